This is an optimization exercise on Yosys and OpenROAD, whose aim is small area, a short achievable clock period and few clock cycles, not a production implementation.
At most, simulation tests tie the RTL to the original design; equivalence was not proved.
Runs are listed by start time; runs that overlapped did not see each other's results, and the first one shown may already differ from the original design.
Some runs may be left out. An edit can pass the tests and still lose a function that they never use.
The RTL of runs 1 and 2 was laid out without a check of its function.
No activity file was given, so power comes from the tool's default toggle rates.

### flow/config.mk
export PLATFORM = sky130hd
export DESIGN_NAME = slc_ack_engine
export DESIGN_NICKNAME = slc_ack_engine
export VERILOG_FILES = /design/flow/design.v
export SDC_FILE = /design/flow/constraint.sdc
export NUM_CORES = 4
export LEC_CHECK = 0
export CAP_MARGIN = 20
export CORE_MARGIN = 2
export CORE_UTILIZATION = 40
export PLACE_DENSITY = 0.6
export SLEW_MARGIN = 20
### flow/constraint.sdc
create_clock -name core_clock -period 7.0 [get_ports {clk}]
set_input_delay 1.4000 -clock core_clock [delete_from_list [all_inputs] [get_ports {clk}]]
set_output_delay 1.4000 -clock core_clock [all_outputs]
set_load 0.01 [all_outputs]
### flow/design.v
module slc_ack_engine (
    input  wire        clk,
    input  wire        rst,           
    input  wire        cmd_valid,
    output wire        cmd_ready,
    input  wire [2:0]  cmd_code,
    input  wire [7:0]  cmd_op,
    input  wire [31:0] cmd_slid,
    input  wire [15:0] cmd_pkg,
    input  wire [7:0]  cmd_rssi,
    input  wire [6:0]  cmd_plen,
    input  wire [7:0]  cmd_arg,
    input  wire [31:0] cmd_now,
    input  wire        cmd_present,
    output reg         ev_valid,
    output reg  [1:0]  ev_kind,
    output reg  [3:0]  ev_h,
    output reg  [7:0]  ev_op,
    output reg  [31:0] ev_slid,
    output reg  [15:0] ev_pkg,
    output reg  [7:0]  ev_rssi,
    output reg  [6:0]  ev_plen,
    output reg         ev_fail,
    output reg  [7:0]  ev_code,
    output reg         res_valid,
    output reg  [4:0]  res_status,
    output reg  [2:0]  res_ack,
    output reg  [3:0]  res_exc,
    output reg  [7:0]  res_op,
    output reg  [31:0] res_slid,
    output reg  [15:0] res_pkg,
    output reg  [7:0]  res_h,
    output reg  [4:0]  res_n_resent,
    output reg  [4:0]  res_n_failed
);
    localparam N_OUT               = 16;
    localparam RETRY_MAX           = 2;
    localparam [31:0] ACK_TIMEOUT  = 32'd100;
    localparam MAX_FRAME           = 80;
    localparam [7:0] NODE_CONFIG_VERSION = 8'd1;
    localparam [2:0] C_RESET = 3'd0, C_CFG = 3'd1, C_RX = 3'd2, C_SEND = 3'd3,
                     C_TICK  = 3'd4, C_CANCEL = 3'd5, C_FWD = 3'd6, C_CALL = 3'd7;
    localparam [4:0] ST_NONE = 5'd0, ST_ACK_MATCHED = 5'd4, ST_ACK_UNMATCHED = 5'd5,
                     ST_RX_SIZE_ERR = 5'd7, ST_ERR_ADDR = 5'd10, ST_ERR_UNKNOWN_OP = 5'd11,
                     ST_BRIDGE_INERT = 5'd12, ST_SENT = 5'd14, ST_SENT_RELIABLE = 5'd15,
                     ST_OUT_FULL = 5'd16, ST_REFUSED_OP = 5'd17, ST_TOO_LONG = 5'd18,
                     ST_TICKED = 5'd19, ST_CANCELLED = 5'd20, ST_NO_ENTRY = 5'd21,
                     ST_CFG_OK = 5'd22, ST_CFG_FATAL = 5'd23, ST_NOT_RUNNING = 5'd24,
                     ST_REFUSED_STATE = 5'd25;
    localparam [2:0] ACK_SIZE_ERR = 3'd4, ACK_UNEXPECTED = 3'd2, ACK_NONE = 3'd7;
    localparam [1:0] RUN_UNCONF = 2'd0, RUN_RUNNING = 2'd1, RUN_FATAL = 2'd2;
    localparam [1:0] CL_APP = 2'd0, CL_ADMIN = 2'd1, CL_ACK = 2'd2, CL_BRIDGE = 2'd3;
    localparam [1:0] EV_TX = 2'd0, EV_TX_REL = 2'd1, EV_TX_RESEND = 2'd2, EV_DONE = 2'd3;
    function [12:0] optab;    
        input [7:0] op;
        begin
            if (op < 8'h30 || op > 8'h3F)
                optab = 13'd0;
            else begin
                case (op[3:0])
                    4'h0: optab = {1'b1, 1'b0, CL_APP,    1'b1, 8'h3C};   
                    4'h1: optab = {1'b1, 1'b1, CL_APP,    1'b1, 8'h3E};   
                    4'h2: optab = {1'b1, 1'b0, CL_BRIDGE, 1'b0, 8'h00};   
                    4'h3: optab = {1'b1, 1'b1, CL_BRIDGE, 1'b0, 8'h00};   
                    4'h8: optab = {1'b1, 1'b0, CL_ADMIN,  1'b1, 8'h3C};   
                    4'hC: optab = {1'b1, 1'b0, CL_ACK,    1'b0, 8'h00};   
                    4'hE: optab = {1'b1, 1'b0, CL_ACK,    1'b0, 8'h00};   
                    default: optab = {1'b1, op[0], CL_ADMIN, 1'b0, 8'h00};
                endcase
            end
        end
    endfunction
    reg [1:0]  run;
    reg [15:0] txseq;
    reg        out_sent     [0:N_OUT-1];
    reg [7:0]  out_op       [0:N_OUT-1];
    reg [31:0] out_slid     [0:N_OUT-1];
    reg [15:0] out_pkg      [0:N_OUT-1];
    reg [7:0]  out_reply_op [0:N_OUT-1];
    reg [7:0]  out_rssi     [0:N_OUT-1];
    reg [6:0]  out_plen     [0:N_OUT-1];
    reg [1:0]  out_retries  [0:N_OUT-1];
    reg [31:0] out_deadline [0:N_OUT-1];
    reg [2:0]  c_code;
    reg [7:0]  c_op;
    reg [31:0] c_slid;
    reg [15:0] c_pkg;
    reg [7:0]  c_rssi;
    reg [6:0]  c_plen;
    reg [7:0]  c_arg;
    reg [31:0] c_now;
    reg        c_present;
    localparam [1:0] S_IDLE = 2'd0, S_EXEC = 2'd1, S_SCAN = 2'd2;
    reg [1:0]  state;
    reg [3:0]  idx;
    reg        found;
    reg [3:0]  found_h;
    reg [4:0]  n_resent;
    reg [4:0]  n_failed;
    assign cmd_ready = (state == S_IDLE);
    wire [12:0] d         = optab(c_op);
    wire        d_known   = d[12];
    wire        d_data    = d[11];
    wire [1:0]  d_class   = d[10:9];
    wire        d_rel     = d[8];
    wire [7:0]  d_reply   = d[7:0];
    wire        slid_ok   = (c_slid >= 32'h100) && (c_slid <= 32'h10FF);
    wire [7:0]  hlen      = d_data ? 8'd8 : 8'd7;
    wire        too_long  = (hlen + {1'b0, c_plen}) > MAX_FRAME;
    wire [31:0] diff      = c_now - out_deadline[idx];
    wire        expired   = out_sent[idx] && !diff[31];
    wire        is_match   = out_sent[idx] && (out_slid[idx] == c_slid) &&
                            (out_pkg[idx] == c_pkg) && (out_reply_op[idx] == c_op);
    wire [15:0] txseq_next = txseq + 16'd1;
    integer i;
    task set_result;
        input [4:0]  st;
        input [2:0]  ack;
        input [3:0]  exc;
        input [7:0]  op;
        input [31:0] slid;
        input [15:0] pkg;
        input [7:0]  h;
        input [4:0]  nres;
        input [4:0]  nfail;
        begin
            res_valid    <= 1'b1;
            res_status   <= st;
            res_ack      <= ack;
            res_exc      <= exc;
            res_op       <= op;
            res_slid     <= slid;
            res_pkg      <= pkg;
            res_h        <= h;
            res_n_resent <= nres;
            res_n_failed <= nfail;
        end
    endtask
    task do_reset;
        begin
            run   <= RUN_UNCONF;
            txseq <= 16'd0;
            for (i = 0; i < N_OUT; i = i + 1)
                out_sent[i] <= 1'b0;
            res_status   <= ST_NONE;
            res_ack      <= ACK_NONE;
            res_exc      <= 4'd0;
            res_op       <= 8'd0;
            res_slid     <= 32'd0;
            res_pkg      <= 16'd0;
            res_h        <= 8'd0;
            res_n_resent <= 5'd0;
            res_n_failed <= 5'd0;
        end
    endtask
    always @(posedge clk) begin
        ev_valid  <= 1'b0;
        res_valid <= 1'b0;
        if (rst) begin
            do_reset;
            state <= S_IDLE;
        end else begin
            case (state)
            S_IDLE: begin
                if (cmd_valid) begin
                    c_code    <= cmd_code;
                    c_op      <= cmd_op;
                    c_slid    <= cmd_slid;
                    c_pkg     <= cmd_pkg;
                    c_rssi    <= cmd_rssi;
                    c_plen    <= cmd_plen;
                    c_arg     <= cmd_arg;
                    c_now     <= cmd_now;
                    c_present <= cmd_present;
                    state     <= S_EXEC;
                end
            end
            S_EXEC: begin
                idx      <= 4'd0;
                found    <= 1'b0;
                found_h  <= 4'd0;
                n_resent <= 5'd0;
                n_failed <= 5'd0;
                state    <= S_IDLE;
                if (c_code == C_RESET) begin
                    do_reset;
                    res_valid <= 1'b1;
                end else if (c_code == C_CFG) begin
                    if (run != RUN_UNCONF)
                        set_result(ST_REFUSED_STATE, ACK_NONE, 4'd0, 8'd0, 32'd0, 16'd0, 8'd0, 5'd0, 5'd0);
                    else if (!c_present) begin
                        run <= RUN_FATAL;
                        set_result(ST_CFG_FATAL, ACK_NONE, 4'd10, 8'd0, 32'd0, 16'd0, 8'd0, 5'd0, 5'd0);
                    end else if (c_arg != NODE_CONFIG_VERSION) begin
                        run <= RUN_FATAL;
                        set_result(ST_CFG_FATAL, ACK_NONE, 4'd9, 8'd0, 32'd0, 16'd0, 8'd0, 5'd0, 5'd0);
                    end else if (!slid_ok) begin
                        run <= RUN_FATAL;
                        set_result(ST_CFG_FATAL, ACK_NONE, 4'd1, 8'd0, c_slid, 16'd0, 8'd0, 5'd0, 5'd0);
                    end else begin
                        run      <= RUN_RUNNING;
                        set_result(ST_CFG_OK, ACK_NONE, 4'd0, 8'd0, c_slid, 16'd0, 8'd0, 5'd0, 5'd0);
                    end
                end else if (run != RUN_RUNNING) begin
                    set_result(ST_NOT_RUNNING, ACK_NONE, 4'd0, 8'd0, 32'd0, 16'd0, 8'd0, 5'd0, 5'd0);
                end else begin
                    case (c_code)
                    C_RX: begin
                        if (!d_known)
                            set_result(ST_ERR_UNKNOWN_OP, ACK_UNEXPECTED, 4'd3, c_op, 32'd0, 16'd0, 8'd0, 5'd0, 5'd0);
                        else if (!slid_ok)
                            set_result(ST_ERR_ADDR, ACK_NONE, 4'd1, c_op, c_slid, c_pkg, 8'd0, 5'd0, 5'd0);
                        else if (d_class != CL_ACK)
                            set_result(ST_REFUSED_OP, ACK_NONE, 4'd0, c_op, c_slid, c_pkg, 8'd0, 5'd0, 5'd0);
                        else if (c_plen != 7'd1)
                            set_result(ST_RX_SIZE_ERR, ACK_SIZE_ERR, 4'd0, c_op, c_slid, c_pkg, 8'd0, 5'd0, 5'd0);
                        else
                            state <= S_SCAN;
                    end
                    C_SEND: begin
                        if (!d_known)
                            set_result(ST_ERR_UNKNOWN_OP, ACK_NONE, 4'd3, c_op, 32'd0, 16'd0, 8'd0, 5'd0, 5'd0);
                        else if (d_class == CL_ACK || d_class == CL_BRIDGE)
                            set_result(ST_REFUSED_OP, ACK_NONE, 4'd0, c_op, 32'd0, 16'd0, 8'd0, 5'd0, 5'd0);
                        else if (!slid_ok)
                            set_result(ST_ERR_ADDR, ACK_NONE, 4'd1, c_op, c_slid, 16'd0, 8'd0, 5'd0, 5'd0);
                        else if (too_long)
                            set_result(ST_TOO_LONG, ACK_NONE, 4'd0, 8'd0, 32'd0, 16'd0, 8'd0, 5'd0, 5'd0);
                        else if (d_rel)
                            state <= S_SCAN;
                        else begin
                            txseq    <= txseq_next;
                            ev_valid <= 1'b1;
                            ev_kind  <= EV_TX;
                            ev_h     <= 4'd0;
                            ev_op    <= c_op;
                            ev_slid  <= c_slid;
                            ev_pkg   <= txseq_next;
                            ev_rssi  <= c_rssi;
                            ev_plen  <= c_plen;
                            ev_fail  <= 1'b0;
                            ev_code  <= 8'd0;
                            set_result(ST_SENT, ACK_NONE, 4'd0, c_op, c_slid, txseq_next, 8'd0, 5'd0, 5'd0);
                        end
                    end
                    C_TICK, C_CALL:
                        state <= S_SCAN;
                    C_CANCEL: begin
                        if (c_arg >= N_OUT || !out_sent[c_arg[3:0]])
                            set_result(ST_NO_ENTRY, ACK_NONE, 4'd0, 8'd0, 32'd0, 16'd0, c_arg, 5'd0, 5'd0);
                        else begin
                            out_sent[c_arg[3:0]] <= 1'b0;
                            set_result(ST_CANCELLED, ACK_NONE, 4'd0, 8'd0, 32'd0, 16'd0, c_arg, 5'd0, 5'd0);
                        end
                    end
                    default:  
                        set_result(ST_BRIDGE_INERT, ACK_NONE, 4'd0, 8'd0, 32'd0, 16'd0, 8'd0, 5'd0, 5'd0);
                    endcase
                end
            end
            S_SCAN: begin
                idx <= idx + 4'd1;
                case (c_code)
                C_SEND, C_RX: begin
                    if (!found && ((c_code == C_SEND) ? !out_sent[idx] : is_match)) begin
                        found   <= 1'b1;
                        found_h <= idx;
                    end
                end
                C_TICK: begin
                    if (expired) begin
                        ev_valid <= 1'b1;
                        ev_h     <= idx;
                        ev_op    <= out_op[idx];
                        ev_slid  <= out_slid[idx];
                        ev_pkg   <= out_pkg[idx];
                        ev_rssi  <= out_rssi[idx];
                        ev_plen  <= out_plen[idx];
                        ev_code  <= 8'd0;
                        if (out_retries[idx] < RETRY_MAX) begin
                            ev_kind  <= EV_TX_RESEND;
                            ev_fail  <= 1'b0;
                            out_retries[idx]  <= out_retries[idx] + 2'd1;
                            out_deadline[idx] <= c_now + ACK_TIMEOUT;
                            n_resent <= n_resent + 5'd1;
                        end else begin
                            ev_kind  <= EV_DONE;
                            ev_fail  <= 1'b1;
                            out_sent[idx] <= 1'b0;
                            n_failed <= n_failed + 5'd1;
                        end
                    end
                end
                default: begin  
                    if (out_sent[idx]) begin
                        out_sent[idx] <= 1'b0;
                        n_failed <= n_failed + 5'd1;
                    end
                end
                endcase
                if (idx == N_OUT - 1) begin
                    state <= S_IDLE;
                    case (c_code)
                    C_SEND: begin
                        if (!found && out_sent[idx])
                            set_result(ST_OUT_FULL, ACK_NONE, 4'd0, 8'd0, 32'd0, 16'd0, 8'd0, 5'd0, 5'd0);
                        else begin
                            txseq    <= txseq_next;
                            out_sent    [found ? found_h : idx] <= 1'b1;
                            out_op      [found ? found_h : idx] <= c_op;
                            out_slid    [found ? found_h : idx] <= c_slid;
                            out_pkg     [found ? found_h : idx] <= txseq_next;
                            out_reply_op[found ? found_h : idx] <= d_reply;
                            out_rssi    [found ? found_h : idx] <= c_rssi;
                            out_plen    [found ? found_h : idx] <= c_plen;
                            out_retries [found ? found_h : idx] <= 2'd0;
                            out_deadline[found ? found_h : idx] <= c_now + ACK_TIMEOUT;
                            ev_valid <= 1'b1;
                            ev_kind  <= EV_TX_REL;
                            ev_h     <= found ? found_h : idx;
                            ev_op    <= c_op;
                            ev_slid  <= c_slid;
                            ev_pkg   <= txseq_next;
                            ev_rssi  <= c_rssi;
                            ev_plen  <= c_plen;
                            ev_fail  <= 1'b0;
                            ev_code  <= 8'd0;
                            set_result(ST_SENT_RELIABLE, ACK_NONE, 4'd0, c_op, c_slid, txseq_next,
                                       {4'd0, found ? found_h : idx}, 5'd0, 5'd0);
                        end
                    end
                    C_RX: begin
                        if (found || is_match) begin
                            out_sent[found ? found_h : idx] <= 1'b0;
                            ev_valid <= 1'b1;
                            ev_kind  <= EV_DONE;
                            ev_h     <= found ? found_h : idx;
                            ev_op    <= 8'd0;
                            ev_slid  <= 32'd0;
                            ev_pkg   <= 16'd0;
                            ev_rssi  <= 8'd0;
                            ev_plen  <= 7'd0;
                            ev_fail  <= 1'b0;
                            ev_code  <= c_arg;
                            set_result(ST_ACK_MATCHED, ACK_NONE, 4'd0, c_op, c_slid, c_pkg,
                                       {4'd0, found ? found_h : idx}, 5'd0, 5'd0);
                        end else
                            set_result(ST_ACK_UNMATCHED, ACK_UNEXPECTED, 4'd0, c_op, c_slid, c_pkg,
                                       8'd0, 5'd0, 5'd0);
                    end
                    C_TICK:
                        set_result(ST_TICKED, ACK_NONE, 4'd0, 8'd0, 32'd0, 16'd0, 8'd0,
                                   n_resent + {4'd0, expired && out_retries[idx] < RETRY_MAX},
                                   n_failed + {4'd0, expired && out_retries[idx] >= RETRY_MAX});
                    default:
                        set_result(ST_CANCELLED, ACK_NONE, 4'd0, 8'd0, 32'd0, 16'd0, 8'd0, 5'd0,
                                   n_failed + {4'd0, out_sent[idx]});
                    endcase
                end
            end
            default: state <= S_IDLE;
            endcase
        end
    end
endmodule
### flow/run.sh
#!/bin/bash
# synth_recipe.tcl (not shown) runs the flow's synth.tcl, then flattens the netlist and writes it again
# the make line also repeats each setting of config.mk as NAME=value (left out here)
make -C /OpenROAD-flow-scripts/flow DESIGN_CONFIG=/design/flow/config.mk WORK_HOME=/design/flow/orfs CLKGATE_MAP_FILE= SYNTH_SCRIPT=/design/flow/synth_recipe.tcl finish
==> summary.txt, run 1 <==
Synthesis
  • Post-synth EDFFs: 1948
  • Post-synthesis sequential area ratio: 0.7192
  • Netlist Area Pre-Place: 84540 um2
  • Synth Flop Type: edfxtp_1
  • Synth warn: 1
  • FFs w/ async S/R, synth: 0
  • Distinct cell type count of the synthesized netlist: 87
  • Post-synth top area cell: edfxtp_1
  • Synth top area cells: edfxtp_1, mux4_2, mux2i_1
  • #FFs+latches synth: 2063
  • Mapped Cells: 4712
  • Top-area cell type share of the netlist area: 0.6920
  • Mean Syn Cell Area: 17.94 um2

Route
  • Drt drc: 0
  • Final ANT Viol Nets: 0
  • First DRT Iteration DRCs: 5801
  • Via count: 47.68k
  • Initial DRT Pass Iterations: 6
  • Vias per inst: 5.871
  • WL/cell: about 30 um
  • DRT Wirelength: 246.5 mm

Clock network
  • Clock Latency Late Sink: 0.87 ns
  • Number of clock sinks: between 2k and 2.5k
  • Clock Tree Buf Depth: 3
  • CTS buffer count: ~210
  • Hold Buf Count CTS: 0
  • Post-CTS sizing: 0
  • CTS tree: built
  • Clock Root Buffer: clkbuf_16
  • CTS H-tree lvls: 4
  • Setup bufs post-CTS: 0
  • Clock slew at reported path FFs: about 0.07 ns

Die
  • Die height: 463.7 um
  • I/O pin count: between 200 and 300
  • Rows: 168
  • Die width: 463.7 um
  • Initial Utilization: 0.4030
  • Core Box Area: 209800 um2
  • Die ar.: between 200000 and 250000 um2

STA
  • Hold Fails Final Rpt: 0
  • WHS: 0.4525 ns
  • Slew HR: 0.2039
  • Final setup margin: 0.5921 ns
  • Setup violations, final: 0
  • Worst-Margin Slew: approximately 1.2 ns
  • Final Cycle Share: 0.9154
  • Unrepaired setup endpoints after global routing: no
  • Clock Skew: slightly above 0.07 ns
  • Max-slew violation count: 0
  • Tmin final: 6.408 ns
  • Fmax: roughly 160 MHz

Final layout
  • Layout area overhead: 17.44%
  • Area of the multi-input gates: 22660 um2
  • Most frequent cells in the layout: edfxtp_1, mux4_2, clkdlybuf4s50_1
  • Final core utilization: 0.4733
  • Most common cell after layout, fill and taps aside: edfxtp_1
  • Fin area: 99280 um2
  • Final Non-Filler Cells: 8121
  • Nets: around 5.3k
  • Layout cell share with drive strength beyond 1: 0.2029
  • FF/Latch Area: 60810 um2
  • Fillers: 17.72k

Global routing
  • Largest net degree at the start of global routing: just over 90
  • First-pass GRT wire length: 351.2 mm
  • Grt total ovfl: 0
  • Vias in the first global route: 47.46k
  • Initial antenna violation count: 7
  • Total GRT Usage: 0.2257

Critical path
  • Reg2reg start: c_op[5]
  • Worst r2r path cells: 18
  • Required @ worst endpoint: 7.76 ns
  • Crit path kind: reg -> reg
  • Reg-to-reg endpoint: res_op[2]
  • CP Max Fanout: 34
  • R2r setup slk: roughly 0.59 ns
  • Setup crit start kind: flip-flop
  • Arrival @ worst endpoint: about 7.2 ns
  • Crit. End Element: flip-flop

Status
  • Status: no timing/DRC/antenna violations

Pwr
  • Switching pwr: 0.005758 W
  • Internal power: 0.02065 W
  • Clock Power Share: 0.432
  • Reg power frac: 0.517
  • Pwr dens: 266.0 nW/um2
  • Combinational power share: 0.051
  • Sw Share: 0.2181
  • Peak VDD IR: 0.0002635 V
  • Lkg Pwr: between 30 and 40 nW

Run
  • Max_cap viols: 0

Placement
  • DP HPWL: 151.1 mm
  • Setup WS pre-CTS: 0.7259 ns
  • Placer congestion estimate: 0.9121
  • Placed inst area: 92100 um2
  • Dpl cells: 7735
  • Port-buffer cells: 291

Min path
  • Worst hold start: res_n_resent[3]
  • Worst Hold Class: reg -> reg
  • Hold depth: 2
  • Hold Path End: res_n_resent[3]
## layout make-up
type / instances / share of cell area
flip-flops and latches: 2063 / 0.6125
clock inverters: 115 / 0.01420
clock buffers: 266 / 0.05648
multi-input cells: 2306 / 0.2282
well taps: 2805 / 0.03535
repair buffers: 484 / 0.05003
inverters: 78 / 0.003050
diodes: 4 / 0.0001008
## registers in the layout, indices dropped and copies added, names as in the netlist, 32 cells and up, named ones only
register,count
out_reply_op,32
out_deadline,512
out_retries,32
out_slid,512
ev_slid,32
c_slid,32
out_rssi,128
c_now,32
res_slid,32
out_plen,112
out_pkg,256
out_op,128
## metal layers
metal,wire [um],global-route usage
met1,96300,0.2953
met3,18690,0.03951
met5,13,0
met2,120400,0.3730
met4,11120,0.09303
## worst max-delay path: stages (launching register included)
cell,delay (ns)
edfxtp_1,0.32
buf_4,0.28
nand2_1,0.33
nor3_1,0.94
nand2_1,0.11
buf_4,0.22
ha_1,0.22
fa_1,0.44
a21oi_1,0.17
o21bai_1,0.15
xor2_1,0.16
nand2_1,0.10
o221a_2,0.46
nand3_1,0.24
a21oi_1,0.23
nor2_4,0.52
buf_4,0.58
nand3_1,0.47
a21oi_1,0.28
## Yosys cell counts (7+ instances only)
library cell and number:
inv_1 75, ha_1 46, nand3_1 98, nand4b_1 8, buf_6 14, nor3b_1 10
a21o_1 15, nor3_1 66, a221oi_1 19, xor2_1 47, buf_2 47, a21oi_1 103
o22ai_1 37, a31oi_1 16, o32ai_1 7, buf_4 35, mux4_2 438, o2111ai_1 11
o31ai_1 12, a21boi_0 8, o211ai_1 14, edfxtp_1 1948, and3_1 21, nand2_1 281
nor2b_1 22, nor2_1 208, a211o_1 11, nand2b_1 28, a22oi_1 99, o311ai_0 8
nor4_1 20, mux2i_1 231, a22o_1 13, or4_1 11, mux2_2 51, buf_1 34
xnor2_1 53, dfxtp_1 115, and2_1 22, or2_2 7, a211oi_1 18, o21ai_0 134
nand4_1 26, clkbuf_1 135, nand3b_1 8
## worst max path at each step
stage | startpoint | endpoint | slack (ns) | cells past startpoint
finish | c_op[5] | res_op[2] | 0.59 | 18
global route | flip-flop | out_deadline[1][19] | 0.46 | 18
CTS | c_op[5] | res_op[0] | 0.67 | 18
detailed placement | c_op[5] | res_op[0] | 0.73 | 18
global placement | c_op[5] | res_op[3] | 0.79 | 17
floorplan | flip-flop | out_deadline[0][0] | -0.30 | 24
## per-stage QoR
step	total power (W)	TNS, ns
6_report	0.02640	0
5_1_grt	0.02714	0
4_1_cts	0.02659	0
3_5_place_dp	0.01526	0
3_3_place_gp	0.01524	0
2_1_floorplan	0.01467	-138.02
## kinds of logic (layout without fill, tap and decap cells)
group	after synthesis	count (layout)	synth area share
adders and majority gates	47	47	0.007045
muxes	721	721	0.1510
and+or+nand+nor	862	862	0.04828
xor gates and xnor gates	100	100	0.01036
AOI/OAI and AO/OA	575	575	0.04535
other	1	5	0.00004436
DFF	2063	2063	0.7192
buffers and inverters	343	943	0.01872
## power groups by stage
stage	clock network [W]	registers, W	logic, W
after floorplan	0	0.0139	0.000805
after global placement	0	0.0139	0.00133
after detailed placement	0	0.0139	0.00135
after CTS	0.0116	0.0136	0.00135
after global routing	0.0121	0.0137	0.00144
final	0.0114	0.0137	0.00135
==> inputs of run 2 (changes only) <==
==> flow/design.v (replaced) <==
module slc_ack_engine (
    input  wire        clk,
    input  wire        rst,           
    input  wire        cmd_valid,
    output wire        cmd_ready,
    input  wire [2:0]  cmd_code,
    input  wire [7:0]  cmd_op,
    input  wire [31:0] cmd_slid,
    input  wire [15:0] cmd_pkg,
    input  wire [7:0]  cmd_rssi,
    input  wire [6:0]  cmd_plen,
    input  wire [7:0]  cmd_arg,
    input  wire [31:0] cmd_now,
    input  wire        cmd_present,
    output reg         ev_valid,
    output reg  [1:0]  ev_kind,
    output reg  [3:0]  ev_h,
    output reg  [7:0]  ev_op,
    output reg  [31:0] ev_slid,
    output reg  [15:0] ev_pkg,
    output reg  [7:0]  ev_rssi,
    output reg  [6:0]  ev_plen,
    output reg         ev_fail,
    output reg  [7:0]  ev_code,
    output wire        res_valid,
    output reg  [4:0]  res_status,
    output reg  [2:0]  res_ack,
    output reg  [3:0]  res_exc,
    output wire [7:0]  res_op,
    output wire [31:0] res_slid,
    output wire [15:0] res_pkg,
    output wire [7:0]  res_h,
    output reg  [4:0]  res_n_resent,
    output reg  [4:0]  res_n_failed
);
    localparam N_OUT = 16;
    localparam [2:0] C_RESET = 3'd0, C_CFG = 3'd1, C_RX = 3'd2, C_SEND = 3'd3,
                     C_TICK  = 3'd4, C_CANCEL = 3'd5, C_FWD = 3'd6, C_CALL = 3'd7;
    localparam [4:0] ST_NONE = 5'd0, ST_ACK_MATCHED = 5'd4, ST_ACK_UNMATCHED = 5'd5,
                     ST_RX_SIZE_ERR = 5'd7, ST_ERR_ADDR = 5'd10, ST_ERR_UNKNOWN_OP = 5'd11,
                     ST_BRIDGE_INERT = 5'd12, ST_SENT = 5'd14, ST_SENT_RELIABLE = 5'd15,
                     ST_OUT_FULL = 5'd16, ST_REFUSED_OP = 5'd17, ST_TOO_LONG = 5'd18,
                     ST_TICKED = 5'd19, ST_CANCELLED = 5'd20, ST_NO_ENTRY = 5'd21,
                     ST_CFG_OK = 5'd22, ST_CFG_FATAL = 5'd23, ST_NOT_RUNNING = 5'd24,
                     ST_REFUSED_STATE = 5'd25;
    localparam [2:0] ACK_SIZE_ERR = 3'd4, ACK_UNEXPECTED = 3'd2, ACK_NONE = 3'd7;
    localparam [1:0] RUN_UNCONF = 2'd0, RUN_RUNNING = 2'd1, RUN_FATAL = 2'd2;
    function borrow31;
        input [30:0] a;
        input [30:0] b;
        reg   [31:0] gg, pp;
        integer w, j;
        begin
            gg = {(~a) & b, 1'b0};
            pp = {(~a) | b, 1'b0};
            for (w = 1; w < 32; w = w * 2)
                for (j = 0; j < 32; j = j + 2 * w) begin
                    gg[j + 2 * w - 1] = gg[j + 2 * w - 1] | (pp[j + 2 * w - 1] & gg[j + w - 1]);
                    pp[j + 2 * w - 1] = pp[j + 2 * w - 1] & pp[j + w - 1];
                end
            borrow31 = gg[31];
        end
    endfunction
    function [15:0] lowest16;
        input [15:0] v;
        reg   [15:0] below;
        integer j;
        begin
            below = 16'd0;
            for (j = 1; j < 16; j = j + 1)
                below[j] = below[j - 1] | v[j - 1];
            lowest16 = v & ~below;
        end
    endfunction
    function [3:0] enc16;
        input [15:0] oh;
        integer j;
        begin
            enc16 = 4'd0;
            for (j = 0; j < 16; j = j + 1)
                if (oh[j]) enc16 = enc16 | j[3:0];
        end
    endfunction
    function [4:0] pop16;
        input [15:0] v;
        integer j;
        begin
            pop16 = 5'd0;
            for (j = 0; j < 16; j = j + 1)
                pop16 = pop16 + {4'd0, v[j]};
        end
    endfunction
    reg [1:0]  run;
    reg [15:0] txseq;
    reg [1:0]  e_st   [0:N_OUT-1];
    reg [1:0]  e_op   [0:N_OUT-1];
    reg [11:0] e_slid [0:N_OUT-1];
    reg [15:0] e_pkg  [0:N_OUT-1];
    reg [7:0]  e_rssi [0:N_OUT-1];
    reg [6:0]  e_plen [0:N_OUT-1];
    reg [31:0] e_dl   [0:N_OUT-1];
    reg        act;           
    reg        more;          
    reg [15:0] p_res;         
    reg [15:0] p_fail;        
    reg        en_op, en_slid, en_pkg, en_h, en_hh;
    wire        running  = (run == RUN_RUNNING);
    wire [3:0]  lo       = cmd_op[3:0];
    wire        known    = (cmd_op[7:4] == 4'h3);
    wire        is_ack   = (lo == 4'hC) || (lo == 4'hE);
    wire        is_brg   = (lo == 4'h2) || (lo == 4'h3);
    wire        is_rel   = (lo == 4'h0) || (lo == 4'h1) || (lo == 4'h8);
    wire        slid_ok  = (cmd_slid[31:13] == 19'd0) &&
                           (cmd_slid[12] ? (cmd_slid[11:8] == 4'd0) : (cmd_slid[11:8] != 4'd0));
    wire [11:0] slid_e   = cmd_slid[12] ? {4'd0, cmd_slid[7:0]} : cmd_slid[11:0];
    wire        too_long = cmd_op[0] ? (cmd_plen > 7'd72) : (cmd_plen > 7'd73);
    wire [31:0] now_dl   = cmd_now + 32'd100;
    wire [15:0] txseq_n  = txseq + 16'd1;
    wire [15:0] sent, match, expd, fails;
    genvar g;
    generate
        for (g = 0; g < N_OUT; g = g + 1) begin : g_cmp
            wire neg = cmd_now[31] ^ e_dl[g][31] ^ borrow31(cmd_now[30:0], e_dl[g][30:0]);
            assign sent[g]  = (e_st[g] != 2'd0);
            assign match[g] = sent[g] && (e_slid[g] == slid_e) && (e_pkg[g] == cmd_pkg) &&
                              (e_op[g][0] == cmd_op[1]);
            assign expd[g]  = sent[g] && !neg;
            assign fails[g] = (e_st[g] == 2'd3);
        end
    endgenerate
    wire [15:0] free_oh  = lowest16(~sent);              
    wire [15:0] match_oh = lowest16(match);              
    wire        any_free = ~&sent;
    wire        any_match = |match;
    wire        can_arg  = (cmd_arg[7:4] == 4'd0) && sent[cmd_arg[3:0]];
    wire        step     = act && more;                  
    wire        accept   = cmd_valid && !step;
    wire        do_rx    = accept && running && cmd_code == C_RX && known && slid_ok &&
                           is_ack && cmd_plen == 7'd1;
    wire        do_send  = accept && running && cmd_code == C_SEND && known && !is_ack &&
                           !is_brg && slid_ok && !too_long && (!is_rel || any_free);
    wire        do_rel   = do_send && is_rel;
    wire        do_tick  = accept && running && cmd_code == C_TICK;
    wire        do_cancel= accept && running && cmd_code == C_CANCEL && can_arg;
    wire        do_call  = accept && running && cmd_code == C_CALL;
    wire        do_reset = rst || (accept && cmd_code == C_RESET);
    wire [15:0] t_res    = expd & ~fails;
    wire [15:0] t_fail   = expd & fails;
    wire [15:0] q_res    = step ? p_res  : t_res;
    wire [15:0] q_fail   = step ? p_fail : t_fail;
    wire [15:0] sel      = lowest16(q_res | q_fail);
    wire [15:0] n_res    = q_res  & ~sel;
    wire [15:0] n_fail   = q_fail & ~sel;
    wire        sel_fail = |(sel & q_fail);
    reg [1:0]  m_op;
    reg [11:0] m_slid;
    reg [15:0] m_pkg;
    reg [7:0]  m_rssi;
    reg [6:0]  m_plen;
    integer k;
    always @(*) begin
        m_op = 2'd0; m_slid = 12'd0; m_pkg = 16'd0; m_rssi = 8'd0; m_plen = 7'd0;
        for (k = 0; k < N_OUT; k = k + 1) begin
            m_op   = m_op   | (e_op[k]   & {2{sel[k]}});
            m_slid = m_slid | (e_slid[k] & {12{sel[k]}});
            m_pkg  = m_pkg  | (e_pkg[k]  & {16{sel[k]}});
            m_rssi = m_rssi | (e_rssi[k] & {8{sel[k]}});
            m_plen = m_plen | (e_plen[k] & {7{sel[k]}});
        end
    end
    wire [31:0] m_slid32 = (m_slid[11:8] == 4'd0) ? {19'd0, 1'b1, 4'd0, m_slid[7:0]}
                                                  : {20'd0, m_slid};
    integer i;
    always @(posedge clk) begin
        for (i = 0; i < N_OUT; i = i + 1) begin
            if (do_reset || do_call ||
                (do_rx && match_oh[i]) ||
                (do_cancel && cmd_arg[3:0] == i) ||
                (do_tick && t_fail[i]))
                e_st[i] <= 2'd0;
            else if (do_rel && free_oh[i])
                e_st[i] <= 2'd1;
            else if (do_tick && t_res[i])
                e_st[i] <= e_st[i] + 2'd1;
            if (do_rel && free_oh[i]) begin
                e_op[i]   <= {cmd_op[3], cmd_op[0]};
                e_slid[i] <= slid_e;
                e_pkg[i]  <= txseq_n;
                e_rssi[i] <= cmd_rssi;
                e_plen[i] <= cmd_plen;
            end
            if ((do_rel && free_oh[i]) || (do_tick && t_res[i]))
                e_dl[i] <= now_dl;
        end
    end
    always @(posedge clk) begin
        if (do_reset) begin
            run   <= RUN_UNCONF;
            txseq <= 16'd0;
        end else begin
            if (do_send)
                txseq <= txseq_n;
            if (accept && cmd_code == C_CFG && run == RUN_UNCONF)
                run <= (cmd_present && cmd_arg == 8'd1 && slid_ok) ? RUN_RUNNING : RUN_FATAL;
        end
    end
    always @(posedge clk) begin
        if (rst) begin
            act      <= 1'b0;
            more     <= 1'b0;
            ev_valid <= 1'b0;
        end else if (accept) begin
            act     <= 1'b1;
            more    <= 1'b0;
            p_res   <= 16'd0;
            p_fail  <= 16'd0;
            ev_valid <= 1'b0;
            ev_kind  <= 2'd0;
            ev_fail  <= 1'b0;
            ev_h     <= cmd_arg[3:0];
            ev_op    <= cmd_op;
            ev_slid  <= cmd_slid;
            ev_pkg   <= (cmd_code == C_SEND) ? txseq_n : cmd_pkg;
            ev_rssi  <= cmd_rssi;
            ev_plen  <= cmd_plen;
            ev_code  <= cmd_arg;
            en_op   <= 1'b0;
            en_slid <= 1'b0;
            en_pkg  <= 1'b0;
            en_h    <= 1'b0;
            en_hh   <= 1'b0;
            res_status   <= ST_NONE;
            res_ack      <= ACK_NONE;
            res_exc      <= 4'd0;
            res_n_resent <= 5'd0;
            res_n_failed <= 5'd0;
            if (cmd_code == C_RESET) begin
                res_status <= ST_NONE;
            end else if (cmd_code == C_CFG) begin
                if (run != RUN_UNCONF)
                    res_status <= ST_REFUSED_STATE;
                else if (!cmd_present) begin
                    res_status <= ST_CFG_FATAL;
                    res_exc    <= 4'd10;
                end else if (cmd_arg != 8'd1) begin
                    res_status <= ST_CFG_FATAL;
                    res_exc    <= 4'd9;
                end else if (!slid_ok) begin
                    res_status <= ST_CFG_FATAL;
                    res_exc    <= 4'd1;
                    en_slid    <= 1'b1;
                end else begin
                    res_status <= ST_CFG_OK;
                    en_slid    <= 1'b1;
                end
            end else if (!running) begin
                res_status <= ST_NOT_RUNNING;
            end else begin
                case (cmd_code)
                C_RX: begin
                    en_op <= 1'b1;
                    if (!known) begin
                        res_status <= ST_ERR_UNKNOWN_OP;
                        res_exc    <= 4'd3;
                        res_ack    <= ACK_UNEXPECTED;
                    end else begin
                        en_slid <= 1'b1;
                        en_pkg  <= 1'b1;
                        if (!slid_ok) begin
                            res_status <= ST_ERR_ADDR;
                            res_exc    <= 4'd1;
                        end else if (!is_ack)
                            res_status <= ST_REFUSED_OP;
                        else if (cmd_plen != 7'd1) begin
                            res_status <= ST_RX_SIZE_ERR;
                            res_ack    <= ACK_SIZE_ERR;
                        end else if (any_match) begin
                            res_status <= ST_ACK_MATCHED;
                            ev_valid   <= 1'b1;
                            ev_kind    <= 2'd3;
                            ev_h       <= enc16(match_oh);
                            en_h       <= 1'b1;
                        end else begin
                            res_status <= ST_ACK_UNMATCHED;
                            res_ack    <= ACK_UNEXPECTED;
                        end
                    end
                end
                C_SEND: begin
                    if (!known) begin
                        res_status <= ST_ERR_UNKNOWN_OP;
                        res_exc    <= 4'd3;
                        en_op      <= 1'b1;
                    end else if (is_ack || is_brg) begin
                        res_status <= ST_REFUSED_OP;
                        en_op      <= 1'b1;
                    end else if (!slid_ok) begin
                        res_status <= ST_ERR_ADDR;
                        res_exc    <= 4'd1;
                        en_op      <= 1'b1;
                        en_slid    <= 1'b1;
                    end else if (too_long)
                        res_status <= ST_TOO_LONG;
                    else if (is_rel && !any_free)
                        res_status <= ST_OUT_FULL;
                    else begin
                        res_status <= is_rel ? ST_SENT_RELIABLE : ST_SENT;
                        en_op    <= 1'b1;
                        en_slid  <= 1'b1;
                        en_pkg   <= 1'b1;
                        en_h     <= is_rel;
                        ev_valid <= 1'b1;
                        ev_kind  <= {1'b0, is_rel};
                        ev_h     <= enc16(free_oh);
                    end
                end
                C_TICK: begin
                    res_status   <= ST_TICKED;
                    res_n_resent <= pop16(t_res);
                    res_n_failed <= pop16(t_fail);
                    more     <= |(n_res | n_fail);
                    p_res    <= n_res;
                    p_fail   <= n_fail;
                    ev_valid <= |expd;
                    ev_kind  <= {1'b1, sel_fail};
                    ev_fail  <= sel_fail;
                    ev_h     <= enc16(sel);
                    ev_op    <= {4'h3, m_op[1], 2'b00, m_op[0]};
                    ev_slid  <= m_slid32;
                    ev_pkg   <= m_pkg;
                    ev_rssi  <= m_rssi;
                    ev_plen  <= m_plen;
                end
                C_CANCEL: begin
                    res_status <= can_arg ? ST_CANCELLED : ST_NO_ENTRY;
                    en_h       <= 1'b1;
                    en_hh      <= 1'b1;
                end
                C_FWD:
                    res_status <= ST_BRIDGE_INERT;
                default: begin  
                    res_status   <= ST_CANCELLED;
                    res_n_failed <= pop16(sent);
                end
                endcase
            end
        end else if (step) begin
            more     <= |(n_res | n_fail);
            p_res    <= n_res;
            p_fail   <= n_fail;
            ev_kind  <= {1'b1, sel_fail};
            ev_fail  <= sel_fail;
            ev_h     <= enc16(sel);
            ev_op    <= {4'h3, m_op[1], 2'b00, m_op[0]};
            ev_slid  <= m_slid32;
            ev_pkg   <= m_pkg;
            ev_rssi  <= m_rssi;
            ev_plen  <= m_plen;
        end else begin
            act      <= 1'b0;
            ev_valid <= 1'b0;
        end
    end
    assign cmd_ready = !step;
    assign res_valid = act && !more;
    assign res_op   = ev_op   & {8{en_op}};
    assign res_slid = ev_slid & {32{en_slid}};
    assign res_pkg  = ev_pkg  & {16{en_pkg}};
    assign res_h    = {ev_code[7:4] & {4{en_hh}}, ev_h & {4{en_h}}};
endmodule
--- a/flow/config.mk
+++ b/flow/config.mk
@@ -6,7 +6,9 @@
 export NUM_CORES = 4
 export LEC_CHECK = 0
+export ABC_CLOCK_PERIOD_IN_PS = 3500
 export CAP_MARGIN = 20
 export CORE_MARGIN = 2
 export CORE_UTILIZATION = 40
 export PLACE_DENSITY = 0.6
+export SETUP_SLACK_MARGIN = 2.5
 export SLEW_MARGIN = 20
==> run 2 against run 1 <==
Critical endpoint is now res_n_failed[2]. Critical path type is now in -> reg. Sequential cell count decreased by 634. Clock skew increased by 0.0011 ns. Highest routed layer unchanged. Synthesized cell count is 18% higher. First-iteration DRC count up 25%. Largest cell class unchanged.
==> summary.txt, run 2 <==
STA
  • Slew HR: 0.2095 (+0.005592)
  • Tmin final: 6.063 ns (-0.3449 ns)
  • Fmax: 164.9 MHz (+5.7%)
  • Clock Skew: 0.07193 ns (+0.001092 ns)
  • Worst-Margin Slew: 1.177 ns (-0.009686 ns)
  • Final setup margin: 0.9370 ns (+0.3449 ns)
  • Hold Fails Final Rpt: 0 (unchanged)
  • Unrepaired setup endpoints after global routing: yes
  • Max-slew violation count: 0 (unchanged)
  • WHS: 0.4723 ns (+0.01978 ns)
  • Setup TNS Final: 0 ns (unchanged)
  • Setup violations, final: 0 (unchanged)
  • Final Cycle Share: 0.8661 (-0.04927)

Clock network
  • Number of clock sinks: 1429 (-31%)
  • Clock Root Buffer: clkbuf_16
  • CTS buffer count: 159 (-25%)
  • CTS tree: built
  • Clock Latency Late Sink: 0.85 ns (-0.02 ns)
  • CTS H-tree lvls: 4 (unchanged)
  • Clock Tree Buf Depth: 3 (unchanged)
  • Hold Buf Count CTS: 0 (unchanged)
  • Clock slew at reported path FFs: 0.06 ns (about the same)

Synthesis
  • Post-synthesis sequential area ratio: 0.6088 (-0.1104)
  • Mean Syn Cell Area: 12.55 um2 (-30%)
  • Count leader, synth: edfxtp_1
  • Post-synth top area cell: edfxtp_1
  • Netlist Area Pre-Place: 69610 um2 (-18%)
  • Synth Flop Type: edfxtp_1
  • Top-area cell type share of the netlist area: 0.5936 (-0.09836)
  • Most frequent cells after synthesis: edfxtp_1, nand2_1, xnor2_1, inv_1, nor2_1
  • Synth top area cells: edfxtp_1, xnor2_1, xor2_1
  • #FFs+latches synth: 1429 (-31%)
  • FFs w/ async S/R, synth: 0 (unchanged)
  • Post-synth EDFFs: 1376 (-29%)
  • Mapped Cells: 5546 (+18%)
  • Distinct cell type count of the synthesized netlist: 112 (+29%)
  • Synth warn: 8 (+7)

Global routing
  • Largest net degree at the start of global routing: 62 (-32%)
  • First-pass GRT wire length: 373.1 mm (+6.2%)
  • GR Layer Usage met1: 0.3767 (+0.08137)
  • Total GRT Usage: 0.2876 (+0.06190)
  • M2 GR Usage: 0.4532 (+0.08024)
  • Grt total ovfl: 0 (unchanged)
  • Vias in the first global route: 52.32k (+10%)
  • Global routing's busiest layer: met2
  • GR Util met3: 0.05191 (+0.01240)
  • Initial antenna violation count: 12 (+5)

Critical path
  • Required @ worst endpoint: 7.55 ns (-0.21 ns)
  • Crit path kind: in -> reg
  • Arrival @ worst endpoint: 6.61 ns (-0.56 ns)
  • Setup crit start kind: input port
  • CP Max Fanout: 7 (-79%)
  • Crit. End Element: flip-flop

Final layout
  • Layout area overhead: 30.86%
  • Largest Register: e_dl
  • Nets: 6823 (+29%)
  • Most frequent cells in the layout: edfxtp_1, buf_4, nand2_1
  • Layout cell share with drive strength beyond 1: 0.2613 (+0.05838)
  • Top flop regs: e_dl (512), e_pkg (256), e_slid (192)
  • Fillers: 14.72k (-17%)
  • Largest register FFs: roughly 500
  • Most common cell after layout, fill and taps aside: edfxtp_1
  • Final core utilization: 0.5252 (+0.05195)

Placement
  • Placer congestion estimate: 1.001 (+9.7%)
  • DP HPWL: 183.7 mm (+22%)
  • Port-buffer cells: 291 (unchanged)
  • Setup WS pre-CTS: -0.9044 ns (-1.630 ns)

Die
  • Die ar.: 177400 um2 (-18%)
  • Die height: 421.2 um (-9.2%)
  • Core Box Area: 173400 um2 (-17%)
  • Initial Utilization: 0.4013 (-0.001631)
  • Rows: 153 (-8.9%)
  • Die width: 421.2 um (-9.2%)
  • I/O pin count: 293 (unchanged)

Route
  • Drt drc: 0 (unchanged)
  • Final ANT Viol Nets: 0 (unchanged)
  • DRT Wirelength: 264.9 mm (+7.5%)
  • Initial DRT Pass Iterations: 9 (+3)
  • Via count: 54.19k (+14%)
  • WL/cell: 29.15 um (-3.9%)
  • First DRT Iteration DRCs: 7237 (+25%)
  • Vias per inst: 5.964 (+1.6%)

Pwr
  • Internal power: 0.01475 W (-29%)
  • Overall Power: 0.01934 W (-27%)
  • Sw Share: 0.2373 (+0.01926)
  • Clock Power Share: 0.435 (+0.003)
  • Peak VDD IR: 0.0003058 V (+16%)
  • Combinational power share: 0.078 (+0.027)
  • Reg power frac: 0.487 (-0.030)
  • Lkg Pwr: 32.10 nW (+0.83%)
  • Pwr dens: 212.3 nW/um2 (-20%)
  • Switching pwr: 0.004590 W (-20%)

Min path
  • Worst Hold Class: reg -> reg

Status
  • Status: no timing/DRC/antenna violations

Run
  • Max_cap viols: 0 (unchanged)
run 2: area by class of cell:
class                   count  area, um2  area share
flip-flops and latches   1429      42380      0.4652
multi-input cells        3564      27870      0.3059
repair buffers           1218      11620      0.1276
repair inverters            1      5.005  0.00005494
clock inverters           102       1081     0.01187
well taps                2325       2909     0.03194
diodes                      4      10.01   0.0001099
clock buffers             193       4126     0.04530
inverters                 251       1092     0.01199
run 2: power by group through the flow:
stage / clock (W) / sequential, W / combinational [W]
floorplan: 0 / 0.00960 / 0.000622
global placement: 0 / 0.00960 / 0.00134
detailed placement: 0 / 0.00960 / 0.00135
CTS: 0.00851 / 0.00942 / 0.00143
global route: 0.00884 / 0.00942 / 0.00157
finish: 0.00842 / 0.00942 / 0.00150
run 2: critical path, cell delays in order:
cell and delay, ns:
buf_6 0.09, buf_6 0.13, nor2b_4 0.12, a2111o_1 0.45, a2111oi_4 0.31, buf_4 0.21, nand2_2 0.06, o311a_1 0.38
and3b_2 0.24, nor3_4 0.11, buf_6 0.15, nand2_4 0.05, fa_2 0.49, fa_1 0.54, fa_2 0.46, fa_1 0.53
inv_2 0.05, ha_4 0.15, fa_2 0.36, xor2_1 0.17, nand2_1 0.08, a21oi_2 0.05
run 2: through the flow:
step | cell area, um2 | cells
after global placement | 80690 | 8553
after global routing | 91080 | 9084
final | 91090 | 9087
after floorplan | 70390 | 5548
after detailed placement | 80690 | 8553
after CTS | 89230 | 9002
run 2: final timing paths:
path	start	depth (start not counted)	end	slack, ns
max	cmd_now[25]	22	res_n_failed[2]	0.94
min	ev_valid	2	ev_valid	0.47
max reg2reg	e_dl[15][4]	22	res_n_failed[2]	1.26
min reg2reg	ev_valid	2	ev_valid	0.47
run 2: cells by family (layout without fill, tap and decap cells):
family | after synthesis | in the layout | synth area share
xor+xnor | 563 | 563 | 0.07084
other cells | 1 | 7 | 0.00005387
compound gates | 1129 | 1129 | 0.1217
mux | 47 | 47 | 0.007909
buf+inv | 556 | 1765 | 0.03273
fa+ha+maj | 176 | 176 | 0.03146
flops | 1429 | 1429 | 0.6088
simple gates | 1645 | 1646 | 0.1265
run 2: what timing repair did:
item                       in CTS  in global routing
resized for setup             474                356
hold endpoints to repair        0                  0
setup endpoints to repair    1278                878
pin swaps                     218                180
setup buffers                 135                 74
cloned                         19                  3
run 2: layer usage:
| layer | routed length (um) | vias to the layer above | part of all wire |
|---|---|---|---|
| met1 | 102500 | 27090 | 0.39 |
| met4 | 16640 | 12 | 0.063 |
| met5 | 90 | - | 0.00034 |
| met2 | 121100 | 3141 | 0.46 |
| li1 | - | 23300 | - |
| met3 | 24540 | 652 | 0.093 |
==> inputs of run 3 (changes only) <==
==> flow/design.v (replaced) <==
module slc_ack_engine (
    input  wire        clk,
    input  wire        rst,           
    input  wire        cmd_valid,
    output wire        cmd_ready,
    input  wire [2:0]  cmd_code,
    input  wire [7:0]  cmd_op,
    input  wire [31:0] cmd_slid,
    input  wire [15:0] cmd_pkg,
    input  wire [7:0]  cmd_rssi,
    input  wire [6:0]  cmd_plen,
    input  wire [7:0]  cmd_arg,
    input  wire [31:0] cmd_now,
    input  wire        cmd_present,
    output wire        ev_valid,
    output wire [1:0]  ev_kind,
    output wire [3:0]  ev_h,
    output wire [7:0]  ev_op,
    output wire [31:0] ev_slid,
    output wire [15:0] ev_pkg,
    output wire [7:0]  ev_rssi,
    output wire [6:0]  ev_plen,
    output wire        ev_fail,
    output wire [7:0]  ev_code,
    output wire        res_valid,
    output reg  [4:0]  res_status,
    output reg  [2:0]  res_ack,
    output reg  [3:0]  res_exc,
    output wire [7:0]  res_op,
    output wire [31:0] res_slid,
    output wire [15:0] res_pkg,
    output wire [7:0]  res_h,
    output wire [4:0]  res_n_resent,
    output wire [4:0]  res_n_failed
);
    localparam N_OUT = 16;
    localparam [2:0] C_RESET = 3'd0, C_CFG = 3'd1, C_RX = 3'd2, C_SEND = 3'd3,
                     C_TICK  = 3'd4, C_CANCEL = 3'd5, C_FWD = 3'd6, C_CALL = 3'd7;
    localparam [4:0] ST_NONE = 5'd0, ST_ACK_MATCHED = 5'd4, ST_ACK_UNMATCHED = 5'd5,
                     ST_RX_SIZE_ERR = 5'd7, ST_ERR_ADDR = 5'd10, ST_ERR_UNKNOWN_OP = 5'd11,
                     ST_BRIDGE_INERT = 5'd12, ST_SENT = 5'd14, ST_SENT_RELIABLE = 5'd15,
                     ST_OUT_FULL = 5'd16, ST_REFUSED_OP = 5'd17, ST_TOO_LONG = 5'd18,
                     ST_TICKED = 5'd19, ST_CANCELLED = 5'd20, ST_NO_ENTRY = 5'd21,
                     ST_CFG_OK = 5'd22, ST_CFG_FATAL = 5'd23, ST_NOT_RUNNING = 5'd24,
                     ST_REFUSED_STATE = 5'd25;
    localparam [2:0] ACK_SIZE_ERR = 3'd4, ACK_UNEXPECTED = 3'd2, ACK_NONE = 3'd7;
    localparam [1:0] RUN_UNCONF = 2'd0, RUN_RUNNING = 2'd1, RUN_FATAL = 2'd2;
    reg [1:0]  run;
    reg [15:0] txseq;
    reg [1:0]  e_st   [0:N_OUT-1];
    reg [1:0]  e_op   [0:N_OUT-1];
    reg [11:0] e_slid [0:N_OUT-1];
    reg [15:0] e_pkg  [0:N_OUT-1];
    reg [7:0]  e_rssi [0:N_OUT-1];
    reg [6:0]  e_plen [0:N_OUT-1];
    reg [31:0] e_dl   [0:N_OUT-1];
    reg        act;           
    reg        more;          
    reg        evv;           
    reg        k_tab;         
    reg [1:0]  k_kind;        
    reg [15:0] cur;           
    reg [15:0] rest;          
    reg [15:0] t_res;         
    reg [15:0] t_fail;        
    reg        en_op, en_slid, en_pkg, en_arg, en_h;
    reg [7:0]  c_op;
    reg [31:0] c_slid;
    reg [15:0] c_pkg;
    reg [7:0]  c_rssi;
    reg [6:0]  c_plen;
    reg [7:0]  c_arg;
    wire        running  = (run == RUN_RUNNING);
    wire [3:0]  lo       = cmd_op[3:0];
    wire        known    = (cmd_op[7:4] == 4'h3);
    wire        is_ack   = (lo == 4'hC) || (lo == 4'hE);
    wire        is_brg   = (lo == 4'h2) || (lo == 4'h3);
    wire        is_rel   = (lo == 4'h0) || (lo == 4'h1) || (lo == 4'h8);
    wire        slid_ok  = (cmd_slid[31:13] == 19'd0) &&
                           (cmd_slid[12] ? (cmd_slid[11:8] == 4'd0) : (cmd_slid[11:8] != 4'd0));
    wire [11:0] slid_e   = cmd_slid[12] ? {4'd0, cmd_slid[7:0]} : cmd_slid[11:0];
    wire        too_long = cmd_op[0] ? (cmd_plen > 7'd72) : (cmd_plen > 7'd73);
    wire [31:0] now_dl   = cmd_now + 32'd100;
    wire [15:0] txseq_n  = txseq + 16'd1;
    wire [15:0] sent, match, expd, fails;
    genvar g;
    generate
        for (g = 0; g < N_OUT; g = g + 1) begin : g_cmp
            wire [31:0] diff = cmd_now - e_dl[g];
            assign sent[g]  = (e_st[g] != 2'd0);
            assign match[g] = sent[g] && (e_slid[g] == slid_e) && (e_pkg[g] == cmd_pkg) &&
                              (e_op[g][0] == cmd_op[1]);
            assign expd[g]  = sent[g] && !diff[31];
            assign fails[g] = (e_st[g] == 2'd3);
        end
    endgenerate
    wire [15:0] free_oh  = ~sent & (sent + 16'd1);       
    wire [15:0] match_oh = match & (~match + 16'd1);     
    wire [15:0] expd_oh  = expd & (~expd + 16'd1);       
    wire        any_free = ~&sent;
    wire        any_match = |match;
    wire        can_arg  = (cmd_arg[7:4] == 4'd0) && sent[cmd_arg[3:0]];
    wire        accept   = cmd_valid && (!act || !more);
    wire        ok       = running || cmd_code == C_RESET || cmd_code == C_CFG;
    wire        do_rx    = accept && running && cmd_code == C_RX && known && slid_ok &&
                           is_ack && cmd_plen == 7'd1;
    wire        do_send  = accept && running && cmd_code == C_SEND && known && !is_ack &&
                           !is_brg && slid_ok && !too_long && (!is_rel || any_free);
    wire        do_rel   = do_send && is_rel;
    wire        do_tick  = accept && running && cmd_code == C_TICK;
    wire        do_cancel= accept && running && cmd_code == C_CANCEL && can_arg;
    wire        do_call  = accept && running && cmd_code == C_CALL;
    wire        do_reset = rst || (accept && cmd_code == C_RESET);
    integer i;
    always @(posedge clk) begin
        for (i = 0; i < N_OUT; i = i + 1) begin
            if (do_reset || do_call ||
                (do_rx && match_oh[i]) ||
                (do_cancel && cmd_arg[3:0] == i) ||
                (do_tick && expd[i] && fails[i]))
                e_st[i] <= 2'd0;
            else if (do_rel && free_oh[i])
                e_st[i] <= 2'd1;
            else if (do_tick && expd[i])
                e_st[i] <= e_st[i] + 2'd1;
            if (do_rel && free_oh[i]) begin
                e_op[i]   <= {cmd_op[3], cmd_op[0]};
                e_slid[i] <= slid_e;
                e_pkg[i]  <= txseq_n;
                e_rssi[i] <= cmd_rssi;
                e_plen[i] <= cmd_plen;
            end
            if ((do_rel && free_oh[i]) || (do_tick && expd[i] && !fails[i]))
                e_dl[i] <= now_dl;
        end
    end
    always @(posedge clk) begin
        if (do_reset) begin
            run   <= RUN_UNCONF;
            txseq <= 16'd0;
        end else begin
            if (do_send)
                txseq <= txseq_n;
            if (accept && cmd_code == C_CFG && run == RUN_UNCONF)
                run <= (cmd_present && cmd_arg == 8'd1 && slid_ok) ? RUN_RUNNING : RUN_FATAL;
        end
    end
    always @(posedge clk) begin
        if (rst) begin
            act  <= 1'b0;
            more <= 1'b0;
            evv  <= 1'b0;
        end else if (accept) begin
            act     <= 1'b1;
            c_op    <= cmd_op;
            c_slid  <= cmd_slid;
            c_pkg   <= (cmd_code == C_SEND) ? txseq_n : cmd_pkg;
            c_rssi  <= cmd_rssi;
            c_plen  <= cmd_plen;
            c_arg   <= cmd_arg;
            more    <= 1'b0;
            evv     <= 1'b0;
            k_tab   <= 1'b0;
            k_kind  <= 2'd0;
            cur     <= 16'd0;
            rest    <= 16'd0;
            t_res   <= 16'd0;
            t_fail  <= 16'd0;
            en_op   <= 1'b0;
            en_slid <= 1'b0;
            en_pkg  <= 1'b0;
            en_arg  <= 1'b0;
            en_h    <= 1'b0;
            res_status <= ST_NONE;
            res_ack    <= ACK_NONE;
            res_exc    <= 4'd0;
            if (cmd_code == C_RESET) begin
                res_status <= ST_NONE;
            end else if (cmd_code == C_CFG) begin
                if (run != RUN_UNCONF)
                    res_status <= ST_REFUSED_STATE;
                else if (!cmd_present) begin
                    res_status <= ST_CFG_FATAL;
                    res_exc    <= 4'd10;
                end else if (cmd_arg != 8'd1) begin
                    res_status <= ST_CFG_FATAL;
                    res_exc    <= 4'd9;
                end else if (!slid_ok) begin
                    res_status <= ST_CFG_FATAL;
                    res_exc    <= 4'd1;
                    en_slid    <= 1'b1;
                end else begin
                    res_status <= ST_CFG_OK;
                    en_slid    <= 1'b1;
                end
            end else if (!running) begin
                res_status <= ST_NOT_RUNNING;
            end else begin
                case (cmd_code)
                C_RX: begin
                    en_op <= 1'b1;
                    if (!known) begin
                        res_status <= ST_ERR_UNKNOWN_OP;
                        res_exc    <= 4'd3;
                        res_ack    <= ACK_UNEXPECTED;
                    end else begin
                        en_slid <= 1'b1;
                        en_pkg  <= 1'b1;
                        if (!slid_ok) begin
                            res_status <= ST_ERR_ADDR;
                            res_exc    <= 4'd1;
                        end else if (!is_ack)
                            res_status <= ST_REFUSED_OP;
                        else if (cmd_plen != 7'd1) begin
                            res_status <= ST_RX_SIZE_ERR;
                            res_ack    <= ACK_SIZE_ERR;
                        end else if (any_match) begin
                            res_status <= ST_ACK_MATCHED;
                            evv    <= 1'b1;
                            k_kind <= 2'd3;
                            cur    <= match_oh;
                            en_h   <= 1'b1;
                        end else begin
                            res_status <= ST_ACK_UNMATCHED;
                            res_ack    <= ACK_UNEXPECTED;
                        end
                    end
                end
                C_SEND: begin
                    if (!known) begin
                        res_status <= ST_ERR_UNKNOWN_OP;
                        res_exc    <= 4'd3;
                        en_op      <= 1'b1;
                    end else if (is_ack || is_brg) begin
                        res_status <= ST_REFUSED_OP;
                        en_op      <= 1'b1;
                    end else if (!slid_ok) begin
                        res_status <= ST_ERR_ADDR;
                        res_exc    <= 4'd1;
                        en_op      <= 1'b1;
                        en_slid    <= 1'b1;
                    end else if (too_long)
                        res_status <= ST_TOO_LONG;
                    else if (is_rel && !any_free)
                        res_status <= ST_OUT_FULL;
                    else begin
                        res_status <= is_rel ? ST_SENT_RELIABLE : ST_SENT;
                        en_op   <= 1'b1;
                        en_slid <= 1'b1;
                        en_pkg  <= 1'b1;
                        en_h    <= is_rel;
                        evv     <= 1'b1;
                        k_kind  <= {1'b0, is_rel};
                        cur     <= free_oh;
                    end
                end
                C_TICK: begin
                    res_status <= ST_TICKED;
                    k_tab  <= 1'b1;
                    evv    <= |expd;
                    cur    <= expd_oh;
                    rest   <= expd & ~expd_oh;
                    more   <= |(expd & ~expd_oh);
                    t_res  <= expd & ~fails;
                    t_fail <= expd & fails;
                end
                C_CANCEL: begin
                    res_status <= can_arg ? ST_CANCELLED : ST_NO_ENTRY;
                    en_arg     <= 1'b1;
                end
                C_FWD:
                    res_status <= ST_BRIDGE_INERT;
                default: begin  
                    res_status <= ST_CANCELLED;
                    t_fail     <= sent;
                end
                endcase
            end
        end else if (act && more) begin
            cur  <= rest & (~rest + 16'd1);
            rest <= rest & ~(rest & (~rest + 16'd1));
            more <= |(rest & ~(rest & (~rest + 16'd1)));
        end else begin
            act <= 1'b0;
            evv <= 1'b0;
        end
    end
    assign cmd_ready = !act || !more;
    assign res_valid = act && !more;
    assign ev_valid  = evv;
    function [3:0] enc16;
        input [15:0] oh;
        integer j;
        begin
            enc16 = 4'd0;
            for (j = 0; j < 16; j = j + 1)
                if (oh[j]) enc16 = enc16 | j[3:0];
        end
    endfunction
    function [4:0] pop16;
        input [15:0] v;
        integer j;
        begin
            pop16 = 5'd0;
            for (j = 0; j < 16; j = j + 1)
                pop16 = pop16 + {4'd0, v[j]};
        end
    endfunction
    reg [1:0]  m_op;
    reg [11:0] m_slid;
    reg [15:0] m_pkg;
    reg [7:0]  m_rssi;
    reg [6:0]  m_plen;
    integer k;
    always @(*) begin
        m_op = 2'd0; m_slid = 12'd0; m_pkg = 16'd0; m_rssi = 8'd0; m_plen = 7'd0;
        for (k = 0; k < N_OUT; k = k + 1) begin
            m_op   = m_op   | (e_op[k]   & {2{cur[k]}});
            m_slid = m_slid | (e_slid[k] & {12{cur[k]}});
            m_pkg  = m_pkg  | (e_pkg[k]  & {16{cur[k]}});
            m_rssi = m_rssi | (e_rssi[k] & {8{cur[k]}});
            m_plen = m_plen | (e_plen[k] & {7{cur[k]}});
        end
    end
    wire [31:0] m_slid32 = (m_slid[11:8] == 4'd0) ? {19'd0, 1'b1, 4'd0, m_slid[7:0]}
                                                  : {20'd0, m_slid};
    wire        cur_fail = |(cur & t_fail);
    wire [3:0]  cur_h    = enc16(cur);
    assign ev_kind = k_tab ? {1'b1, cur_fail} : k_kind;
    assign ev_fail = k_tab & cur_fail;
    assign ev_h    = cur_h;
    assign ev_op   = k_tab ? {4'h3, m_op[1], 2'b00, m_op[0]} : c_op;
    assign ev_slid = k_tab ? m_slid32 : c_slid;
    assign ev_pkg  = k_tab ? m_pkg  : c_pkg;
    assign ev_rssi = k_tab ? m_rssi : c_rssi;
    assign ev_plen = k_tab ? m_plen : c_plen;
    assign ev_code = c_arg;
    assign res_op       = c_op   & {8{en_op}};
    assign res_slid     = c_slid & {32{en_slid}};
    assign res_pkg      = c_pkg  & {16{en_pkg}};
    assign res_h        = (c_arg & {8{en_arg}}) | {4'd0, cur_h & {4{en_h}}};
    assign res_n_resent = pop16(t_res);
    assign res_n_failed = pop16(t_fail);
endmodule
--- a/flow/config.mk
+++ b/flow/config.mk
@@ -6,9 +6,7 @@
 export NUM_CORES = 4
 export LEC_CHECK = 0
-export ABC_CLOCK_PERIOD_IN_PS = 3500
 export CAP_MARGIN = 20
 export CORE_MARGIN = 2
 export CORE_UTILIZATION = 40
 export PLACE_DENSITY = 0.6
-export SETUP_SLACK_MARGIN = 2.5
 export SLEW_MARGIN = 20
==> run 3 against run 2 <==
Count of clock-buffer cells in the layout is 6 lower. Still clean on timing, DRC and antenna. Fmax shrank 3.7%. Critical endpoint is now res_n_failed[4]. Clock skew down 0.011 ns. Area after synthesis rose by 3.6%. Largest power group unchanged. Total power up 2.3%. Via count down 6.0%. Non-clock buffer count shrank 685. Sequential power rose by 1%. Sequential share of layout area is 3.9 points higher. Register-to-register slack improved by 0.31 ns. Setup slack worse by 0.24 ns. Largest cell class unchanged. Cell area down 6.6%.
==> summary.txt, run 3 <==
Synthesis
  • Mapped Cells: 5713 (+3.0%)
  • Distinct cell type count of the synthesized netlist: 89 (-21%)
  • Count leader, synth: edfxtp_1
  • Synth top area cells: edfxtp_1, ha_1, xnor2_1
  • Post-synth top area cell: edfxtp_1
  • Post-synthesis sequential area ratio: 0.5943 (-0.01458)
  • Post-synth EDFFs: 1392 (+1.2%)
  • Netlist Area Pre-Place: 72130 um2 (+3.6%)
  • Top-area cell type share of the netlist area: 0.5795 (-0.01405)
  • Synth Flop Type: edfxtp_1
  • FFs w/ async S/R, synth: 0 (unchanged)
  • #FFs+latches synth: 1445 (+1.1%)
  • Mean Syn Cell Area: 12.62 um2 (+0.59%)
  • Synth warn: 8 (unchanged)
  • Most frequent cells after synthesis: edfxtp_1, inv_1, ha_1, xnor2_1, nor2_1

Pwr
  • Peak VDD IR: 0.0002223 V (-27%)
  • Lkg Pwr: 31.72 nW (-1.2%)
  • Pwr dens: 232.8 nW/um2 (+9.6%)

Placement
  • Setup WS pre-CTS: 0.8201 ns (+1.725 ns)
  • Dpl cells: 8400 (-1.8%)
  • DP HPWL: 175.5 mm (-4.5%)
  • Placer congestion estimate: 1.018 (+1.8%)
  • Port-buffer cells: 291 (unchanged)

Critical path
  • Worst path slowest cell: clkdlybuf4s50_1
  • Arrival @ worst endpoint: 4.90 ns (-1.71 ns)
  • CP cell instances: fa_1, inv_1, fa_1, fa_1, fa_1, inv_1, ha_1, inv_1, fa_1, nor2b_1, o21a_1, clkdlybuf4s50_1
  • Crit path kind: reg -> out
  • WP buf/inv: 4 (-1)
  • Crit. End Element: output pin
  • CP Max Fanout: 2 (-5)
  • Critical path's most frequent cell: fa_1
  • CP top delay family: adder cells
  • Required @ worst endpoint: 5.60 ns (-1.95 ns)
  • Setup crit start kind: flip-flop
  • Largest stage delay, worst path: 0.62 ns (+0.08 ns)

Final layout
  • Layout cell share with drive strength beyond 1: 0.09787 (-0.1635)
  • Largest register FFs: 512 (unchanged)
  • Final Non-Filler Cells: 8693 (-4.3%)
  • Most frequent cells in the layout: edfxtp_1, inv_1, ha_1
  • Layout area overhead: 17.91%
  • Largest Register: e_dl
  • Top flop regs: e_dl (512), e_pkg (256), e_slid (192)
  • Final core utilization: 0.4756 (-0.04962)
  • Most common cell after layout, fill and taps aside: edfxtp_1
  • Nets: 6868 (+0.66%)

Global routing
  • Grt total ovfl: 0 (unchanged)
  • Largest net degree at the start of global routing: 92 (+48%)
  • First-pass GRT wire length: 360.1 mm (-3.5%)
  • Total GRT Usage: 0.2722 (-0.01543)
  • Initial antenna violation count: 17 (+5)
  • Vias in the first global route: 49.30k (-5.8%)

STA
  • Setup violations, final: 0 (unchanged)
  • Clock Skew: 0.06114 ns (-0.01079 ns)
  • Max-slew violation count: 0 (unchanged)
  • Slew HR: 0.2252 (+0.01573)
  • Final setup margin: 0.7011 ns (-0.2359 ns)
  • Worst-Margin Slew: 1.161 ns (-0.01639 ns)
  • Final Cycle Share: 0.8998 (+0.03370)
  • Fmax: 158.8 MHz (-3.7%)
  • Hold Fails Final Rpt: 0 (unchanged)
  • Unrepaired setup endpoints after global routing: no
  • WHS: 0.4897 ns (+0.01742 ns)
  • Tmin final: 6.299 ns (+0.2359 ns)
  • Setup TNS Final: 0 ns (unchanged)

Die
  • Core Box Area: 178800 um2 (+3.1%)
  • Die ar.: 183700 um2 (+3.6%)
  • Die width: 428.6 um (+1.8%)
  • Die height: 428.6 um (+1.8%)
  • Rows: 155 (+1.3%)
  • I/O pin count: 293 (unchanged)
  • Initial Utilization: 0.4034 (+0.002018)

Clock network
  • Number of clock sinks: 1445 (+1.1%)
  • Clock Latency Late Sink: 0.85 ns (about the same)
  • Clock Root Buffer: clkbuf_16
  • Clock slew at reported path FFs: 0.06 ns (about the same)
  • Hold Buf Count CTS: 0 (unchanged)
  • CTS tree: built
  • Post-CTS sizing: 0 (-100%)
  • CTS H-tree lvls: 4 (unchanged)
  • CTS buffer count: 159 (unchanged)
  • Clock Tree Buf Depth: 3 (unchanged)
  • Setup bufs post-CTS: 0 (-100%)

Min path
  • Worst Hold Class: reg -> reg

Route
  • First DRT Iteration DRCs: 6676 (-7.8%)
  • Drt drc: 0 (unchanged)
  • WL/cell: 29.38 um (+0.78%)
  • Via count: 50.97k (-6.0%)
  • Final ANT Viol Nets: 0 (unchanged)
  • Vias per inst: 5.863 (-1.7%)
  • Initial DRT Pass Iterations: 7 (-2)
  • DRT Wirelength: 255.4 mm (-3.6%)

Status
  • Status: no timing/DRC/antenna violations

Run
  • Max_cap viols: 0 (unchanged)
run 3: final timing paths:
| path | from | end | slack [ns] | cells after the start |
|---|---|---|---|---|
| hold / removal | txseq[1] | txseq[1] | 0.49 | 2 |
| hold reg to reg | txseq[1] | txseq[1] | 0.49 | 2 |
| setup reg to reg | e_st[3][0] | e_dl[9][5] | 1.57 | 15 |
| setup / recovery | t_fail[0] | res_n_failed[4] | 0.70 | 12 |
run 3: where the power goes:
group | internal (W) | total, W | switching [W]
combinational | 0.000625 | 0.00167 | 0.00105
sequential | 0.00950 | 0.00954 | 0.0000327
clock | 0.00486 | 0.00859 | 0.00373
run 3: worst reg2reg max path, delay by kind of cell, from the launching register on:
kind	cells	cell delay, ns
and+or+nand+nor	10	3.41
AOI/OAI and AO/OA	1	0.23
adders and majority gates	1	0.44
DFF	1	0.39
buffers and inverters	3	0.56
run 3: final cells by class:
| class | instances | area, um2 |
|---|---|---|
| Antenna cell | 3 | 7.507 |
| Clock buffer | 187 | 4115 |
| Clock inverter | 103 | 1196 |
| Fill cell | 15830 | 93770 |
| Inverter | 586 | 2200 |
| Multi-Input combinational cell | 3481 | 26670 |
| Sequential cell | 1445 | 42860 |
| Tap cell | 2355 | 2947 |
| Timing Repair Buffer | 533 | 5040 |
run 3: metal layers:
metal / GRT usage / share of wire
met1: 0.3747 / 0.41
met2: 0.4168 / 0.44
met3: 0.05691 / 0.10
met4: 0.1153 / 0.046
met5: 0 / 0.00038
run 3: cell families after synthesis:
family	after synthesis	share of synthesized area
compound gates	1053	0.09845
buf+inv	787	0.04233
xor+xnor	556	0.06752
mux	48	0.007876
simple gates	1274	0.09238
fa+ha+maj	549	0.09715
flops	1445	0.5943
other cells	1	0.00005199
run 3: through the flow:
step | area (um2) | total power, W
3_5_place_dp | 79670 | 0.01137
3_3_place_gp | 79600 | 0.01134
2_1_floorplan | 72130 | 0.01049
6_report | 85040 | 0.01980
5_1_grt | 85040 | 0.02034
4_1_cts | 84980 | 0.01988
Testbench counts for the RTL of run 3, summed over its fixed seeds: cycles 5,652.
==> inputs of run 4 (changes only) <==
==> flow/design.v (replaced) <==
module slc_ack_engine (
    input  wire        clk,
    input  wire        rst,           
    input  wire        cmd_valid,
    output wire        cmd_ready,
    input  wire [2:0]  cmd_code,
    input  wire [7:0]  cmd_op,
    input  wire [31:0] cmd_slid,
    input  wire [15:0] cmd_pkg,
    input  wire [7:0]  cmd_rssi,
    input  wire [6:0]  cmd_plen,
    input  wire [7:0]  cmd_arg,
    input  wire [31:0] cmd_now,
    input  wire        cmd_present,
    output reg         ev_valid,
    output reg  [1:0]  ev_kind,
    output reg  [3:0]  ev_h,
    output reg  [7:0]  ev_op,
    output reg  [31:0] ev_slid,
    output reg  [15:0] ev_pkg,
    output reg  [7:0]  ev_rssi,
    output reg  [6:0]  ev_plen,
    output reg         ev_fail,
    output reg  [7:0]  ev_code,
    output wire        res_valid,
    output reg  [4:0]  res_status,
    output reg  [2:0]  res_ack,
    output reg  [3:0]  res_exc,
    output wire [7:0]  res_op,
    output wire [31:0] res_slid,
    output wire [15:0] res_pkg,
    output wire [7:0]  res_h,
    output reg  [4:0]  res_n_resent,
    output reg  [4:0]  res_n_failed
);
    localparam N_OUT = 16;
    localparam [2:0] C_RESET = 3'd0, C_CFG = 3'd1, C_RX = 3'd2, C_SEND = 3'd3,
                     C_TICK  = 3'd4, C_CANCEL = 3'd5, C_FWD = 3'd6, C_CALL = 3'd7;
    localparam [4:0] ST_NONE = 5'd0, ST_ACK_MATCHED = 5'd4, ST_ACK_UNMATCHED = 5'd5,
                     ST_RX_SIZE_ERR = 5'd7, ST_ERR_ADDR = 5'd10, ST_ERR_UNKNOWN_OP = 5'd11,
                     ST_BRIDGE_INERT = 5'd12, ST_SENT = 5'd14, ST_SENT_RELIABLE = 5'd15,
                     ST_OUT_FULL = 5'd16, ST_REFUSED_OP = 5'd17, ST_TOO_LONG = 5'd18,
                     ST_TICKED = 5'd19, ST_CANCELLED = 5'd20, ST_NO_ENTRY = 5'd21,
                     ST_CFG_OK = 5'd22, ST_CFG_FATAL = 5'd23, ST_NOT_RUNNING = 5'd24,
                     ST_REFUSED_STATE = 5'd25;
    localparam [2:0] ACK_SIZE_ERR = 3'd4, ACK_UNEXPECTED = 3'd2, ACK_NONE = 3'd7;
    localparam [1:0] RUN_UNCONF = 2'd0, RUN_RUNNING = 2'd1, RUN_FATAL = 2'd2;
    function borrow31;
        input [30:0] a;
        input [30:0] b;
        reg   [31:0] gg, pp;
        integer w, j;
        begin
            gg = {(~a) & b, 1'b0};
            pp = {(~a) | b, 1'b0};
            for (w = 1; w < 32; w = w * 2)
                for (j = 0; j < 32; j = j + 2 * w) begin
                    gg[j + 2 * w - 1] = gg[j + 2 * w - 1] | (pp[j + 2 * w - 1] & gg[j + w - 1]);
                    pp[j + 2 * w - 1] = pp[j + 2 * w - 1] & pp[j + w - 1];
                end
            borrow31 = gg[31];
        end
    endfunction
    function [15:0] lowest16;
        input [15:0] v;
        reg   [15:0] below;
        integer j;
        begin
            below = 16'd0;
            for (j = 1; j < 16; j = j + 1)
                below[j] = below[j - 1] | v[j - 1];
            lowest16 = v & ~below;
        end
    endfunction
    function [3:0] enc16;
        input [15:0] oh;
        integer j;
        begin
            enc16 = 4'd0;
            for (j = 0; j < 16; j = j + 1)
                if (oh[j]) enc16 = enc16 | j[3:0];
        end
    endfunction
    reg [1:0]  run;
    reg [15:0] txseq;
    reg [1:0]  e_st   [0:N_OUT-1];
    reg [1:0]  e_op   [0:N_OUT-1];
    reg [11:0] e_slid [0:N_OUT-1];
    reg [15:0] e_pkg  [0:N_OUT-1];
    reg [7:0]  e_rssi [0:N_OUT-1];
    reg [6:0]  e_plen [0:N_OUT-1];
    reg [31:0] e_dl   [0:N_OUT-1];
    reg        act;           
    reg        tk_first;      
    reg [4:0]  n_sent;        
    reg        more;          
    reg [15:0] p_res;         
    reg [15:0] p_fail;        
    reg        en_op, en_slid, en_pkg, en_h, en_hh;
    wire        running  = (run == RUN_RUNNING);
    wire [3:0]  lo       = cmd_op[3:0];
    wire        known    = (cmd_op[7:4] == 4'h3);
    wire        is_ack   = (lo == 4'hC) || (lo == 4'hE);
    wire        is_brg   = (lo == 4'h2) || (lo == 4'h3);
    wire        is_rel   = (lo == 4'h0) || (lo == 4'h1) || (lo == 4'h8);
    wire        slid_ok  = (cmd_slid[31:13] == 19'd0) &&
                           (cmd_slid[12] ? (cmd_slid[11:8] == 4'd0) : (cmd_slid[11:8] != 4'd0));
    wire [11:0] slid_e   = cmd_slid[12] ? {4'd0, cmd_slid[7:0]} : cmd_slid[11:0];
    wire        too_long = cmd_op[0] ? (cmd_plen > 7'd72) : (cmd_plen > 7'd73);
    wire [31:0] now_dl   = cmd_now + 32'd100;
    wire [15:0] txseq_n  = txseq + 16'd1;
    wire [15:0] sent, match, expd, fails;
    genvar g;
    generate
        for (g = 0; g < N_OUT; g = g + 1) begin : g_cmp
            wire neg = cmd_now[31] ^ e_dl[g][31] ^ borrow31(cmd_now[30:0], e_dl[g][30:0]);
            assign sent[g]  = (e_st[g] != 2'd0);
            assign match[g] = sent[g] && (e_slid[g] == slid_e) && (e_pkg[g] == cmd_pkg) &&
                              (e_op[g][0] == cmd_op[1]);
            assign expd[g]  = sent[g] && !neg;
            assign fails[g] = (e_st[g] == 2'd3);
        end
    endgenerate
    wire [15:0] free_oh  = lowest16(~sent);              
    wire [15:0] match_oh = lowest16(match);              
    wire        any_free = ~&sent;
    wire        any_match = |match;
    wire        can_arg  = (cmd_arg[7:4] == 4'd0) && sent[cmd_arg[3:0]];
    wire        step     = act && more;                  
    wire        accept   = cmd_valid && !step;
    wire        do_rx    = accept && running && cmd_code == C_RX && known && slid_ok &&
                           is_ack && cmd_plen == 7'd1;
    wire        do_send  = accept && running && cmd_code == C_SEND && known && !is_ack &&
                           !is_brg && slid_ok && !too_long && (!is_rel || any_free);
    wire        do_rel   = do_send && is_rel;
    wire        wr_new   = accept && cmd_code == C_SEND;
    wire        do_tick  = accept && running && cmd_code == C_TICK;
    wire        do_cancel= accept && running && cmd_code == C_CANCEL && can_arg;
    wire        do_call  = accept && running && cmd_code == C_CALL;
    wire        do_reset = rst || (accept && cmd_code == C_RESET);
    wire [15:0] t_res    = expd & ~fails;
    wire [15:0] t_fail   = expd & fails;
    wire [15:0] sel      = lowest16(p_res | p_fail);
    wire [15:0] n_res    = p_res  & ~sel;
    wire [15:0] n_fail   = p_fail & ~sel;
    wire        sel_fail = |(sel & p_fail);
    reg [1:0]  m_op;
    reg [11:0] m_slid;
    reg [15:0] m_pkg;
    reg [7:0]  m_rssi;
    reg [6:0]  m_plen;
    integer k;
    always @(*) begin
        m_op = 2'd0; m_slid = 12'd0; m_pkg = 16'd0; m_rssi = 8'd0; m_plen = 7'd0;
        for (k = 0; k < N_OUT; k = k + 1) begin
            m_op   = m_op   | (e_op[k]   & {2{sel[k]}});
            m_slid = m_slid | (e_slid[k] & {12{sel[k]}});
            m_pkg  = m_pkg  | (e_pkg[k]  & {16{sel[k]}});
            m_rssi = m_rssi | (e_rssi[k] & {8{sel[k]}});
            m_plen = m_plen | (e_plen[k] & {7{sel[k]}});
        end
    end
    wire [31:0] m_slid32 = (m_slid[11:8] == 4'd0) ? {19'd0, 1'b1, 4'd0, m_slid[7:0]}
                                                  : {20'd0, m_slid};
    wire        tk_upd   = step && tk_first;
    wire [31:0] dl_data  = tk_upd ? ev_slid : now_dl;
    integer i;
    always @(posedge clk) begin
        for (i = 0; i < N_OUT; i = i + 1) begin
            if (do_reset || do_call ||
                (do_rx && match_oh[i]) ||
                (do_cancel && cmd_arg[3:0] == i) ||
                (tk_upd && p_fail[i]))
                e_st[i] <= 2'd0;
            else if (do_rel && free_oh[i])
                e_st[i] <= 2'd1;
            else if (tk_upd && p_res[i])
                e_st[i] <= e_st[i] + 2'd1;
            if (wr_new && free_oh[i]) begin
                e_op[i]   <= {cmd_op[3], cmd_op[0]};
                e_slid[i] <= slid_e;
                e_pkg[i]  <= txseq_n;
                e_rssi[i] <= cmd_rssi;
                e_plen[i] <= cmd_plen;
            end
            if ((wr_new && free_oh[i]) || (tk_upd && p_res[i]))
                e_dl[i] <= dl_data;
        end
    end
    always @(posedge clk) begin
        if (do_reset) begin
            run   <= RUN_UNCONF;
            txseq <= 16'd0;
        end else begin
            if (do_send)
                txseq <= txseq_n;
            if (accept && cmd_code == C_CFG && run == RUN_UNCONF)
                run <= (cmd_present && cmd_arg == 8'd1 && slid_ok) ? RUN_RUNNING : RUN_FATAL;
        end
    end
    wire [4:0]  nr_inc = res_n_resent + 5'd1;
    wire [4:0]  nf_inc = res_n_failed + 5'd1;
    always @(posedge clk) begin
        if (rst) begin
            act      <= 1'b0;
            more     <= 1'b0;
            ev_valid <= 1'b0;
        end else if (accept) begin
            act      <= 1'b1;
            more     <= do_tick && |expd;
            ev_valid <= (do_rx && any_match) || do_send;
        end else if (step) begin
            more     <= |(n_res | n_fail);
            ev_valid <= 1'b1;
        end else begin
            act      <= 1'b0;
            ev_valid <= 1'b0;
        end
    end
    always @(posedge clk) begin
        ev_code <= cmd_arg;
        if (step) begin
            tk_first <= 1'b0;
            if (sel_fail)
                res_n_failed <= nf_inc;
            else
                res_n_resent <= nr_inc;
            p_res    <= n_res;
            p_fail   <= n_fail;
            ev_kind  <= {1'b1, sel_fail};
            ev_fail  <= sel_fail;
            ev_h     <= enc16(sel);
            ev_op    <= {4'h3, m_op[1], 2'b00, m_op[0]};
            ev_slid  <= m_slid32;
            ev_pkg   <= m_pkg;
            ev_rssi  <= m_rssi;
            ev_plen  <= m_plen;
            res_status <= ST_TICKED;
            res_ack    <= ACK_NONE;
            res_exc    <= 4'd0;
            en_op   <= 1'b0;
            en_slid <= 1'b0;
            en_pkg  <= 1'b0;
            en_h    <= 1'b0;
            en_hh   <= 1'b0;
        end else begin
            tk_first <= 1'b1;
            p_res    <= t_res;
            p_fail   <= t_fail;
            ev_kind  <= (cmd_code == C_RX) ? 2'd3 : {1'b0, is_rel};
            ev_fail  <= 1'b0;
            ev_h     <= (cmd_code == C_RX)   ? enc16(match_oh) :
                        (cmd_code == C_SEND) ? enc16(free_oh)  : cmd_arg[3:0];
            ev_op    <= cmd_op;
            ev_slid  <= (cmd_code == C_TICK) ? now_dl : cmd_slid;
            ev_pkg   <= (cmd_code == C_SEND) ? txseq_n : cmd_pkg;
            ev_rssi  <= cmd_rssi;
            ev_plen  <= cmd_plen;
            en_op   <= 1'b0;
            en_slid <= 1'b0;
            en_pkg  <= 1'b0;
            en_h    <= 1'b0;
            en_hh   <= 1'b0;
            res_status   <= ST_NONE;
            res_ack      <= ACK_NONE;
            res_exc      <= 4'd0;
            res_n_resent <= 5'd0;
            res_n_failed <= 5'd0;
            if (cmd_code == C_RESET) begin
                res_status <= ST_NONE;
            end else if (cmd_code == C_CFG) begin
                if (run != RUN_UNCONF)
                    res_status <= ST_REFUSED_STATE;
                else if (!cmd_present) begin
                    res_status <= ST_CFG_FATAL;
                    res_exc    <= 4'd10;
                end else if (cmd_arg != 8'd1) begin
                    res_status <= ST_CFG_FATAL;
                    res_exc    <= 4'd9;
                end else if (!slid_ok) begin
                    res_status <= ST_CFG_FATAL;
                    res_exc    <= 4'd1;
                    en_slid    <= 1'b1;
                end else begin
                    res_status <= ST_CFG_OK;
                    en_slid    <= 1'b1;
                end
            end else if (!running) begin
                res_status <= ST_NOT_RUNNING;
            end else begin
                case (cmd_code)
                C_RX: begin
                    en_op <= 1'b1;
                    if (!known) begin
                        res_status <= ST_ERR_UNKNOWN_OP;
                        res_exc    <= 4'd3;
                        res_ack    <= ACK_UNEXPECTED;
                    end else begin
                        en_slid <= 1'b1;
                        en_pkg  <= 1'b1;
                        if (!slid_ok) begin
                            res_status <= ST_ERR_ADDR;
                            res_exc    <= 4'd1;
                        end else if (!is_ack)
                            res_status <= ST_REFUSED_OP;
                        else if (cmd_plen != 7'd1) begin
                            res_status <= ST_RX_SIZE_ERR;
                            res_ack    <= ACK_SIZE_ERR;
                        end else if (any_match) begin
                            res_status <= ST_ACK_MATCHED;
                            en_h       <= 1'b1;
                        end else begin
                            res_status <= ST_ACK_UNMATCHED;
                            res_ack    <= ACK_UNEXPECTED;
                        end
                    end
                end
                C_SEND: begin
                    if (!known) begin
                        res_status <= ST_ERR_UNKNOWN_OP;
                        res_exc    <= 4'd3;
                        en_op      <= 1'b1;
                    end else if (is_ack || is_brg) begin
                        res_status <= ST_REFUSED_OP;
                        en_op      <= 1'b1;
                    end else if (!slid_ok) begin
                        res_status <= ST_ERR_ADDR;
                        res_exc    <= 4'd1;
                        en_op      <= 1'b1;
                        en_slid    <= 1'b1;
                    end else if (too_long)
                        res_status <= ST_TOO_LONG;
                    else if (is_rel && !any_free)
                        res_status <= ST_OUT_FULL;
                    else begin
                        res_status <= is_rel ? ST_SENT_RELIABLE : ST_SENT;
                        en_op    <= 1'b1;
                        en_slid  <= 1'b1;
                        en_pkg   <= 1'b1;
                        en_h     <= is_rel;
                    end
                end
                C_TICK:
                    res_status <= ST_TICKED;
                C_CANCEL: begin
                    res_status <= can_arg ? ST_CANCELLED : ST_NO_ENTRY;
                    en_h       <= 1'b1;
                    en_hh      <= 1'b1;
                end
                C_FWD:
                    res_status <= ST_BRIDGE_INERT;
                default: begin  
                    res_status   <= ST_CANCELLED;
                    res_n_failed <= n_sent;
                end
                endcase
            end
        end
    end
    always @(posedge clk) begin
        if (do_reset || do_call)
            n_sent <= 5'd0;
        else if (do_rel)
            n_sent <= n_sent + 5'd1;
        else if ((do_rx && any_match) || do_cancel || (step && sel_fail))
            n_sent <= n_sent - 5'd1;
    end
    assign cmd_ready = !step;
    assign res_valid = act && !more;
    assign res_op   = ev_op   & {8{en_op}};
    assign res_slid = ev_slid & {32{en_slid}};
    assign res_pkg  = ev_pkg  & {16{en_pkg}};
    assign res_h    = {ev_code[7:4] & {4{en_hh}}, ev_h & {4{en_h}}};
endmodule
--- a/flow/config.mk
+++ b/flow/config.mk
@@ -8,5 +8,9 @@
 export CAP_MARGIN = 20
 export CORE_MARGIN = 2
-export CORE_UTILIZATION = 40
-export PLACE_DENSITY = 0.6
+export CORE_UTILIZATION = 55
+export CTS_BUF_LIST = sky130_fd_sc_hd__clkbuf_8
+export CTS_CLUSTER_DIAMETER = 60
+export CTS_CLUSTER_SIZE = 16
+export PLACE_DENSITY = 0.72
+export SETUP_SLACK_MARGIN = 3.5
 export SLEW_MARGIN = 20
==> run 4 against run 3 <==
Critical path depth unchanged. Sequential cell count decreased by 10. Routed wire length decreased by 9.2%. Global-route usage increased by 9.0 points. Critical endpoint is now more. Highest routed layer unchanged. Still clean.
==> summary.txt, run 4 <==
Synthesis
  • Synth top area cells: edfxtp_1, dfxtp_1, xnor2_1
  • Mean Syn Cell Area: 12.56 um2 (-0.49%)
  • #FFs+latches synth: 1435 (-0.69%)
  • Distinct cell type count of the synthesized netlist: 103 (+16%)
  • Post-synth top area cell: edfxtp_1
  • Synth warn: 8 (unchanged)
  • Post-synth EDFFs: 1237 (-11%)
  • Synth Flop Type: edfxtp_1
  • Most frequent cells after synthesis: edfxtp_1, xnor2_1, nand2_1, nor2_1, dfxtp_1
  • Mapped Cells: 5269 (-7.8%)
  • Top-area cell type share of the netlist area: 0.5612 (-0.01839)
  • Post-synthesis sequential area ratio: 0.6210 (+0.02678)
  • Count leader, synth: edfxtp_1
  • Netlist Area Pre-Place: 66190 um2 (-8.2%)
  • FFs w/ async S/R, synth: 0 (unchanged)

Final layout
  • Top flop regs: e_dl (512), e_pkg (256), e_slid (192)
  • Most frequent cells in the layout: edfxtp_1, xnor2_1, buf_4
  • Nets: 6046 (-12%)
  • Layout cell share with drive strength beyond 1: 0.2075 (+0.1096)
  • Fillers: 8389 (-47%)
  • Fin area: 80660 um2 (-5.1%)
  • Largest register FFs: 512 (unchanged)
  • Largest Register: e_dl
  • Most common cell after layout, fill and taps aside: edfxtp_1
  • Layout area overhead: 21.86%

Route
  • Drt drc: 0 (unchanged)
  • WL/cell: 30.45 um (+3.6%)
  • Initial DRT Pass Iterations: 7 (unchanged)
  • Via count: 50.88k (-0.17%)
  • Final ANT Viol Nets: 0 (unchanged)
  • Vias per inst: 6.683 (+14%)
  • First DRT Iteration DRCs: 7306 (+9.4%)
  • DRT Wirelength: 231.8 mm (-9.2%)

Min path
  • Worst Hold Class: reg -> reg

STA
  • Clock Skew: 0.08503 ns (+0.02389 ns)
  • Slew HR: 0.1985 (-0.02667)
  • Setup violations, final: 0 (unchanged)
  • Tmin final: 3.678 ns (-2.621 ns)
  • Final Cycle Share: 0.5254 (-0.3744)
  • Max-slew violation count: 0 (unchanged)
  • Final setup margin: 3.322 ns (+2.621 ns)
  • Fmax: 271.9 MHz (+71%)
  • Setup TNS Final: 0 ns (unchanged)
  • Hold Fails Final Rpt: 0 (unchanged)
  • Worst-Margin Slew: 1.198 ns (+0.03683 ns)
  • Unrepaired setup endpoints after global routing: yes

Pwr
  • Lkg Pwr: 28.11 nW (-11%)
  • Clock Power Share: 0.328 (-0.106)
  • Reg power frac: 0.587 (+0.105)
  • Switching pwr: 0.003910 W (-19%)
  • Pwr dens: 197.2 nW/um2 (-15%)
  • Sw Share: 0.2457 (+0.002832)
  • Peak VDD IR: 0.0001860 V (-16%)
  • Internal power: 0.01200 W (-20%)
  • Combinational power share: 0.086 (about the same)

Clock network
  • Hold Buf Count CTS: 0 (unchanged)
  • Clock Root Buffer: clkbuf_8
  • CTS tree: built
  • CTS buffer count: 119 (-25%)
  • Clock slew at reported path FFs: 0.10 ns (+0.04 ns)
  • CTS H-tree lvls: 3 (-1)
  • Number of clock sinks: 1435 (-0.69%)
  • Clock Latency Late Sink: 0.90 ns (+0.05 ns)
  • Clock Tree Buf Depth: 3 (unchanged)

Global routing
  • M2 GR Usage: 0.5660 (+0.1492)
  • Total GRT Usage: 0.3625 (+0.09028)
  • First-pass GRT wire length: 324.8 mm (-9.8%)
  • Global routing's busiest layer: met2
  • Grt total ovfl: 0 (unchanged)
  • Largest net degree at the start of global routing: 75 (-18%)
  • GR Util met3: 0.08064 (+0.02373)
  • Initial antenna violation count: 14 (-3)
  • Vias in the first global route: 48.17k (-2.3%)
  • GR Layer Usage met1: 0.4753 (+0.1006)

Placement
  • Placed inst area: 72100 um2 (-9.5%)
  • Placer congestion estimate: 1.015 (-0.35%)
  • Setup WS pre-CTS: 1.147 ns (+0.3264 ns)
  • Port-buffer cells: 291 (unchanged)
  • DP HPWL: 148.4 mm (-15%)

Critical path
  • Required @ worst endpoint: 7.77 ns (+2.17 ns)
  • Setup crit start kind: input port
  • Crit. End Element: flip-flop
  • Arrival @ worst endpoint: 4.44 ns (-0.46 ns)
  • Crit path kind: in -> reg
  • CP Max Fanout: 7 (+5)

Die
  • I/O pin count: 293 (unchanged)
  • Die height: 350.9 um (-18%)
  • Core Box Area: 119700 um2 (-33%)
  • Initial Utilization: 0.5532 (+0.1499)
  • Die width: 350.9 um (-18%)
  • Die ar.: 123100 um2 (-33%)
  • Rows: 127 (-18%)

Status
  • Status: no timing/DRC/antenna violations

Run
  • Max_cap viols: 0 (unchanged)
-- run 4: cell types whose count changed in the layout (fill, tap and decap cells not counted), moves of 139 or more --
| cell | change |
|---|---|
| a22oi_1 | -189 |
| buf_4 | +139 |
| clkbuf_16 | -156 |
| edfxtp_1 | -155 |
| ha_1 | -496 |
| inv_1 | -373 |
-- run 4: repair_timing --
action                      CTS  global route
setup endpoints to repair  1724          1022
gates cloned                 28             9
resized for setup           682           305
setup buffers               216            67
pin swaps                   120           114
-- run 4: logic make-up (layout without fill, tap and decap cells) --
| group | after synthesis | count (layout) | share of synthesized area |
|---|---|---|---|
| other | 1 | 11 | 0.00005665 |
| AND/OR/NAND/NOR | 1450 | 1466 | 0.1115 |
| XOR/XNOR | 567 | 567 | 0.07502 |
| multiplexers | 33 | 33 | 0.005973 |
| flip-flops | 1435 | 1435 | 0.6210 |
| buffers and inverters | 505 | 1208 | 0.03140 |
| AO/OA/AOI/OAI | 1098 | 1101 | 0.1261 |
| adder cells (fa/ha/maj) | 180 | 180 | 0.02894 |
-- run 4: cell type report --
type / instances / area, um2 / area share
sequential: 1435 / 41150 / 0.5101
multi-input combinational: 3348 / 26070 / 0.3232
timing repair buffer: 773 / 7801 / 0.09671
tap: 1612 / 2017 / 0.02500
clock buffer: 128 / 1762 / 0.02184
inverter: 204 / 929.6 / 0.01153
clock inverter: 96 / 867.1 / 0.01075
timing repair inverter: 7 / 48.80 / 0.0006050
antenna: 10 / 25.02 / 0.0003102
-- run 4: final timing paths --
kind / slack, ns / endpoint / startpoint / depth (start not counted)
worst max register to register: 3.35 / ev_h[2] / p_fail[3] / 11
worst min register to register: 0.51 / ev_plen[3] / e_plen[14][3] / 2
worst max-delay path: 3.32 / more / cmd_now[26] / 12
worst min-delay path: 0.51 / ev_plen[3] / e_plen[14][3] / 2
-- run 4: per-stage QoR --
stage	std cells	util	hold WS (ns)	power, W
2_1_floorplan	5269	-	0.4511	0.01010
3_3_place_gp	7057	0.6022	0.4805	0.01060
3_5_place_dp	7059	0.6026	0.4848	0.01061
4_1_cts	7527	0.6587	0.5049	0.01580
5_1_grt	7606	0.6740	0.5441	0.01626
6_report	7613	0.6741	0.5127	0.01591
-- run 4: critical path, cell delays in order --
cell and delay [ns]:
clkbuf_4 0.19, clkinvlp_4 0.22, buf_4 0.19, buf_4 0.16, maj3_1 0.35, maj3_1 0.38, a21oi_2 0.13, o22ai_2 0.11
a211oi_4 0.40, mux2_4 0.35, o21bai_4 0.17, o41a_1 0.39
-- run 4: routing by layer --
| metal | routed length [um] | up-vias |
|---|---|---|
| met5 | 97 | - |
| met4 | 14560 | 14 |
| met3 | 30000 | 739 |
| met2 | 105100 | 3878 |
| met1 | 82050 | 24870 |
| li1 | - | 21380 |
-- run 4: power by group through the flow --
stage          Sequential (W)  Clock [W]  Combinational, W
2_1_floorplan         0.00953          0          0.000575
4_1_cts               0.00933    0.00521           0.00126
3_3_place_gp          0.00953          0           0.00107
6_report              0.00933    0.00522           0.00136
3_5_place_dp          0.00953          0           0.00109
5_1_grt               0.00934    0.00552           0.00141
Testbench counts for the RTL of run 4, summed over its fixed seeds: cycles 6,180.
==> inputs of run 5 (changes only) <==
==> flow/flow/run.sh (new file) <==
#!/bin/bash
# The standard layout (standard.sh: standard synthesis and ORFS from
# floorplan to finish), with one change: the buffers that ORFS puts on every
# input and output port are sky130_fd_sc_hd__buf_1 instead of the cell ORFS
# picks by default (a clkdlybuf4s50 delay buffer). The timing repair resizes
# them afterwards as it needs. All of make's output (Yosys, OpenROAD, KLayout)
# goes to standard.log here; ORFS keeps each step's own log under orfs/logs.
set -uo pipefail
bash standard.sh "BUFFER_PORTS_ARGS=-inputs -outputs -buffer_cell sky130_fd_sc_hd__buf_1" finish > standard.log 2>&1
status=$?
echo "standard.sh exited with $status"
exit $status
==> flow/standard.sh (new file) <==
#!/bin/bash
# synth_recipe.tcl (not shown) runs the flow's synth.tcl, then flattens the netlist and writes it again
# the make line also repeats each setting of config.mk as NAME=value (left out here)
make -C /OpenROAD-flow-scripts/flow DESIGN_CONFIG=/design/flow/config.mk WORK_HOME=/design/flow/orfs CLKGATE_MAP_FILE= SYNTH_SCRIPT=/design/flow/synth_recipe.tcl "${@:-finish}"
removed: flow/run.sh
==> run 5 against run 4 <==
First-iteration DRC count shrank 0.38%. Via count is 2.8% lower. Setup slack lost 0.12 ns. Global-route usage shrank 1.4 points. Register-to-register slack worse by 0.04 ns. Highest routed layer unchanged.
==> summary.txt, run 5 <==
Pwr
  • Overall Power: 0.01561 W (-1.9%)
  • Internal power: 0.01181 W (-1.6%)
  • Pwr dens: 204.0 nW/um2 (+3.4%)
  • Sw Share: 0.2436 (-0.002112)
  • Reg power frac: 0.598 (+0.011)
  • Peak VDD IR: 0.0001725 V (-7.3%)
  • Clock Power Share: 0.327 (about the same)
  • Switching pwr: 0.003803 W (-2.7%)
  • Lkg Pwr: 25.42 nW (-9.6%)
  • Combinational power share: 0.075 (-0.011)

Final layout
  • Top flop regs: e_dl (512), e_pkg (256), e_slid (192)
  • Nets: 5913 (-2.2%)
  • Most common cell after layout, fill and taps aside: edfxtp_1
  • Area of the multi-input gates: 25320 um2 (-2.9%)
  • Fin area: 76520 um2 (-5.1%)
  • Most frequent cells in the layout: edfxtp_1, xnor2_1, nand2_1
  • Layout area overhead: 15.60%
  • Largest Register: e_dl
  • FF/Latch Area: 41130 um2 (about the same)
  • Fillers: 9027 (+7.6%)
  • Largest register FFs: 512 (unchanged)
  • Layout cell share with drive strength beyond 1: 0.1690 (-0.03848)

Critical path
  • CP cell instances: buf_1, buf_4, inv_1, buf_12, maj3_1, maj3_1, o31ai_1, and3_1, o31ai_2, mux2i_2, nor2b_2, nand4_1, o41a_1
  • Reg-to-reg endpoint: ev_pkg[12]
  • Crit path kind: in -> reg
  • Worst r2r path cells: 11 (unchanged)
  • Reg2reg start: p_fail[3]
  • R2r setup slk: 3.31 ns (-0.04 ns)
  • Critical path's most frequent cell: maj3_1
  • Setup crit start kind: input port
  • Crit. End Element: flip-flop
  • Arrival @ worst endpoint: 4.56 ns (+0.12 ns)
  • Required @ worst endpoint: 7.76 ns (about the same)
  • CP top delay family: adder cells
  • CP Max Fanout: 29 (+22)
  • Worst path slowest cell: maj3_1
  • WP buf/inv: 4 (unchanged)
  • Largest stage delay, worst path: 0.38 ns (-0.02 ns)

STA
  • Slew HR: 0.2336 (+0.03503)
  • Tmin final: 3.800 ns (+0.1224 ns)
  • Setup violations, final: 0 (unchanged)
  • Unrepaired setup endpoints after global routing: yes
  • Clock Skew: 0.05539 ns (-0.02964 ns)
  • Max-slew violation count: 0 (unchanged)
  • WHS: 0.5172 ns (+0.004505 ns)
  • Worst-Margin Slew: 1.145 ns (-0.05235 ns)
  • Hold Fails Final Rpt: 0 (unchanged)
  • Final Cycle Share: 0.5429 (+0.01749)
  • Final setup margin: 3.200 ns (-0.1224 ns)
  • Fmax: 263.1 MHz (-3.2%)
  • Setup TNS Final: 0 ns (unchanged)

Clock network
  • Number of clock sinks: 1435 (unchanged)
  • Clock slew at reported path FFs: 0.10 ns (about the same)
  • Clock Tree Buf Depth: 3 (unchanged)
  • Clock Latency Late Sink: 0.89 ns (about the same)
  • CTS tree: built
  • Clock Root Buffer: clkbuf_8
  • Hold Buf Count CTS: 0 (unchanged)
  • CTS H-tree lvls: 3 (unchanged)
  • CTS buffer count: 118 (-0.84%)

Synthesis
  • Top-area cell type share of the netlist area: 0.5612 (unchanged)
  • Synth top area cells: edfxtp_1, dfxtp_1, xnor2_1
  • Distinct cell type count of the synthesized netlist: 103 (unchanged)
  • Synth Flop Type: edfxtp_1
  • Post-synth top area cell: edfxtp_1
  • #FFs+latches synth: 1435 (unchanged)
  • Post-synthesis sequential area ratio: 0.6210 (unchanged)
  • Count leader, synth: edfxtp_1
  • Netlist Area Pre-Place: 66190 um2 (unchanged)
  • Mapped Cells: 5269 (unchanged)
  • Mean Syn Cell Area: 12.56 um2 (unchanged)
  • FFs w/ async S/R, synth: 0 (unchanged)
  • Synth warn: 8 (unchanged)
  • Post-synth EDFFs: 1237 (unchanged)
  • Most frequent cells after synthesis: edfxtp_1, xnor2_1, nand2_1, nor2_1, dfxtp_1

Global routing
  • Largest net degree at the start of global routing: 54 (-28%)
  • First-pass GRT wire length: 313.5 mm (-3.5%)
  • Initial antenna violation count: 15 (+1)
  • Total GRT Usage: 0.3484 (-0.01404)
  • Grt total ovfl: 0 (unchanged)
  • Vias in the first global route: 47.17k (-2.1%)

Die
  • Core Box Area: 119700 um2 (unchanged)
  • Rows: 127 (unchanged)
  • Die ar.: 123100 um2 (unchanged)
  • I/O pin count: 293 (unchanged)
  • Die height: 350.9 um (unchanged)
  • Die width: 350.9 um (unchanged)
  • Initial Utilization: 0.5532 (unchanged)

Placement
  • Placer congestion estimate: 0.9579 (-5.6%)
  • DP HPWL: 146.6 mm (-1.2%)
  • Port-buffer cells: 291 (unchanged)
  • Placed inst area: 70230 um2 (-2.6%)
  • Setup WS pre-CTS: 1.377 ns (+0.2306 ns)

Run
  • Max_cap viols: 0 (unchanged)

Route
  • WL/cell: 29.47 um (-3.2%)
  • Drt drc: 0 (unchanged)
  • Initial DRT Pass Iterations: 9 (+2)
  • DRT Wirelength: 220.1 mm (-5.1%)
  • Vias per inst: 6.623 (-0.91%)
  • Final ANT Viol Nets: 0 (unchanged)
  • Via count: 49.47k (-2.8%)
  • First DRT Iteration DRCs: 7278 (-0.38%)

Min path
  • Hold Path End: ev_plen[5]
  • Hold depth: 2 (unchanged)
  • Worst hold start: e_plen[14][5]
  • Worst Hold Class: reg -> reg

Status
  • Status: no timing/DRC/antenna violations
-- run 5: per-stage QoR --
| step | util | cells |
|---|---|---|
| 4_1_cts | 0.6307 | 7417 |
| 3_5_place_dp | 0.5870 | 7048 |
| 3_3_place_gp | 0.5867 | 7047 |
| 2_1_floorplan | - | 5269 |
| 5_1_grt | 0.6395 | 7467 |
| 6_report | 0.6395 | 7470 |
-- run 5: worst max-delay path by stage --
stage,slack (ns),startpoint,to,depth (start not counted)
CTS,3.26,cmd_now[0],more,13
detailed placement,1.38,cmd_slid[0],res_status[0],12
global route,3.19,cmd_now[20],more,13
floorplan,3.00,cmd_slid[12],n_sent[4],14
finish,3.20,cmd_now[20],more,13
global placement,1.39,cmd_slid[0],res_status[0],12
-- run 5: logic make-up (layout without fill, tap and decap cells) --
logic type / Yosys count / after routing / synth area share
other: 1 / 7 / 0.00005665
buffers and inverters: 505 / 1071 / 0.03140
DFF: 1435 / 1435 / 0.6210
AOI/OAI and AO/OA: 1098 / 1100 / 0.1261
and+or+nand+nor: 1450 / 1465 / 0.1115
xor gates and xnor gates: 567 / 567 / 0.07502
muxes: 33 / 33 / 0.005973
adders and majority gates: 180 / 180 / 0.02894
-- run 5: layer usage --
metal,track usage,share of wire,up-vias
met1,0.4578,0.36,24440
met2,0.5471,0.46,3241
met5,0,0.00028,-
li1,-,-,21100
met3,0.07440,0.12,674
met4,0.1808,0.061,10
-- run 5: timing repair --
item                       in CTS  in global routing
setup buffers                 130                 43
gates cloned                   22                  4
pin swaps                      66                 52
gates resized for setup       340                145
setup endpoints to repair    1576                523
-- run 5: power groups by stage --
stage               registers, W  clock network, W  logic [W]
floorplan                0.00953                 0   0.000575
global placement         0.00953                 0   0.000979
detailed placement       0.00953                 0   0.000990
CTS                      0.00933           0.00513    0.00109
global route             0.00934           0.00543    0.00122
finish                   0.00933           0.00511    0.00117
-- run 5: layout make-up --
class                   instances  share of cell area
well taps                    1612             0.02636
clock inverters                87             0.01007
inverters                     204             0.01163
clock buffers                 130             0.02338
repair buffers                645             0.05958
multi-input cells            3346              0.3308
flip-flops and latches       1435              0.5375
repair inverters                5           0.0004742
diodes                          6           0.0001962
-- run 5: worst min-delay path, stage by stage (launching register included) --
cell,delay [ns]
edfxtp_1,0.34
nand2_1,0.05
a21oi_1,0.10
==> inputs of run 6 (changes only) <==
--- a/flow/design.v
+++ b/flow/design.v
@@ -114,5 +114,6 @@
     generate
         for (g = 0; g < N_OUT; g = g + 1) begin : g_cmp
-            wire neg = cmd_now[31] ^ e_dl[g][31] ^ borrow31(cmd_now[30:0], e_dl[g][30:0]);
+            wire neg;
+            slc_ack_dl_cmp u_cmp (.n_now(~cmd_now), .dl(e_dl[g]), .neg(neg));
             assign sent[g]  = (e_st[g] != 2'd0);
             assign match[g] = sent[g] && (e_slid[g] == slid_e) && (e_pkg[g] == cmd_pkg) &&
@@ -373,2 +374,20 @@
     assign res_h    = {ev_code[7:4] & {4{en_hh}}, ev_h & {4{en_h}}};
 endmodule
+module slc_ack_dl_cmp (
+    input  wire [31:0] n_now,     
+    input  wire [31:0] dl,
+    output wire        neg
+);
+    reg [31:0] gg, pp;
+    integer w, j;
+    always @(*) begin
+        gg = {n_now[30:0] & dl[30:0], 1'b0};
+        pp = {n_now[30:0] | dl[30:0], 1'b0};
+        for (w = 1; w < 32; w = w * 2)
+            for (j = 0; j < 32; j = j + 2 * w) begin
+                gg[j + 2 * w - 1] = gg[j + 2 * w - 1] | (pp[j + 2 * w - 1] & gg[j + w - 1]);
+                pp[j + 2 * w - 1] = pp[j + 2 * w - 1] & pp[j + w - 1];
+            end
+    end
+    assign neg = ~n_now[31] ^ dl[31] ^ gg[31];
+endmodule
--- a/flow/config.mk
+++ b/flow/config.mk
@@ -15,2 +15,4 @@
 export SETUP_SLACK_MARGIN = 3.5
 export SLEW_MARGIN = 20
+export SYNTH_HIERARCHICAL = 1
+export SYNTH_MINIMUM_KEEP_SIZE = 0
==> run 6 against run 5 <==
Worst hold slack better by 0.0033 ns. Area after synthesis decreased by 1.7%. Die area fell by 1.7%. Largest cell class unchanged. Routed wire length rose by 3.4%. Cell count is 2.3% lower. Combinational power down 5%. Non-clock buffer count shrank 90. Via count grew 1.3%. Fmax grew 4.6%.
==> summary.txt, run 6 <==
Status
  • Status: no timing/DRC/antenna violations

Route
  • DRT Wirelength: 227.6 mm (+3.4%)
  • Via count: 50.11k (+1.3%)
  • Initial DRT Pass Iterations: 10 (+1)
  • Vias per inst: 6.867 (+3.7%)
  • Drt drc: 0 (unchanged)
  • WL/cell: 31.20 um (+5.9%)
  • First DRT Iteration DRCs: 8576 (+18%)
  • Final ANT Viol Nets: 0 (unchanged)

Synthesis
  • Distinct cell type count of the synthesized netlist: 93 (-9.7%)
  • Netlist Area Pre-Place: 65080 um2 (-1.7%)
  • FFs w/ async S/R, synth: 0 (unchanged)
  • Post-synth EDFFs: 1237 (unchanged)
  • Post-synthesis sequential area ratio: 0.6316 (+0.01059)
  • Mapped Cells: 5165 (-2.0%)
  • Synth Flop Type: edfxtp_1
  • Count leader, synth: edfxtp_1
  • Mean Syn Cell Area: 12.60 um2 (+0.30%)
  • Synth top area cells: edfxtp_1, dfxtp_1, xnor2_1
  • #FFs+latches synth: 1435 (unchanged)
  • Top-area cell type share of the netlist area: 0.5707 (+0.009569)
  • Post-synth top area cell: edfxtp_1
  • Most frequent cells after synthesis: edfxtp_1, nor2_1, xnor2_1, a21oi_1, nand2_1
  • Synth warn: 22 (+14)

Final layout
  • Top flop regs: e_dl (512), e_pkg (256), e_slid (192)
  • Fillers: 8825 (-2.2%)
  • Fin area: 73990 um2 (-3.3%)
  • Most frequent cells in the layout: edfxtp_1, nor2_1, xnor2_1
  • Nets: 5823 (-1.5%)
  • Largest register FFs: 512 (unchanged)
  • Layout area overhead: 13.68%
  • Layout cell share with drive strength beyond 1: 0.1441 (-0.02485)
  • Most common cell after layout, fill and taps aside: edfxtp_1
  • Largest Register: e_dl

STA
  • Final Cycle Share: 0.5190 (-0.02386)
  • Worst-Margin Slew: 1.231 ns (+0.08558 ns)
  • Setup violations, final: 0 (unchanged)
  • Max-slew violation count: 0 (unchanged)
  • Tmin final: 3.633 ns (-0.1670 ns)
  • Clock Skew: 0.04616 ns (-0.009223 ns)
  • Unrepaired setup endpoints after global routing: yes
  • Slew HR: 0.1785 (-0.05512)
  • Fmax: 275.2 MHz (+4.6%)
  • Setup TNS Final: 0 ns (unchanged)
  • Hold Fails Final Rpt: 0 (unchanged)

Pwr
  • Lkg Pwr: 24.00 nW (-5.6%)
  • Internal power: 0.01169 W (-0.97%)
  • Overall Power: 0.01539 W (-1.4%)
  • Combinational power share: 0.072 (-0.003)
  • Switching pwr: 0.003698 W (-2.8%)
  • Reg power frac: 0.606 (+0.008)
  • Pwr dens: 208.0 nW/um2 (+2.0%)
  • Sw Share: 0.2403 (-0.003354)
  • Peak VDD IR: 0.0001699 V (-1.5%)
  • Clock Power Share: 0.322 (-0.005)

Global routing
  • Largest net degree at the start of global routing: 71 (+31%)
  • Total GRT Usage: 0.3630 (+0.01452)
  • Grt total ovfl: 0 (unchanged)
  • Initial antenna violation count: 18 (+3)
  • Vias in the first global route: 46.67k (-1.1%)
  • First-pass GRT wire length: 320.2 mm (+2.1%)

Clock network
  • CTS buffer count: 112 (-5.1%)
  • Hold Buf Count CTS: 0 (unchanged)
  • Clock Root Buffer: clkbuf_8
  • Number of clock sinks: 1435 (unchanged)
  • CTS H-tree lvls: 3 (unchanged)
  • Clock Latency Late Sink: 0.87 ns (-0.02 ns)
  • CTS tree: built
  • Clock slew at reported path FFs: 0.11 ns (about the same)
  • Clock Tree Buf Depth: 3 (unchanged)

Placement
  • DP HPWL: 146.4 mm (about the same)
  • Placer congestion estimate: 0.9940 (+3.8%)
  • Port-buffer cells: 291 (unchanged)
  • Placed inst area: 68980 um2 (-1.8%)

Critical path
  • Setup crit start kind: input port
  • Required @ worst endpoint: 7.73 ns (-0.03 ns)
  • CP Max Fanout: 48 (+66%)
  • Crit. End Element: flip-flop
  • CP startpoint: cmd_now[12]
  • Arrival @ worst endpoint: 4.36 ns (-0.20 ns)
  • Reg2reg start: p_fail[1]
  • Crit path kind: in -> reg

Run
  • Max_cap viols: 0 (unchanged)

Die
  • Initial Utilization: 0.5527 (-0.0005545)
  • I/O pin count: 293 (unchanged)
  • Core Box Area: 117800 um2 (-1.6%)
  • Rows: 126 (-0.79%)
  • Die width: 348 um (-0.83%)
  • Die height: 348 um (-0.83%)
  • Die ar.: 121100 um2 (-1.7%)

Min path
  • Worst Hold Class: reg -> reg
  • Worst hold start: res_n_resent[4]
## run 6: cell count changes after synthesis, sizes merged, moves of 89 or more
cell / change
nand2b: -89
a21oi: +116
maj3: -123
nor2: +225
inv: -101
a31oi: +116
nor2b: -116
## run 6: layer usage
metal	share of wire	GRT usage	vias to the layer above	wire length, um
met1	0.35	0.4696	24260	79290
li1	-	-	21180	-
met5	0.00040	0	-	92
met3	0.13	0.09076	755	30490
met4	0.068	0.1923	16	15460
met2	0.45	0.5671	3897	102300
## run 6: per-stage QoR
step	util	hold slack, ns	std cells	worst slack [ns]
floorplan	-	0.4462	5165	2.958
global placement	0.5857	0.4969	6913	1.964
detailed placement	0.5857	0.4900	6913	1.954
CTS	0.6210	0.5115	7247	3.504
global route	0.6281	0.5454	7290	3.306
finish	0.6283	0.5205	7297	3.367
## run 6: per-module statistics from Yosys (local to each module, per instance)
module / area, um2 / copies in the design / cells
slc_ack_engine: 58100 / 1 / 3981
slc_ack_dl_cmp: 436.7 / 16 / 74
## run 6: worst paths after layout
kind	slack [ns]	cells past startpoint	end
setup / recovery	3.37	13	more
hold / removal	0.52	2	res_n_resent[4]
setup reg to reg	3.44	11	ev_slid[0]
hold reg to reg	0.52	2	res_n_resent[4]
## run 6: worst max-delay path, cell delays in order
cell and delay, ns:
buf_1 0.19, inv_1 0.09, buf_4 0.44, nor2_1 0.11, nor4_1 0.64, o211ai_1 0.15, o211ai_1 0.45, xnor2_1 0.22
o22ai_1 0.11, nor3_1 0.20, nand4_1 0.15, nand3_1 0.10, a21oi_1 0.08
## run 6: layout make-up
type / instances / area [um2] / area share
diodes: 10 / 25.02 / 0.0003382
clock inverters: 77 / 701.9 / 0.009487
well taps: 1536 / 1922 / 0.02597
flip-flops and latches: 1435 / 41130 / 0.5558
inverters: 98 / 475.5 / 0.006426
repair buffers: 555 / 3561 / 0.04813
clock buffers: 123 / 1693 / 0.02288
multi-input cells: 3440 / 24320 / 0.3286
repair inverters: 23 / 168.9 / 0.002283
## run 6: cell families after synthesis
group | count (synthesis) | synth area share
muxes | 40 | 0.006978
and+or+nand+nor | 1420 | 0.1057
other | 1 | 0.00005762
AOI/OAI and AO/OA | 1328 | 0.1470
DFF | 1435 | 0.6316
buffers and inverters | 310 | 0.02065
xor gates and xnor gates | 574 | 0.07724
adders and majority gates | 57 | 0.01073
## run 6: power groups by stage
| stage | registers [W] | clock network [W] | logic, W |
|---|---|---|---|
| after global placement | 0.00953 | 0 | 0.000970 |
| final | 0.00933 | 0.00495 | 0.00111 |
| after global routing | 0.00934 | 0.00524 | 0.00116 |
| after detailed placement | 0.00953 | 0 | 0.000984 |
| after CTS | 0.00933 | 0.00494 | 0.00105 |
| after floorplan | 0.00953 | 0 | 0.000564 |
## run 6: repair_timing
| action | CTS | global route |
|---|---|---|
| endpoints found under the setup margin | 1184 | 719 |
| setup buffers | 94 | 33 |
| gates cloned | 40 | 6 |
| gates resized for setup | 177 | 112 |
| pin swaps | 42 | 34 |
Testbench counts for the RTL of run 6, summed over its fixed seeds: cycles 6,180.
==> inputs of run 7 (changes only) <==
--- a/flow/config.mk
+++ b/flow/config.mk
@@ -13,5 +13,5 @@
 export CTS_CLUSTER_SIZE = 16
 export PLACE_DENSITY = 0.72
-export SETUP_SLACK_MARGIN = 3.5
+export SETUP_SLACK_MARGIN = 3.9
 export SLEW_MARGIN = 20
 export SYNTH_HIERARCHICAL = 1
==> run 7 against run 6 <==
Still clean. Global-route usage grew 1.9 points. Cell area is 9.8% higher. Cell count grew 3.9%. Routed wire length up 8.7%. Non-clock buffer count rose by 280. Critical path depth grew 2. Critical path type unchanged. Critical endpoint unchanged.
==> summary.txt, run 7 <==
Global routing
  • Largest net degree at the start of global routing: 61 (-14%)
  • Initial antenna violation count: 12 (-6)
  • Grt total ovfl: 0 (unchanged)
  • Vias in the first global route: 48.36k (+3.6%)
  • Total GRT Usage: 0.3821 (+0.01917)
  • First-pass GRT wire length: 334.0 mm (+4.3%)

Synthesis
  • Synth warn: 22 (unchanged)
  • Post-synth top area cell: edfxtp_1
  • Synth Flop Type: edfxtp_1
  • Post-synthesis sequential area ratio: 0.6316 (unchanged)
  • Most frequent cells after synthesis: edfxtp_1, nor2_1, xnor2_1, a21oi_1, nand2_1
  • Synth top area cells: edfxtp_1, dfxtp_1, xnor2_1
  • FFs w/ async S/R, synth: 0 (unchanged)
  • Netlist Area Pre-Place: 65080 um2 (unchanged)
  • Mapped Cells: 5165 (unchanged)
  • Distinct cell type count of the synthesized netlist: 93 (unchanged)
  • #FFs+latches synth: 1435 (unchanged)
  • Mean Syn Cell Area: 12.60 um2 (unchanged)
  • Top-area cell type share of the netlist area: 0.5707 (unchanged)
  • Post-synth EDFFs: 1237 (unchanged)
  • Count leader, synth: edfxtp_1

Die
  • Die height: 348 um (unchanged)
  • Initial Utilization: 0.5527 (unchanged)
  • Rows: 126 (unchanged)
  • Core Box Area: 117800 um2 (unchanged)
  • Die ar.: 121100 um2 (unchanged)
  • I/O pin count: 293 (unchanged)
  • Die width: 348 um (unchanged)

Min path
  • Hold depth: 2 (unchanged)
  • Hold Path End: p_res[6]
  • Worst Hold Class: reg -> reg
  • Worst hold start: p_res[6]

STA
  • Setup violations, final: 0 (unchanged)
  • Hold Fails Final Rpt: 0 (unchanged)
  • WHS: 0.5127 ns (-0.007837 ns)
  • Unrepaired setup endpoints after global routing: yes
  • Setup TNS Final: 0 ns (unchanged)
  • Worst-Margin Slew: 1.216 ns (-0.01489 ns)
  • Max-slew violation count: 0 (unchanged)
  • Final Cycle Share: 0.5177 (-0.001389)
  • Slew HR: 0.1863 (+0.007811)
  • Tmin final: 3.624 ns (-0.009720 ns)
  • Clock Skew: 0.04492 ns (-0.001241 ns)
  • Fmax: 276.0 MHz (+0.27%)

Clock network
  • CTS buffer count: 118 (+5.4%)
  • Clock Latency Late Sink: 0.89 ns (+0.02 ns)
  • Clock Root Buffer: clkbuf_8
  • Clock slew at reported path FFs: 0.09 ns (-0.02 ns)
  • Clock Tree Buf Depth: 3 (unchanged)
  • CTS H-tree lvls: 3 (unchanged)
  • CTS tree: built
  • Number of clock sinks: 1435 (unchanged)
  • Hold Buf Count CTS: 0 (unchanged)

Final layout
  • Most frequent cells in the layout: edfxtp_1, nor2_1, xnor2_1
  • Final Non-Filler Cells: 7582 (+3.9%)
  • Largest register FFs: 512 (unchanged)
  • Layout cell share with drive strength beyond 1: 0.2584 (+0.1142)
  • Largest Register: e_dl
  • Top flop regs: e_dl (512), e_pkg (256), e_slid (192)
  • Nets: 6105 (+4.8%)
  • Layout area overhead: 24.81%
  • Most common cell after layout, fill and taps aside: edfxtp_1

Status
  • Status: no timing/DRC/antenna violations

Pwr
  • Internal power: 0.01171 W (+0.11%)
  • Peak VDD IR: 0.0001713 V (+0.82%)
  • Combinational power share: 0.089 (+0.017)
  • Overall Power: 0.01566 W (+1.7%)
  • Pwr dens: 192.8 nW/um2 (-7.3%)
  • Clock Power Share: 0.315 (-0.007)
  • Reg power frac: 0.596 (-0.010)
  • Sw Share: 0.2524 (+0.01211)
  • Lkg Pwr: 27.05 nW (+13%)
  • Switching pwr: 0.003952 W (+6.9%)

Route
  • DRT Wirelength: 247.5 mm (+8.7%)
  • Via count: 52.81k (+5.4%)
  • WL/cell: 32.64 um (+4.6%)
  • Final ANT Viol Nets: 0 (unchanged)
  • Drt drc: 0 (unchanged)
  • Initial DRT Pass Iterations: 12 (+2)
  • First DRT Iteration DRCs: 8708 (+1.5%)
  • Vias per inst: 6.965 (+1.4%)

Critical path
  • Required @ worst endpoint: 7.74 ns (about the same)
  • Reg2reg start: e_st[0][1]
  • CP Max Fanout: 27 (-44%)
  • Crit path kind: in -> reg
  • Arrival @ worst endpoint: 4.36 ns (about the same)
  • Crit. End Element: flip-flop
  • Worst r2r path cells: 18 (+7)
  • R2r setup slk: 3.53 ns (+0.09 ns)
  • Setup crit start kind: input port
  • Reg-to-reg endpoint: n_sent[4]

Placement
  • Placer congestion estimate: 0.9570 (-3.7%)
  • Port-buffer cells: 291 (unchanged)
  • DP HPWL: 144.9 mm (-1.1%)
  • Dpl cells: 6907 (-0.087%)

Run
  • Max_cap viols: 0 (unchanged)
-- run 7: final cells by class --
cell class | count | area, um2
timing repair inverter | 23 | 176.4
tap | 1536 | 1922
clock inverter | 91 | 704.4
fill | 7861 | 36530
inverter | 98 | 486.7
sequential | 1435 | 41160
timing repair buffer | 835 | 8164
antenna | 4 | 10.01
clock buffer | 124 | 1707
multi-input combinational | 3436 | 26900
-- run 7: cell families (layout without fill, tap and decap cells) --
kind of cell               Yosys count  after routing  share of synthesized area
AOI/OAI and AO/OA                 1328           1331                     0.1470
xor gates and xnor gates           574            574                    0.07724
adders and majority gates           57             57                    0.01073
buffers and inverters              310           1171                    0.02065
DFF                               1435           1435                     0.6316
muxes                               40             40                   0.006978
other                                1              5                 0.00005762
and+or+nand+nor                   1420           1433                     0.1057
-- run 7: critical path: stages --
cell and delay, ns:
buf_2 0.22, inv_4 0.11, buf_8 0.20, nor2_4 0.16, nor3_1 0.08, o21ai_2 0.10
o311ai_4 0.14, a2111oi_4 0.58, o211ai_1 0.40, xnor2_1 0.30, nor2_2 0.08, nor3_1 0.17
nand4_1 0.19, nand3_1 0.14, a21oi_1 0.07
-- run 7: Yosys stat by module (local to each module, per instance) --
| module | times used | cells inside | cell area, um2 | flip-flops and latches |
|---|---|---|---|---|
| slc_ack_engine | 1 | 3981 | 58100 | 1435 |
| slc_ack_dl_cmp | 16 | 74 | 436.7 | 0 |
-- run 7: worst max path at each step --
stage                  from        end  slack (ns)  depth (start not counted)
2_1_floorplan  cmd_slid[22]  n_sent[4]        3.12                         15
3_3_place_gp     cmd_now[3]       more        1.65                         14
3_5_place_dp     cmd_now[3]       more        1.61                         14
4_1_cts          e_st[3][1]  n_sent[4]        3.66                         18
5_1_grt         cmd_now[21]       more        3.39                         16
6_report         cmd_now[7]       more        3.38                         15
-- run 7: routing by layer --
layer  share of wire  track usage
met1            0.33       0.4838
met2            0.44       0.5938
met3            0.14      0.09758
met4           0.085       0.2322
met5         0.00023            0
-- run 7: what timing repair did --
item                                    in CTS  in global routing
endpoints found under the setup margin    1764                935
gates cloned                                59                 19
setup buffers                              223                153
pin swaps                                  165                178
resized for setup                          615                507
-- run 7: power groups by stage --
stage / registers (W) / clock network [W] / logic, W
4_1_cts: 0.00933 / 0.00490 / 0.00122
3_3_place_gp: 0.00953 / 0 / 0.000979
2_1_floorplan: 0.00952 / 0 / 0.000578
3_5_place_dp: 0.00953 / 0 / 0.000994
6_report: 0.00933 / 0.00494 / 0.00139
5_1_grt: 0.00933 / 0.00523 / 0.00144
-- run 7: through the flow --
step	setup slack, ns	cell area (um2)	utilization
6_report	3.376	81230	0.6898
5_1_grt	3.391	81230	0.6897
3_5_place_dp	1.607	69270	0.5882
2_1_floorplan	3.119	66190	-
4_1_cts	3.665	77190	0.6555
3_3_place_gp	1.654	69210	0.5877
==> inputs of run 8 (changes only) <==
--- a/flow/config.mk
+++ b/flow/config.mk
@@ -8,10 +8,10 @@
 export CAP_MARGIN = 20
 export CORE_MARGIN = 2
-export CORE_UTILIZATION = 55
+export CORE_UTILIZATION = 45
 export CTS_BUF_LIST = sky130_fd_sc_hd__clkbuf_8
 export CTS_CLUSTER_DIAMETER = 60
 export CTS_CLUSTER_SIZE = 16
-export PLACE_DENSITY = 0.72
-export SETUP_SLACK_MARGIN = 3.9
+export PLACE_DENSITY = 0.65
+export SETUP_SLACK_MARGIN = 3.5
 export SLEW_MARGIN = 20
 export SYNTH_HIERARCHICAL = 1
==> run 8 against run 7 <==
Register-to-register slack got worse by 0.14 ns. Setup slack got worse by 0.055 ns. Clock power about the same. Via count decreased by 5.9%. Critical path depth increased by 3. Critical path type unchanged. Highest routed layer unchanged.
==> summary.txt, run 8 <==
Status
  • Status: no timing/DRC/antenna violations

Synthesis
  • Post-synth EDFFs: 1237 (unchanged)
  • Post-synth top area cell: edfxtp_1
  • Most frequent cells after synthesis: edfxtp_1, nor2_1, xnor2_1, a21oi_1, nand2_1
  • Mean Syn Cell Area: 12.60 um2 (unchanged)
  • FFs w/ async S/R, synth: 0 (unchanged)
  • Count leader, synth: edfxtp_1
  • Post-synthesis sequential area ratio: 0.6316 (unchanged)
  • Distinct cell type count of the synthesized netlist: 93 (unchanged)
  • Mapped Cells: 5165 (unchanged)
  • Synth warn: 22 (unchanged)
  • Netlist Area Pre-Place: 65080 um2 (unchanged)
  • #FFs+latches synth: 1435 (unchanged)
  • Synth top area cells: edfxtp_1, dfxtp_1, xnor2_1
  • Top-area cell type share of the netlist area: 0.5707 (unchanged)
  • Synth Flop Type: edfxtp_1

STA
  • Hold Fails Final Rpt: 0 (unchanged)
  • WHS: 0.5156 ns (+0.002953 ns)
  • Unrepaired setup endpoints after global routing: yes
  • Setup violations, final: 0 (unchanged)
  • Clock Skew: 0.05636 ns (+0.01144 ns)
  • Tmin final: 3.679 ns (+0.05548 ns)
  • Final Cycle Share: 0.5256 (+0.007926)
  • Final setup margin: 3.321 ns (-0.05548 ns)
  • Setup TNS Final: 0 ns (unchanged)
  • Slew HR: 0.1761 (-0.01017)
  • Worst-Margin Slew: 1.225 ns (+0.008449 ns)
  • Fmax: 271.8 MHz (-1.5%)
  • Max-slew violation count: 0 (unchanged)

Route
  • Top sig layer: met5
  • Met1 Wirelength: 88.23 mm (+6.5%)
  • Via count: 49.72k (-5.9%)
  • Drt drc: 0 (unchanged)
  • Length of routed met2 wiring: 105.6 mm (-3.6%)
  • DRT Wirelength: 232.2 mm (-6.2%)
  • Initial DRT Pass Iterations: 18 (+6)
  • WL/cell: 30.12 um (-7.7%)
  • Vias per inst: 6.449 (-7.4%)
  • Final ANT Viol Nets: 0 (unchanged)
  • First DRT Iteration DRCs: 7322 (-16%)
  • Met3 WL: 26.78 mm (-21%)

Placement
  • Setup WS pre-CTS: 1.702 ns (+0.09455 ns)
  • DP HPWL: 151.3 mm (+4.5%)
  • Port-buffer cells: 291 (unchanged)
  • Placer congestion estimate: 0.9620 (+0.52%)

Final layout
  • Final core utilization: 0.5217 (-0.1681)
  • Largest Register: e_dl
  • Area of the multi-input gates: 24440 um2 (-9.1%)
  • Most common cell after layout, fill and taps aside: edfxtp_1
  • Largest register FFs: 512 (unchanged)
  • Nets: 5854 (-4.1%)
  • FF/Latch Area: 41130 um2 (about the same)
  • Layout cell share with drive strength beyond 1: 0.1554 (-0.1030)
  • Layout area overhead: 15.14%
  • Fillers: 12.35k (+57%)
  • Top flop regs: e_dl (512), e_pkg (256), e_slid (192)
  • Most frequent cells in the layout: edfxtp_1, nor2_1, xnor2_1

Critical path
  • Largest stage delay, worst path: 0.51 ns (-0.07 ns)
  • Worst r2r path cells: 19 (+1)
  • Arrival @ worst endpoint: 4.46 ns (+0.10 ns)
  • Reg-to-reg endpoint: n_sent[4]
  • Crit path kind: in -> reg
  • Setup crit start kind: input port
  • Critical path's most frequent cell: buf_4
  • CP Max Fanout: 4 (-85%)
  • WP buf/inv: 11 (+8)
  • CP cell instances: buf_1, nor4_4, nand2_2, nor4_4, buf_4, nand4_1, buf_4, buf_4, buf_4, buf_4, buf_4, buf_4, buf_4, buf_4, buf_4, nor2_1, xnor2_1, nor2_1
  • Worst path slowest cell: nor4_4
  • Required @ worst endpoint: 7.78 ns (+0.04 ns)
  • CP top delay family: buffers and inverters
  • R2r setup slk: 3.39 ns (-0.14 ns)
  • Reg2reg start: e_st[0][0]
  • Crit. End Element: flip-flop

Min path
  • Worst hold start: p_res[7]
  • Hold Path End: p_res[7]
  • Hold depth: 2 (unchanged)
  • Worst Hold Class: reg -> reg

Die
  • Rows: 139 (+10%)
  • Die ar.: 147700 um2 (+22%)
  • Initial Utilization: 0.4531 (-0.09960)
  • Die width: 384.3 um (+10%)
  • I/O pin count: 293 (unchanged)
  • Core Box Area: 143700 um2 (+22%)
  • Die height: 384.3 um (+10%)

Global routing
  • Initial antenna violation count: 19 (+7)
  • Grt total ovfl: 0 (unchanged)
  • Vias in the first global route: 45.81k (-5.3%)
  • Total GRT Usage: 0.3033 (-0.07886)
  • First-pass GRT wire length: 325.4 mm (-2.6%)
  • Largest net degree at the start of global routing: 67 (+9.8%)

Clock network
  • Clock Tree Buf Depth: 3 (unchanged)
  • Number of clock sinks: 1435 (unchanged)
  • Clock Root Buffer: clkbuf_8
  • Hold Buf Count CTS: 0 (unchanged)
  • Clock slew at reported path FFs: 0.10 ns (about the same)
  • CTS H-tree lvls: 3 (unchanged)
  • CTS buffer count: 115 (-2.5%)
  • CTS tree: built
  • Clock Latency Late Sink: 0.91 ns (+0.02 ns)

Pwr
  • Lkg Pwr: 24.27 nW (-10%)
  • Pwr dens: 205.3 nW/um2 (+6.5%)
  • Overall Power: 0.01539 W (-1.7%)
  • Peak VDD IR: 0.0001962 V (+15%)

Run
  • Max_cap viols: 0 (unchanged)
## run 8: cell counts after synthesis
No cell type changed its count.
## run 8: power breakdown
group / switching, W / internal, W / total (W)
clock: 0.00300 / 0.00190 / 0.00491
sequential: 0.0000403 / 0.00929 / 0.00933
combinational: 0.000791 / 0.000358 / 0.00115
## run 8: what timing repair did
| item | 4_1_cts | 5_1_grt |
|---|---|---|
| setup endpoints to repair | 987 | 468 |
| cloned | 36 | 6 |
| setup buffers | 114 | 45 |
| pin swaps | 40 | 49 |
| gates resized for setup | 173 | 179 |
## run 8: logic make-up after synthesis
family | after synthesis | synth area share
AO/OA/AOI/OAI | 1328 | 0.1470
adder cells (fa/ha/maj) | 57 | 0.01073
flip-flops | 1435 | 0.6316
AND/OR/NAND/NOR | 1420 | 0.1057
other | 1 | 0.00005762
buffers and inverters | 310 | 0.02065
XOR/XNOR | 574 | 0.07724
multiplexers | 40 | 0.006978
## run 8: how the worst max path moves through the flow
stage / slack (ns) / cells after the start / to / startpoint
final: 3.32 / 18 / txseq[4] / cmd_slid[20]
after global routing: 3.25 / 19 / n_sent[4] / e_st[0][0]
after CTS: 3.49 / 11 / ev_slid[0] / p_fail[0]
after detailed placement: 1.70 / 10 / e_st[14][1] / cmd_op[0]
after global placement: 1.84 / 11 / res_status[0] / cmd_slid[12]
after floorplan: 2.96 / 4 / e_dl[1][0] / cmd_code[0]
## run 8: Yosys stat by module, one instance, submodules excluded
module | area (um2) | cells inside | flops+latches
slc_ack_dl_cmp | 436.7 | 74 | 0
slc_ack_engine | 58100 | 3981 | 1435
## run 8: metrics by stage
| step | area, um2 | cells |
|---|---|---|
| after floorplan | 65690 | 5165 |
| after global placement | 69450 | 7279 |
| after detailed placement | 69470 | 7280 |
| after CTS | 73800 | 7649 |
| after global routing | 74930 | 7704 |
| final | 74940 | 7709 |
## run 8: final cells by class
type | count | area share
Clock inverter | 91 | 0.008515
Inverter | 98 | 0.006445
Multi-Input combinational cell | 3431 | 0.3261
Timing Repair Buffer | 587 | 0.05167
Timing Repair inverter | 28 | 0.002788
Tap cell | 1903 | 0.03177
Sequential cell | 1435 | 0.5489
Antenna cell | 8 | 0.0002671
Clock buffer | 128 | 0.02351
## run 8: metal layers
metal | vias to the layer above | track usage
li1 | 21260 | -
met1 | 24630 | 0.4059
met2 | 3269 | 0.4744
met3 | 548 | 0.06994
met4 | 12 | 0.1286
met5 | - | 0
## run 8: worst min-delay path: stages (launching register included)
cell     delay [ns]
dfxtp_1        0.35
nand2_1        0.06
o22ai_1        0.06

what the ideal ports hide:
No port has a modelled driver above. Below, the same layouts with a new extraction and two added sets of constraints. Step 1: set_driving_cell puts a clkbuf_16 on clk and a buf_2 on each other input, an assumption about the parent block. Step 2, shift: input delay + t, output delay - t, t = (earliest + latest rising clock arrival at the registers) / 2. This alone moves slack from input paths to output paths. a / b / c = ideal ports / drivers / drivers and shift; a / b = the first two.
| run | shift t [ns] | setup slack, ns | worst data-port slew with drivers (ns) |
|---|---|---|---|
| run 1 | 0.929 | 0.592 / 0.592 / 0.592 | 0.16 |
| run 2 | 0.909 | 0.937 / 0.993 / 0.084 | 0.08 |
| run 3 | 0.900 | 0.701 / 0.623 / 0.512 | 0.18 |
| run 4 | 0.930 | 3.322 / 3.322 / 2.392 | 0.19 |
| run 5 | 0.941 | 3.200 / 3.233 / 2.292 | 0.18 |
| run 6 | 0.929 | 3.367 / 3.401 / 2.472 | 0.20 |
| run 7 | 0.950 | 3.376 / 3.402 / 2.452 | 0.21 |
| run 8 | 0.965 | 3.321 / 3.294 / 2.329 | 0.23 |
After both steps every run listed still meets setup and hold. The setup slack of run 8, which loses most, moves by -0.027 ns with the drivers and by -0.992 ns with both steps.
